Source: an optimization exercise on an open RTL-to-GDS flow (aim: small area, a short achievable clock period and few clock cycles). Production flows keep margins and buffers that such runs may drop.
Function was checked by simulation only, so behaviour that the tests miss may differ from the original.
Runs are listed by start time; runs that overlapped did not see each other's results, and the first one shown may already differ from the original design.
Some runs may be left out. An edit can pass the tests and still lose a function that they never use.

===== flow/config.mk =====
export PLATFORM = sky130hd
export DESIGN_NAME = bsq_core
export DESIGN_NICKNAME = bsq_core
export VERILOG_FILES = /design/flow/design.v
export SDC_FILE = /design/flow/constraint.sdc
export NUM_CORES = 4
export LEC_CHECK = 0
export CAP_MARGIN = 20
export CORE_MARGIN = 2
export CORE_UTILIZATION = 40
export SLEW_MARGIN = 20

===== flow/design.v =====
module bsq_core (
    input  wire        clk,
    input  wire        rst,
    input  wire        cmd_valid,
    output wire        cmd_ready,
    input  wire [31:0] cmd,
    input  wire [63:0] data,
    output wire        rsp_valid,
    input  wire        rsp_ready,
    output reg  [1:0]  rsp,
    output reg  [63:0] result,
    output wire        fault_o
);
    localparam integer N    = 64;            
    localparam integer NBIT = 8 * N;         
    localparam integer PW   = 10;            
    localparam integer BW   = 7;             
    localparam [3:0] OP_STAT  = 4'h0, OP_PNEW = 4'h1, OP_PRST  = 4'h2,
                     OP_ADD   = 4'h3, OP_ADDS = 4'h4, OP_UINIT = 4'h5,
                     OP_READ  = 4'h6, OP_READS = 4'h7, OP_BRD  = 4'h8,
                     OP_BWR   = 4'h9, OP_WPOS = 4'hA, OP_PLEN  = 4'hB,
                     OP_RPOS  = 4'hC, OP_ULENR = 4'hD;
    localparam [1:0] R_OK = 2'd0, R_FAULTED = 2'd1, R_REJECTED = 2'd2;
    localparam [3:0] C_WR_OVERFLOW = 4'd1, C_RD_OVERFLOW = 4'd2,
                     C_BAD_WIDTH   = 4'd3, C_BAD_CMD     = 4'd4,
                     C_BAD_ADDR    = 4'd5, C_BAD_LEN     = 4'd6;
    localparam [1:0] S_IDLE = 2'd0, S_DECODE = 2'd1, S_CHUNK = 2'd2, S_RESP = 2'd3;
    reg [7:0]    buffer [0:N-1];
    reg [PW-1:0] wpos;           
    reg [PW-1:0] upos;           
    reg [BW-1:0] ulen;
    reg          fault;
    reg [3:0]    cause;
    reg [1:0]    state;
    reg [31:0]   cmd_q;
    reg [63:0]   data_q;
    reg          is_write;       
    reg          is_signed;      
    reg [5:0]    remain;         
    reg [PW-1:0] cpos;           
    reg [63:0]   wval;           
    reg [63:0]   acc;            
    reg [5:0]    shift;          
    assign cmd_ready = (state == S_IDLE) && !rst;
    assign rsp_valid = (state == S_RESP);
    assign fault_o   = fault;
    wire [3:0]  op    = cmd_q[3:0];
    wire [5:0]  nbits = cmd_q[9:4];
    wire [21:0] addr  = cmd_q[31:10];
    reg bad_cmd;
    reg is_query;
    always @(*) begin
        case (op)
            OP_STAT, OP_PNEW, OP_PRST, OP_UINIT,
            OP_WPOS, OP_PLEN, OP_RPOS, OP_ULENR:
                bad_cmd = (nbits != 6'd0) || (addr != 22'd0);
            OP_ADD, OP_ADDS, OP_READ, OP_READS:
                bad_cmd = (addr != 22'd0);
            OP_BRD, OP_BWR:
                bad_cmd = (nbits != 6'd0);
            default:
                bad_cmd = 1'b1;
        endcase
        is_query = !bad_cmd && (op == OP_STAT || op == OP_WPOS || op == OP_PLEN ||
                                op == OP_RPOS || op == OP_ULENR);
    end
    wire        signed_op = (op == OP_ADDS) || (op == OP_READS);
    wire [6:0]  nmove     = {1'b0, nbits} + {6'd0, signed_op};
    wire        bad_width = (nbits > 6'd57);
    wire [PW:0] wend      = {1'b0, wpos} + {{(PW-6){1'b0}}, nmove};
    wire [PW:0] uend      = {1'b0, upos} + {{(PW-6){1'b0}}, nmove};
    wire        wr_ovf    = (nmove != 7'd0) && (wend > NBIT[PW:0]);
    wire        rd_ovf    = (nmove != 7'd0) && (uend > NBIT[PW:0]);
    wire        bad_addr  = (addr >= N[21:0]);
    wire        bad_len   = (data_q > {{(64-BW){1'b0}}, N[BW-1:0]});
    wire        adds_sign = data_q[63];
    wire [63:0] adds_mag  = adds_sign ? (~data_q + 64'd1) : data_q;
    wire [BW-1:0] ubyte = upos[PW-1:3];
    wire [BW-1:0] wbyte = wpos[PW-1:3];
    wire          more  = (ubyte < ulen);
    wire [63:0]   status_word = {56'd0, cause, 2'b00, more, fault};
    wire [BW-1:0] plen  = wbyte + {{(BW-1){1'b0}}, (wpos[2:0] != 3'd0)};
    wire [BW-1:0] cbyte   = cpos[PW-1:3];
    wire [2:0]    cbit    = cpos[2:0];
    wire [3:0]    room    = 4'd8 - {1'b0, cbit};
    wire [3:0]    k       = (remain < {2'b00, room}) ? remain[3:0] : room;
    wire [7:0]    kmask   = (8'd1 << k) - 8'd1;
    wire [7:0]    cur     = buffer[cbyte[BW-2:0]];
    wire [7:0]    wr_bits = (wval[7:0] & kmask) << cbit;
    wire [7:0]    rd_bits = (cur >> cbit) & kmask;
    wire          last    = (remain == {2'b00, k});
    wire [63:0]   acc_next  = acc | ({56'd0, rd_bits} << shift);
    wire [63:0]   rd_mag    = acc_next >> 1;
    wire [63:0]   rd_result = is_signed ? (acc_next[0] ? (~rd_mag + 64'd1) : rd_mag) : acc_next;
    integer i;
    always @(posedge clk) begin
        if (rst) begin
            for (i = 0; i < N; i = i + 1)
                buffer[i] <= 8'd0;
            wpos      <= {PW{1'b0}};
            upos      <= {PW{1'b0}};
            ulen      <= {BW{1'b0}};
            fault     <= 1'b0;
            cause     <= 4'd0;
            state     <= S_IDLE;
            rsp       <= R_OK;
            result    <= 64'd0;
            cmd_q     <= 32'd0;
            data_q    <= 64'd0;
            is_write  <= 1'b0;
            is_signed <= 1'b0;
            remain    <= 6'd0;
            cpos      <= {PW{1'b0}};
            wval      <= 64'd0;
            acc       <= 64'd0;
            shift     <= 6'd0;
        end else begin
            case (state)
                S_IDLE: begin
                    if (cmd_valid) begin
                        cmd_q  <= cmd;
                        data_q <= data;
                        state  <= S_DECODE;
                    end
                end
                S_DECODE: begin
                    rsp    <= R_OK;
                    result <= 64'd0;
                    state  <= S_RESP;
                    if (fault && !is_query) begin
                        rsp <= R_REJECTED;
                    end else if (bad_cmd) begin
                        rsp   <= R_FAULTED;
                        fault <= 1'b1;
                        cause <= C_BAD_CMD;
                    end else begin
                        case (op)
                            OP_STAT:  result <= status_word;
                            OP_WPOS:  result <= {{(64-PW){1'b0}}, wpos};
                            OP_PLEN:  result <= {{(64-BW){1'b0}}, plen};
                            OP_RPOS:  result <= {{(64-PW){1'b0}}, upos};
                            OP_ULENR: result <= {{(64-BW){1'b0}}, ulen};
                            OP_PNEW: begin
                                for (i = 0; i < N; i = i + 1)
                                    buffer[i] <= 8'd0;
                                wpos <= {PW{1'b0}};
                            end
                            OP_PRST:  wpos <= {PW{1'b0}};
                            OP_UINIT: begin
                                if (bad_len) begin
                                    rsp   <= R_FAULTED;
                                    fault <= 1'b1;
                                    cause <= C_BAD_LEN;
                                end else begin
                                    upos <= {PW{1'b0}};
                                    ulen <= data_q[BW-1:0];
                                end
                            end
                            OP_BRD, OP_BWR: begin
                                if (bad_addr) begin
                                    rsp   <= R_FAULTED;
                                    fault <= 1'b1;
                                    cause <= C_BAD_ADDR;
                                end else if (op == OP_BRD) begin
                                    result <= {56'd0, buffer[addr[BW-2:0]]};
                                end else begin
                                    buffer[addr[BW-2:0]] <= data_q[7:0];
                                end
                            end
                            OP_ADD, OP_ADDS: begin
                                if (bad_width) begin
                                    rsp   <= R_FAULTED;
                                    fault <= 1'b1;
                                    cause <= C_BAD_WIDTH;
                                end else if (wr_ovf) begin
                                    rsp   <= R_FAULTED;
                                    fault <= 1'b1;
                                    cause <= C_WR_OVERFLOW;
                                end else if (nmove != 7'd0) begin
                                    is_write  <= 1'b1;
                                    is_signed <= 1'b0;
                                    remain    <= nmove[5:0];
                                    cpos      <= wpos;
                                    wval      <= (op == OP_ADDS) ? {adds_mag[62:0], adds_sign} : data_q;
                                    wpos      <= wend[PW-1:0];
                                    state     <= S_CHUNK;
                                end
                            end
                            OP_READ, OP_READS: begin
                                if (bad_width) begin
                                    rsp   <= R_FAULTED;
                                    fault <= 1'b1;
                                    cause <= C_BAD_WIDTH;
                                end else if (rd_ovf) begin
                                    rsp   <= R_FAULTED;
                                    fault <= 1'b1;
                                    cause <= C_RD_OVERFLOW;
                                end else if (nmove != 7'd0) begin
                                    is_write  <= 1'b0;
                                    is_signed <= (op == OP_READS);
                                    remain    <= nmove[5:0];
                                    cpos      <= upos;
                                    acc       <= 64'd0;
                                    shift     <= 6'd0;
                                    upos      <= uend[PW-1:0];
                                    state     <= S_CHUNK;
                                end
                            end
                            default: ;
                        endcase
                    end
                end
                S_CHUNK: begin
                    if (is_write) begin
                        buffer[cbyte[BW-2:0]] <= cur | wr_bits;
                        wval <= wval >> k;
                    end else begin
                        acc   <= acc_next;
                        shift <= shift + {2'b00, k};
                    end
                    cpos   <= cpos + {{(PW-4){1'b0}}, k};
                    remain <= remain - {2'b00, k};
                    if (last) begin
                        state <= S_RESP;
                        if (!is_write)
                            result <= rd_result;
                    end
                end
                S_RESP: begin
                    if (rsp_ready)
                        state <= S_IDLE;
                end
            endcase
        end
    end
endmodule

===== flow/run.sh =====
#!/bin/bash
# synth_recipe.tcl (not shown) runs the flow's synth.tcl, then flattens the netlist and writes it again
# the make line also repeats each setting of config.mk as NAME=value (left out here)
make -C /OpenROAD-flow-scripts/flow DESIGN_CONFIG=/design/flow/config.mk WORK_HOME=/design/flow/orfs CLKGATE_MAP_FILE= SYNTH_SCRIPT=/design/flow/synth_recipe.tcl finish

===== flow/constraint.sdc =====
create_clock -name core_clock -period 10.0 [get_ports {clk}]
set_input_delay 2.0000 -clock core_clock [delete_from_list [all_inputs] [get_ports {clk}]]
set_output_delay 2.0000 -clock core_clock [all_outputs]
set_load 0.01 [all_outputs]

==> results of run 1 <==
-- cell type report --
| type | instances | area [um2] |
|---|---|---|
| Inverter | 80 | 302 |
| Antenna cell | 5 | 12.5 |
| Sequential cell | 870 | 22600 |
| Clock buffer | 131 | 2720 |
| Tap cell | 1650 | 2060 |
| Multi-Input combinational cell | 3898 | 26700 |
| Timing Repair Buffer | 264 | 2430 |
| Fill cell | 11900 | 68700 |
| Clock inverter | 53 | 518 |
-- registers in the layout, indices dropped and copies added (netlist names), 9 cells and up, named ones only --
| name | cells |
|---|---|
| cmd_q | 32 |
| result | 64 |
| wval | 64 |
| cpos | 9 |
| wpos | 10 |
| upos | 10 |
| buffer | 512 |
| data_q | 64 |
| acc | 64 |
-- worst max-delay path by stage --
stage	start	end	cells after the start
2_1_floorplan	cpos[0]$_SDFFE_PP0P_	result[49]$_SDFFE_PP0P_	28
6_report	cpos[0]$_SDFFE_PP0P_	result[49]$_SDFFE_PP0P_	25
3_5_place_dp	cpos[0]$_SDFFE_PP0P_	result[56]$_SDFFE_PP0P_	24
3_3_place_gp	cpos[0]$_SDFFE_PP0P_	result[61]$_SDFFE_PP0P_	25
4_1_cts	cpos[0]$_SDFFE_PP0P_	result[56]$_SDFFE_PP0P_	24
5_1_grt	cpos[0]$_SDFFE_PP0P_	result[49]$_SDFFE_PP0P_	25
-- layout by cell type (no fill, tap or decap), types with 73 or more instances in the layout --
| cell | count |
|---|---|
| nand2_1 | 654 |
| nor2_1 | 893 |
| nand3_1 | 81 |
| buf_4 | 94 |
| a22oi_1 | 118 |
| a211oi_1 | 88 |
| xor2_1 | 73 |
| mux4_2 | 213 |
| mux2i_1 | 383 |
| o21ai_0 | 173 |
| a21oi_1 | 288 |
| clkdlybuf4s50_1 | 167 |
| nor3_1 | 115 |
| clkbuf_16 | 101 |
| edfxtp_1 | 512 |
| dfxtp_1 | 351 |
-- per-layer routing --
layer	routed length, um	part of all wire	vias up	track usage
met5	21	0.00011	-	0
met4	7110	0.039	4	0.0995
met3	16500	0.090	409	0.0513
met2	82300	0.45	2154	0.420
met1	76900	0.42	21400	0.382
li1	-	-	19400	-
-- stage by stage --
step	utilization	setup slack [ns]
floorplan	-	3.02
global placement	0.429	1.63
detailed placement	0.429	1.42
CTS	0.455	1.40
global route	0.455	0.820
finish	0.455	1.45
-- worst min-delay path: stages (launching register included) --
cell,delay [ns]
dfxtp_1,0.31
nand2_1,0.05
a21oi_1,0.05
-- kinds of logic after synthesis --
| kind of cell | after synthesis | share of synthesized area |
|---|---|---|
| compound gates | 1099 | 0.143 |
| fa+ha+maj | 51 | 0.0131 |
| flops | 870 | 0.442 |
| simple gates | 2013 | 0.169 |
| buf+inv | 483 | 0.0382 |
| xor+xnor | 125 | 0.0215 |
| mux | 610 | 0.172 |
==> summary.txt, run 1 <==
Worst hold path
The startpoint identified for the worst hold timing path is cmd_q[17]$_SDFFE_PP0P_. The worst hold path terminates at cmd_q[17]$_SDFFE_PP0P_. The class of the tightest hold or removal check is reg2reg.

The number of instances on the worst hold path is 2.

Setup path
The buffering stage count on the worst path with inverters included is 5. The dominant cell type by count on the critical path is buf_4. The critical path is of the reg2reg type. The worst register-to-register path ends at result[49]$_SDFFE_PP0P_.

The element type at the critical path end is a register. The worst register-to-register path has a setup slack of 1.45 ns. The kind of cell adding the most delay to the critical path is compound AO/OA/AOI/OAI gates. Data on the critical path is required at its endpoint by 10.63 ns.

The slowest stage of the critical path is the buf_4 cell. The largest fanout of any net on the critical path is 74. Data arrives at the worst endpoint at 9.18 ns. The worst register-to-register path has a depth of 25.

The startpoint identified for the worst register-to-register timing path is cpos[0]$_SDFFE_PP0P_. The element type at the critical path start is a register. The largest stage delay on the critical path is 0.82 ns.

Yosys
The average cell area after synthesis is 9.71 um2. The number of enable flip-flop cells after synthesis is between 500 and 600. The leading area contributor after synthesis is edfxtp_1. The total of warnings raised by yosys is 1. In the synthesized netlist, the cells that appear most often are 896 x nor2_1, 655 x nand2_1, 512 x edfxtp_1. Yosys mapped the design onto 99 distinct sky130hd cell types. Among all flip-flop cells after synthesis, the most frequent one is edfxtp_1. By area the synthesized netlist is led by edfxtp_1 30%, dfxtp_1 14%, mux4_2 9.4%. The part of the Yosys area used for sequential elements is 0.442. In the synthesized netlist the async set-or-reset flop fraction comes to 0. The most instantiated library cell after synthesis is nor2_1. The mapped netlist covers a little over 50,000 um2.

The post-synthesis net count is 5,402. The cell count after synthesis is 5,251. The share of Yosys cell area claimed by the top area cell type is 0.302. Counting flops and latches in the post-synthesis netlist gives a little under 900.

Clock tree
The level count of the clock H-tree is 3. Clock tree synthesis found a total of 870 sinks. Clock-pin slew was measured on the worst setup and hold paths at roughly 0.06 ns.

In this run the post-CTS setup repair buffer count came out at 0. The cell sitting at the root of the clock tree is a clkbuf_16. After clock tree synthesis, the repair step resized 0 gates. The maximum clock path buffer count is 3. The TritonCTS clock tree is done. The hold buffer count at CTS is 0. The worst-skew pair later-pin latency is around 0.74 ns. The number of clock buffers added by TritonCTS is 100.

Timing
Derived from the worst setup path, the maximum achievable clock frequency is between 100 and 150 MHz. The hold violation count in the final report is 0. In the final timing run, aggregate negative setup slack is 0 ns. The transition time at the pin with the least slew margin is 1.15 ns. The final worst clock skew is 0.0375 ns. The worst pin sits at a relative slew slack of 0.229. Setup repair after global routing left no endpoint under its margin. Of the available clock period, the critical path in the final layout requires 0.855.

The worst slack on hold paths is ~0.46 ns. Setup violations remaining at the end of the flow were counted as 0. After layout, the minimum clock period comes to 8.55 ns. The number of max-slew violations in the final report is 0.

Route
The first detailed-routing pass ran for 7 iterations. The residual antenna-violating net count after detailed routing is 0. The starting DRC count in detailed routing is 5,611. After detailed routing, the number of remaining DRC violations is 0. The routed layout has 43,400 vias. The average wire length per cell after detail routing is 26.3 um.

The average vias per placed instance is 6.24. The routed design has 183 mm of wire.

Die
The number of placement rows is 130. The die is 361 um wide. 169 I/O pins were placed. The core area is around 130,000 um2. The vertical extent of the die is 361 um.

The floorplan step defined a die boundary enclosing 130,000 um2. The starting density of the core is 0.404.

Flow run
The max capacitance violation total is 0.

Layout
The fraction of layout instances using a drive strength above 1 is 0.105. The number of nets in the final layout is about 5,400. The post-route cell area is roughly 57,000 um2.

The layout-stage area growth over the synthesis result is 12.5%. Excluding fillers, the count of instances in the completed layout stands at 6,951.

Placed design
The count of input and output buffers is about 170. Once detailed placement completed, the half-perimeter wirelength came to 128 mm. The number of placed instances, taps included, is 6,762. After detailed placement, the total cell area comes to 54,100 um2. The global placer's final weighted congestion is approximately 0.98.

Global route
The number of global-route vias before repair is 40,700. The largest net degree at the start of global routing is 94. Summed over all layers, the global routing overflow is 0.

The initial antenna violation count is 6. For this run, the total global-route usage over all layers was measured as 0.273. The first global-routing pass estimated 271 mm of wire.

Outcome
The run finished with no timing, DRC or antenna violations.
Testbench counts, summed over its fixed seeds: cycles 20,219.
Power of run 1 is not shown: the default activity estimate is doubtful for this run.
==> run 2, diff against run 1 <==
==> flow/design.v (replaced) <==
module bsq_core (
    input  wire        clk,
    input  wire        rst,
    input  wire        cmd_valid,
    output wire        cmd_ready,
    input  wire [31:0] cmd,
    input  wire [63:0] data,
    output wire        rsp_valid,
    input  wire        rsp_ready,
    output wire [1:0]  rsp,
    output wire [63:0] result,
    output wire        fault_o
);
    localparam [1:0] S_IDLE = 2'd0, S_RESP = 2'd1, S_BRD = 2'd2;
    reg [511:0] bufq;            
    reg [9:0]   wpos;            
    reg [9:0]   upos;            
    reg [6:0]   ulen;
    reg         fault;
    reg [3:0]   cause;
    reg [1:0]   state;
    reg [1:0]   rsp_q;
    reg [63:0]  res_q;           
    reg         neg_q;           
    reg         wr_q;            
    reg         clr_q;           
    reg         bwr_q;           
    reg [8:0]   wp_q;
    reg [57:0]  wval_q;
    reg [8:0]   rp_q;
    reg [7:0]   rw_q;            
    assign cmd_ready = (state == S_IDLE) && !rst;
    assign rsp_valid = (state == S_RESP);
    assign fault_o   = fault;
    assign rsp       = rsp_q;
    reg [63:0] pre_or;
    integer j;
    always @(*) begin
        pre_or[0] = 1'b0;
        for (j = 1; j < 64; j = j + 1)
            pre_or[j] = pre_or[j-1] | res_q[j-1];
    end
    assign result = res_q ^ ({64{neg_q}} & pre_or);
    wire [63:0] word [0:7];
    genvar g;
    generate
        for (g = 0; g < 8; g = g + 1) begin : gw
            assign word[g] = bufq[64*g +: 64];
        end
    endgenerate
    reg [121:0] wa;
    reg [73:0]  wb;
    reg [60:0]  wc;
    reg [57:0]  win;
    integer k;
    always @(*) begin
        wa = 122'd0;
        for (k = 0; k < 8; k = k + 1)
            wa[63:0] = wa[63:0] | (word[k] & {64{rw_q[k]}});
        for (k = 0; k < 7; k = k + 1)
            wa[121:64] = wa[121:64] | (word[k+1][57:0] & {58{rw_q[k]}});
        for (j = 0; j < 74; j = j + 1)
            case (rp_q[5:4])
                2'd0: wb[j] = wa[j];
                2'd1: wb[j] = wa[j+16];
                2'd2: wb[j] = wa[j+32];
                default: wb[j] = wa[j+48];
            endcase
        for (j = 0; j < 61; j = j + 1)
            case (rp_q[3:2])
                2'd0: wc[j] = wb[j];
                2'd1: wc[j] = wb[j+4];
                2'd2: wc[j] = wb[j+8];
                default: wc[j] = wb[j+12];
            endcase
        for (j = 0; j < 58; j = j + 1)
            case (rp_q[1:0])
                2'd0: win[j] = wc[j];
                2'd1: win[j] = wc[j+1];
                2'd2: win[j] = wc[j+2];
                default: win[j] = wc[j+3];
            endcase
    end
    wire        accept = cmd_valid && cmd_ready;
    wire [3:0]  op     = cmd[3:0];
    wire [5:0]  nbits  = cmd[9:4];
    wire [21:0] addr   = cmd[31:10];
    wire        nb_z   = (nbits == 6'd0);
    wire        ad_z   = (addr == 22'd0);
    wire op_stat = (op == 4'h0), op_pnew = (op == 4'h1), op_prst = (op == 4'h2),
         op_add  = (op == 4'h3), op_adds = (op == 4'h4), op_uinit = (op == 4'h5),
         op_read = (op == 4'h6), op_reads = (op == 4'h7), op_brd = (op == 4'h8),
         op_bwr  = (op == 4'h9), op_wpos = (op == 4'hA), op_plen = (op == 4'hB),
         op_rpos = (op == 4'hC), op_ulenr = (op == 4'hD);
    wire op_bitw = op_add | op_adds;
    wire op_bitr = op_read | op_reads;
    wire op_byte = op_brd | op_bwr;
    wire op_q    = op_stat | op_wpos | op_plen | op_rpos | op_ulenr;
    wire bad_cmd = ((op_q | op_pnew | op_prst | op_uinit) & !(nb_z && ad_z)) |
                   ((op_bitw | op_bitr) & !ad_z) |
                   (op_byte & !nb_z) |
                   (op[3:1] == 3'b111);
    wire is_query = op_q & nb_z & ad_z;
    wire        sgn       = op_adds | op_reads;
    wire [6:0]  nmove     = {1'b0, nbits} + {6'd0, sgn};
    wire        bad_width = (nbits > 6'd57);
    wire [10:0] wend      = {1'b0, wpos} + {4'd0, nmove};
    wire [10:0] uend      = {1'b0, upos} + {4'd0, nmove};
    wire        wr_ovf    = (nmove != 7'd0) && (wend > 11'd512);
    wire        rd_ovf    = (nmove != 7'd0) && (uend > 11'd512);
    wire        bad_addr  = (addr[21:6] != 16'd0);
    wire        bad_len   = (data[63:7] != 57'd0) || (data[6] && data[5:0] != 6'd0);
    wire rej = fault && !is_query;
    reg [3:0] fcause;
    always @(*) begin
        if (bad_cmd)                                fcause = 4'd4;
        else if ((op_bitw | op_bitr) && bad_width)  fcause = 4'd3;
        else if (op_byte && bad_addr)               fcause = 4'd5;
        else if (op_uinit && bad_len)               fcause = 4'd6;
        else if (op_bitw && wr_ovf)                 fcause = 4'd1;
        else if (op_bitr && rd_ovf)                 fcause = 4'd2;
        else                                        fcause = 4'd0;
    end
    wire faulted = !rej && (fcause != 4'd0);
    wire ok      = !rej && (fcause == 4'd0);
    reg [56:0] mask;
    always @(*)
        for (j = 0; j < 57; j = j + 1)
            mask[j] = (nbits > j);
    reg [56:0] dpre;
    always @(*) begin
        dpre[0] = 1'b0;
        for (j = 1; j < 57; j = j + 1)
            dpre[j] = dpre[j-1] | data[j-1];
    end
    wire [56:0] dmag = data[56:0] ^ ({57{data[63]}} & dpre);
    wire [57:0] wval_d = op_adds ? {dmag & mask, data[63]} :
                         op_bwr  ? {50'd0, data[7:0]} :
                                   {1'b0, data[56:0] & mask};
    wire [56:0] rsrc  = op_reads ? win[57:1] : win[56:0];
    wire [56:0] rmag  = rsrc & mask;
    wire [6:0]  plen  = wpos[9:3] + {6'd0, (wpos[2:0] != 3'd0)};
    wire        more  = (upos[9:3] < ulen);
    reg [63:0] res_d;
    always @(*) begin
        res_d = 64'd0;
        if (ok) begin
            if (op_stat)  res_d[7:0] = {cause, 2'b00, more, fault};
            if (op_wpos)  res_d[9:0] = wpos;
            if (op_plen)  res_d[6:0] = plen;
            if (op_rpos)  res_d[9:0] = upos;
            if (op_ulenr) res_d[6:0] = ulen;
            if (op_bitr)  res_d[56:0] = rmag;
        end
    end
    reg [9:0] upos_n;
    always @(*) begin
        upos_n = upos;
        if (rst)
            upos_n = 10'd0;
        else if (accept && ok && op_uinit)
            upos_n = 10'd0;
        else if (accept && ok && op_bitr)
            upos_n = uend[9:0];
    end
    wire [8:0] rp_d = (!rst && accept && ok && op_brd) ? {addr[5:0], 3'b000} : upos_n[8:0];
    always @(posedge clk) begin
        upos <= upos_n;
        rp_q <= rp_d;
        for (k = 0; k < 8; k = k + 1)
            rw_q[k] <= (rp_d[8:6] == k);
        wr_q  <= 1'b0;
        clr_q <= 1'b0;
        bwr_q <= 1'b0;
        if (rst) begin
            wpos  <= 10'd0;
            ulen  <= 7'd0;
            fault <= 1'b0;
            cause <= 4'd0;
            state <= S_IDLE;
            rsp_q <= 2'd0;
            res_q <= 64'd0;
            neg_q <= 1'b0;
            wp_q  <= 9'd0;
            wval_q <= 58'd0;
        end else begin
            case (state)
                S_IDLE: if (cmd_valid) begin
                    rsp_q <= rej ? 2'd2 : faulted ? 2'd1 : 2'd0;
                    res_q <= res_d;
                    neg_q <= ok && op_reads && win[0];
                    state <= (ok && op_brd) ? S_BRD : S_RESP;
                    wp_q   <= op_bwr ? {addr[5:0], 3'b000} : wpos[8:0];
                    wval_q <= wval_d;
                    if (faulted) begin
                        fault <= 1'b1;
                        cause <= fcause;
                    end
                    if (ok) begin
                        if (op_pnew) begin
                            clr_q <= 1'b1;
                            wpos  <= 10'd0;
                        end
                        if (op_prst)
                            wpos <= 10'd0;
                        if (op_bitw) begin
                            wr_q <= 1'b1;
                            wpos <= wend[9:0];
                        end
                        if (op_bwr) begin
                            wr_q  <= 1'b1;
                            bwr_q <= 1'b1;
                        end
                        if (op_uinit)
                            ulen <= data[6:0];
                    end
                end
                S_BRD: begin
                    res_q <= {56'd0, win[7:0]};
                    state <= S_RESP;
                end
                default: if (rsp_ready) state <= S_IDLE;
            endcase
        end
    end
    wire [5:0] woff = wp_q[5:0];
    wire [63:0] r0 = {6'd0, wval_q};
    reg  [63:0] r1, r2, r3;
    reg  [63:0] rl, rh;
    always @(*) begin
        for (j = 0; j < 64; j = j + 1)
            case (woff[5:4])
                2'd0: r1[j] = r0[j];
                2'd1: r1[j] = r0[(j + 48) % 64];
                2'd2: r1[j] = r0[(j + 32) % 64];
                default: r1[j] = r0[(j + 16) % 64];
            endcase
        for (j = 0; j < 64; j = j + 1)
            case (woff[3:2])
                2'd0: r2[j] = r1[j];
                2'd1: r2[j] = r1[(j + 60) % 64];
                2'd2: r2[j] = r1[(j + 56) % 64];
                default: r2[j] = r1[(j + 52) % 64];
            endcase
        for (j = 0; j < 64; j = j + 1)
            case (woff[1:0])
                2'd0: r3[j] = r2[j];
                2'd1: r3[j] = r2[(j + 63) % 64];
                2'd2: r3[j] = r2[(j + 62) % 64];
                default: r3[j] = r2[(j + 61) % 64];
            endcase
        for (j = 0; j < 64; j = j + 1) begin
            rl[j] = r3[j] & (j >= woff);
            rh[j] = r3[j] & (j < woff);
        end
    end
    wire wen = wr_q && !rst;
    reg [7:0] wsl, wsh;
    reg [63:0] keep;
    always @(*) begin
        for (k = 0; k < 8; k = k + 1) begin
            wsl[k] = wen && (wp_q[8:6] == k);
            wsh[k] = wen && (wp_q[8:6] + 3'd1 == k) && (k != 0);
        end
        for (k = 0; k < 64; k = k + 1)
            keep[k] = !(rst || clr_q || (bwr_q && wp_q[8:3] == k));
    end
    integer p;
    always @(posedge clk)
        for (p = 0; p < 512; p = p + 1)
            bufq[p] <= (bufq[p] & keep[p/8]) | (wsl[p/64] & rl[p%64]) | (wsh[p/64] & rh[p%64]);
endmodule
==> run 2 against run 1 <==
Compared with the run above:
- still clean
- wire length is 32% higher
- final cell count is 3.7% higher
- final area is 7.6% lower
- synthesized area is 7.8% lower
- synthesized cell count is 9.1% higher
- via count is 20% higher
- fmax is 14% higher
- critical endpoint is now wpos[3]$_SDFFE_PP0P_
==> summary.txt, run 2 <==
Yosys
Yosys mapped a number of flops with a built-in enable equal to 0. The mux contribution to synthesized area is 0.139. The synthesized design contains 689 register bits. The share of synthesized area in the top cell type comes to 0.294. The most used flip-flop cell after synthesis is dfxtp_1.

The leading area contributor after synthesis is dfxtp_1. The commonest cells after synthesis are 716 x nand2_1, 689 x dfxtp_1, 450 x o21ai_0. By area the synthesized netlist is led by dfxtp_1 29%, mux2i_1 7.2%, a22o_1 6.7%. The part of the Yosys area used for sequential elements is 0.294.

The most instantiated library cell after synthesis is nand2_1. The xor/xnor cell area share of the yosys netlist is 0.0242. The post-synthesis cell area is between 40,000 and 50,000 um2. The basic-gate share of the synthesized area counting and, or, nand and nor cells is 0.165. The post-synthesis net count is between 5,000 and 6,000. The number of distinct library cell variants in the gate-level netlist after synthesis is 88. The dominant combinational cell family by area after synthesis is compound AO/OA/AOI/OAI gates.

Of all flip-flops after synthesis, the portion carrying an async set or reset was 0. The average cell area after synthesis is around 8 um2. The total of warnings raised by yosys is 1. The arithmetic-cell share of the synthesized area counting full adders, half adders and majority gates is 0.00778. The synthesized-area fraction occupied by ao, oa, aoi and oai cells is 0.326.

The cell count after synthesis is approximately 5,700.

Route
The routed wire length is 241 mm. For this run, the detailed router's first-pass iteration total came to 14. Dividing the detail-routed wire length by the instance count gives between 30 and 40 um. For this block, the initial DRC count from the detailed router was 9,058. For this run, design rule violations remaining after detail routing come to 0. The average vias per placed instance is 7.21. The residual antenna-violating net count after detailed routing is 0. The number of vias in the routed layout is 51,900.

Setup path
The element type at the critical path start is an input pin. The critical path goes through clkdlybuf4s50_1 > or2_2 > a21oi_1 > ha_1 > ha_1 > nand3_1 > xnor2_1 > ha_1 > a21oi_1 > nor2b_1 > or4_1 > a32oi_1 > nand4_1 > a211oi_1 > nand4_1 > or4_1 > a21oi_1. The largest stage delay on the critical path is ~0.71 ns. The reg-to-reg critical path startpoint is rw_q[0]$_DFF_P_. STA puts the critical path data required time at between 10 and 15 ns.

The element type at the critical path end is a register. The largest fanout of any net on the critical path is 18. The largest individual stage delay along the critical path comes from the cell nand4_1. In this run the worst setup path begins at cmd[1]. The critical path is of the in2reg type. The arrival time of data at the critical path endpoint is around 8.1 ns.

Global route
The initial antenna violation count came to 9. The number of global-route vias before repair is 47,000. The first global-routing pass estimated 342 mm of wire. The total congestion overflow is 0. The overall global routing resource usage is 0.382. The largest net degree at the start of global routing is 101.

Placed design
Routability-driven placement finished with a final weighted congestion of roughly 1.1. During placement, the flow inserted port buffers numbering roughly 170. The total half-perimeter wirelength after legalization and detailed placement is 167 mm.

Timing
Setup violations remaining at the end of the flow were counted as 0. The number of max-slew violations in the final report is 0. Setup repair after global routing left no endpoint under its margin. The top achievable clock speed is about 130 MHz. The worst pin sits at a relative slew slack of 0.0859. The summed negative setup slack over all endpoints is 0 ns. The final critical-path required period is 7.47 ns. Of the available clock period, the critical path in the final layout requires 0.747. The hold violation count in the final report is 0.

The transition time at the pin with the least slew margin is about 1.3 ns. The final worst clock skew is 0.0394 ns.

Clock tree
The TritonCTS clock tree is done. The H-tree was split into 3 levels. The clock passes through at most 3 buffers.

The number of clock buffers added by TritonCTS is 86. The sink count of the clock tree is 689. The clock reaches the later pin of the worst-skew pair after roughly 0.71 ns. CTS placed an instance of clkbuf_16 at the clock tree root.

Once the clock tree was built, the resizer swapped 0 gates to a different size. The count of buffers added by post-CTS timing repair for setup is 0. The clock slew seen by the registers of the worst setup and hold paths is 0.06 ns. For this design, the CTS-stage hold fixing added 0 buffers.

Die
For this design the top-level I/O count stands at 169. The die covers ~120,000 um2. The floorplan has 125 rows. In this run the standard cell core region covers 116,000 um2. The starting density of the core is 0.404.

The die is 347 um tall. Measured along the x axis, the die boundary spans 347 um.

Worst hold path
The startpoint identified for the worst hold timing path is bufq[51]$_DFF_P_. The class of the tightest hold or removal check is reg2reg.

Layout
In the final layout, the share of cells above drive strength 1 is 0.101. The layout-stage area growth over the synthesis result is 12.8%. The layout has 11,400 filler cells. The top cell types in the final layout, fill and taps aside, are 712 x nand2_1, 670 x dfxtp_1, 448 x o21ai_0. The library cell used most frequently in the layout, excluding fill and tap cells, is nand2_1. The flip-flop count of the largest register after layout is 512. The most flop-heavy register is bufq. The largest registers in the layout are bufq: 512 flops, wval_q: 58 flops, res_q: 57 flops. The final layout contains 5,738 nets.

Flow run
Max-cap violations in this run came to 0.

Outcome
The run finished with no timing, DRC or antenna violations.
run 2: changes by cell type in the layout (fill, tap and decap cells not counted), moves of 112 or more:
cell      delta
a22o_1     +355
nor2_1     -536
dfxtp_1    +319
edfxtp_1   -512
a22oi_1    +287
o21ai_0    +275
mux4_2     -112
run 2: worst paths after layout:
kind	endpoint	slack, ns	cells after the start
setup / recovery	wpos[3]$_SDFFE_PP0P_	2.53	17
hold / removal	bufq[51]$_DFF_P_	0.46	2
setup reg to reg	res_q[44]$_SDFFE_PP0P_	4.51	11
hold reg to reg	bufq[51]$_DFF_P_	0.46	2
run 2: worst max-delay path: cells and delay by family:
| family | cells | cell delay [ns] |
|---|---|---|
| adders and majority gates | 3 | 0.84 |
| and+or+nand+nor | 7 | 2.80 |
| buffers and inverters | 1 | 0.65 |
| AOI/OAI and AO/OA | 5 | 1.36 |
| xor gates and xnor gates | 1 | 0.44 |
run 2: metrics by stage:
step	setup slack, ns	std cells	hold WS [ns]	area (um2)	util
floorplan	3.59	5730	0.426	47000	-
global placement	1.93	7038	0.435	49800	0.428
detailed placement	1.88	7042	0.444	49800	0.428
CTS	2.58	7202	0.456	52900	0.455
global route	1.95	7206	0.477	53000	0.455
finish	2.53	7209	0.457	53000	0.455
run 2: logic make-up (layout without fill, tap and decap cells):
kind of cell / Yosys count / count (layout)
AOI/OAI and AO/OA: 2120 / 2120
xor gates and xnor gates: 130 / 130
adders and majority gates: 28 / 28
buffers and inverters: 559 / 511
DFF: 689 / 689
muxes: 515 / 515
other: 0 / 3
and+or+nand+nor: 1689 / 1689
run 2: routing by layer:
metal,track usage,share of wire,up-vias
li1,-,-,22000
met1,0.497,0.38,24900
met2,0.534,0.40,4087
met3,0.119,0.14,934
met4,0.264,0.082,10
met5,0.00160,0.00022,-
run 2: area by class of cell:
type	count	area, um2	area share
Multi-Input combinational cell	4482	31200	0.590
Clock buffer	124	2530	0.0477
Timing Repair Buffer	304	2720	0.0514
Tap cell	1524	1910	0.0360
Sequential cell	689	13800	0.261
Clock inverter	36	553	0.0104
Inverter	47	178	0.00335
Antenna cell	3	7.51	0.000142
Testbench counts for the RTL of run 2, summed over its fixed seeds: cycles 8,678.
Power of run 2 is not shown: the default activity estimate is doubtful for this run.
==> run 3, diff against run 2 <==
==> flow/design.v (replaced) <==
module bsq_core (
    input  wire        clk,
    input  wire        rst,
    input  wire        cmd_valid,
    output wire        cmd_ready,
    input  wire [31:0] cmd,
    input  wire [63:0] data,
    output wire        rsp_valid,
    input  wire        rsp_ready,
    output wire [1:0]  rsp,
    output wire [63:0] result,
    output wire        fault_o
);
    reg [511:0] bufq;            
    reg [9:0]   wpos;            
    reg [9:0]   upos;            
    reg [6:0]   ulen;
    reg         fault;
    reg [3:0]   cause;
    reg [6:0]   wroom;           
    reg [6:0]   uroom;           
    reg         s_idle, s_dr, s_resp;
    reg         first_q;         
    reg [1:0]   rsp_q;
    reg [3:0]   fc_q;            
    reg         ok_q;            
    reg         res_q;           
    reg         o_w, o_r, o_uinit, o_w0, o_pnew, o_bwr;
    reg [6:0]   nmove_q;
    reg [63:0]  dq;              
    reg         neg_q;           
    reg [5:0]   dn_q;            
    reg         ds_q;            
    reg         wr2_q;           
    reg [8:0]   wp_q;            
    reg [8:0]   rp_q;            
    reg [7:0]   rlo_q;           
    reg [7:0]   rhi_q;           
    reg         wph_q;           
    reg [5:0]   toff_q;          
    reg [5:0]   amt_q;           
    assign cmd_ready = s_idle && !rst;
    assign rsp_valid = s_resp;
    assign fault_o   = fault;
    assign rsp       = rsp_q;
    reg [63:0] pre_or;
    integer j, k;
    always @(*) begin
        pre_or[0] = 1'b0;
        for (j = 1; j < 64; j = j + 1)
            pre_or[j] = pre_or[j-1] | dq[j-1];
    end
    assign result = {64{ok_q && res_q}} & (dq ^ ({64{neg_q}} & pre_or));
    reg [63:0] ge;               
    reg [63:0] lo, hi, vin, r1, r2, rot;
    always @(*) begin
        for (j = 0; j < 64; j = j + 1)
            ge[j] = (j >= toff_q);
        lo = 64'd0;
        hi = 64'd0;
        for (k = 0; k < 8; k = k + 1) begin
            lo = lo | (bufq[64*k +: 64] & {64{rlo_q[k]}});
            hi = hi | (bufq[64*k +: 64] & {64{rhi_q[k]}});
        end
        for (j = 0; j < 64; j = j + 1)
            vin[j] = wph_q ? dq[j] : (ge[j] ? lo[j] : hi[j]);
        for (j = 0; j < 64; j = j + 1)
            case (amt_q[5:4])
                2'd0: r1[j] = vin[j];
                2'd1: r1[j] = vin[(j + 16) % 64];
                2'd2: r1[j] = vin[(j + 32) % 64];
                default: r1[j] = vin[(j + 48) % 64];
            endcase
        for (j = 0; j < 64; j = j + 1)
            case (amt_q[3:2])
                2'd0: r2[j] = r1[j];
                2'd1: r2[j] = r1[(j + 4) % 64];
                2'd2: r2[j] = r1[(j + 8) % 64];
                default: r2[j] = r1[(j + 12) % 64];
            endcase
        for (j = 0; j < 64; j = j + 1)
            case (amt_q[1:0])
                2'd0: rot[j] = r2[j];
                2'd1: rot[j] = r2[(j + 1) % 64];
                2'd2: rot[j] = r2[(j + 2) % 64];
                default: rot[j] = r2[(j + 3) % 64];
            endcase
    end
    wire [57:0] win = rot[57:0];
    wire        accept = cmd_valid && cmd_ready;
    wire [3:0]  op     = cmd[3:0];
    wire [5:0]  nbits  = cmd[9:4];
    wire [21:0] addr   = cmd[31:10];
    wire        nb_z   = (nbits == 6'd0);
    wire        ahi_z  = (addr[21:6] == 16'd0);
    wire        ad_z   = ahi_z && (addr[5:0] == 6'd0);
    wire op_stat = (op == 4'h0), op_pnew = (op == 4'h1), op_prst = (op == 4'h2),
         op_add  = (op == 4'h3), op_adds = (op == 4'h4), op_uinit = (op == 4'h5),
         op_read = (op == 4'h6), op_reads = (op == 4'h7), op_brd = (op == 4'h8),
         op_bwr  = (op == 4'h9), op_wpos = (op == 4'hA), op_plen = (op == 4'hB),
         op_rpos = (op == 4'hC), op_ulenr = (op == 4'hD);
    wire op_bitw = op_add | op_adds;
    wire op_bitr = op_read | op_reads;
    wire op_byte = op_brd | op_bwr;
    wire op_q    = op_stat | op_wpos | op_plen | op_rpos | op_ulenr;
    wire bad_cmd = ((op_q | op_pnew | op_prst | op_uinit) & !(nb_z && ad_z)) |
                   ((op_bitw | op_bitr) & !ad_z) |
                   (op_byte & !nb_z) |
                   (op[3:1] == 3'b111);
    wire is_query = op_q & nb_z & ad_z;
    wire        sgn       = op_adds | op_reads;
    wire        bad_width = (nbits > 6'd57);
    wire        wr_ovf    = !wroom[6] && (sgn ? (nbits >= wroom[5:0]) : (nbits > wroom[5:0]));
    wire        rd_ovf    = !uroom[6] && (sgn ? (nbits >= uroom[5:0]) : (nbits > uroom[5:0]));
    wire        bad_len   = (data[63:7] != 57'd0) || (data[6] && data[5:0] != 6'd0);
    wire rej = fault && !is_query;
    reg [3:0] fcause;
    always @(*) begin
        if (bad_cmd)                                fcause = 4'd4;
        else if ((op_bitw | op_bitr) && bad_width)  fcause = 4'd3;
        else if (op_byte && !ahi_z)                 fcause = 4'd5;
        else if (op_uinit && bad_len)               fcause = 4'd6;
        else if (op_bitw && wr_ovf)                 fcause = 4'd1;
        else if (op_bitr && rd_ovf)                 fcause = 4'd2;
        else                                        fcause = 4'd0;
    end
    wire        in_dr  = s_dr;
    wire [5:0]  rn     = in_dr ? dn_q : nbits;
    wire        rs     = in_dr ? ds_q : op_reads;
    reg [56:0] mask;
    always @(*)
        for (j = 0; j < 57; j = j + 1)
            mask[j] = (rn > j);
    reg [56:0] dpre;
    always @(*) begin
        dpre[0] = 1'b0;
        for (j = 1; j < 57; j = j + 1)
            dpre[j] = dpre[j-1] | data[j-1];
    end
    wire [56:0] dmag   = data[56:0] ^ ({57{data[63]}} & dpre);
    wire [57:0] wval_d = op_adds ? {dmag & mask, data[63]} :
                         op_bwr  ? {50'd0, data[7:0]} :
                                   {1'b0, data[56:0] & mask};
    wire [56:0] rmag = (rs ? win[57:1] : win[56:0]) & mask;
    wire        rneg = rs & win[0];
    wire [6:0]  plen = wpos[9:3] + {6'd0, (wpos[2:0] != 3'd0)};
    wire        more = (upos[9:3] < ulen);
    reg [63:0] dq_acc;
    always @(*) begin
        dq_acc = 64'd0;
        if (op_stat)  dq_acc[7:0] = {cause, 2'b00, more, fault};
        if (op_wpos)  dq_acc[9:0] = wpos;
        if (op_plen)  dq_acc[6:0] = plen;
        if (op_rpos)  dq_acc[9:0] = upos;
        if (op_ulenr) dq_acc[6:0] = ulen;
        if (op_uinit) dq_acc[6:0] = data[6:0];
        if (op_bitr)  dq_acc[56:0] = rmag;
        if (op_bitw | op_bwr) dq_acc[57:0] = wval_d;
    end
    wire ex = first_q && ok_q;
    reg [9:0] wpos_n, upos_n;
    always @(*) begin
        wpos_n = wpos;
        upos_n = upos;
        if (rst) begin
            wpos_n = 10'd0;
            upos_n = 10'd0;
        end else if (ex) begin
            if (o_w0)
                wpos_n = 10'd0;
            if (o_w)
                wpos_n = wpos + {3'd0, nmove_q};
            if (o_uinit)
                upos_n = 10'd0;
            if (o_r)
                upos_n = upos + {3'd0, nmove_q};
        end
    end
    wire [9:0] wrm = 10'd512 - wpos_n;
    wire [9:0] urm = 10'd512 - upos_n;
    wire [8:0] rp_n   = accept ? (op_brd ? {addr[5:0], 3'b000} : rp_q) : upos_n[8:0];
    wire       wph_n  = !rst && ((accept && (op_bitw || op_bwr)) || (first_q && o_w));
    wire [5:0] woff_n = accept ? (op_bwr ? {addr[2:0], 3'b000} : wpos[5:0]) : wp_q[5:0];
    always @(posedge clk) begin
        wpos   <= wpos_n;
        upos   <= upos_n;
        wroom  <= (wrm[9:6] != 4'd0) ? 7'd64 : {1'b0, wrm[5:0]};
        uroom  <= (urm[9:6] != 4'd0) ? 7'd64 : {1'b0, urm[5:0]};
        rp_q   <= rp_n;
        for (k = 0; k < 8; k = k + 1) begin
            rlo_q[k] <= (rp_n[8:6] == k);
            rhi_q[k] <= (rp_n[8:6] + 3'd1 == k) && (k != 0);
        end
        wph_q  <= wph_n;
        toff_q <= wph_n ? woff_n : rp_n[5:0];
        amt_q  <= wph_n ? (6'd0 - woff_n) : rp_n[5:0];
        wr2_q  <= !rst && ex && o_w;
        first_q <= accept;
        if (accept)
            wp_q <= op_bwr ? {addr[5:0], 3'b000} : wpos[8:0];
        else if (first_q)
            wp_q[8:6] <= wp_q[8:6] + 3'd1;
        if (rst) begin
            ulen   <= 7'd0;
            fault  <= 1'b0;
            cause  <= 4'd0;
            s_idle <= 1'b1;
            s_dr   <= 1'b0;
            s_resp <= 1'b0;
        end else begin
            if (ex && o_uinit)
                ulen <= dq[6:0];
            if (first_q && !ok_q && fc_q != 4'd0) begin
                fault <= 1'b1;
                cause <= fc_q;
            end
            if (accept) begin
                s_idle <= 1'b0;
                s_dr   <= op_brd || (op_bitr && wph_q);
                s_resp <= !(op_brd || (op_bitr && wph_q));
            end else if (s_dr) begin
                s_dr   <= 1'b0;
                s_resp <= 1'b1;
            end else if (s_resp && rsp_ready) begin
                s_resp <= 1'b0;
                s_idle <= 1'b1;
            end
        end
        if (accept) begin
            rsp_q   <= rej ? 2'd2 : (fcause != 4'd0) ? 2'd1 : 2'd0;
            ok_q    <= !rej && (fcause == 4'd0);
            fc_q    <= rej ? 4'd0 : fcause;
            res_q   <= op_q || op_bitr || op_brd;
            o_w     <= op_bitw;
            o_r     <= op_bitr;
            o_uinit <= op_uinit;
            o_w0    <= op_pnew || op_prst;
            o_pnew  <= op_pnew;
            o_bwr   <= op_bwr;
            nmove_q <= {1'b0, nbits} + {6'd0, sgn};
            dq      <= dq_acc;
            neg_q   <= op_reads && win[0];
            dn_q    <= op_brd ? 6'd8 : nbits;
            ds_q    <= op_reads;
        end else if (s_dr) begin
            dq      <= {7'd0, rmag};
            neg_q   <= rneg;
        end
    end
    wire       wen = ((ex && (o_w || o_bwr)) || wr2_q) && !rst;
    reg [63:0] wbits;
    reg [7:0]  ws;
    reg [63:0] keep;
    always @(*) begin
        for (j = 0; j < 64; j = j + 1)
            wbits[j] = rot[j] & (wr2_q ? !ge[j] : ge[j]);
        for (k = 0; k < 8; k = k + 1)
            ws[k] = wen && (wp_q[8:6] == k);
        for (k = 0; k < 64; k = k + 1)
            keep[k] = !(rst || (ex && o_pnew) || (ex && o_bwr && wp_q[8:3] == k));
    end
    integer p;
    always @(posedge clk)
        for (p = 0; p < 512; p = p + 1)
            bufq[p] <= (bufq[p] & keep[p/8]) | (ws[p/64] & wbits[p%64]);
endmodule
--- a/flow/config.mk
+++ b/flow/config.mk
@@ -8,4 +8,5 @@
 export CAP_MARGIN = 20
 export CORE_MARGIN = 2
 export CORE_UTILIZATION = 40
+export SETUP_SLACK_MARGIN = 5
 export SLEW_MARGIN = 20
==> run 3 against run 2 <==
Compared with the run above:
- sequential cell count increased by 4
- still clean on timing, DRC and antenna
- largest cell class unchanged
- sequential share of layout area up 2.7 points
- highest routed layer unchanged
- non-clock buffer count is 82 higher
- final area decreased by 2.5%
- register-to-register slack better by 0.26 ns
- critical path depth fell by 5
- wire length up 13%
==> summary.txt, run 3 <==
Clock tree
The cell sitting at the root of the clock tree is a clkbuf_16. The clock reaches the later pin of the worst-skew pair after 0.71 ns. The hold buffer count at CTS is 0.

The clock passes through at most 3 buffers. The level count of the clock H-tree is 3. TritonCTS built the clock tree. The total clock buffers created by CTS is 82.

Clock-pin slew was measured on the worst setup and hold paths at around 0.060 ns. Counting every sink on the clock net gives 693.

Yosys
The xor/xnor cell area share of the yosys netlist is 0.0392. The number of flip-flops and latches in the synthesized netlist is roughly 690. Sorting the synthesized cells by area gives the leading types as dfxtp_1 27%, a22oi_1 7.4%, edfxtp_1 6.4%. The post-synthesis cell area is 44,300 um2. The mux contribution to synthesized area is 0.0358. After synthesis, the most frequently instantiated cells are 624 x nand2_1, 598 x dfxtp_1, 437 x a22oi_1. The average cell area after synthesis is around 8.3 um2.

The basic-gate share of the synthesized area counting and, or, nand and nor cells is 0.176. The post-synthesis net count is 5,513. The share of synthesized registers carrying an async set or reset is 0. For this run, the number of Yosys warnings is 1. For this run, the leading register cell type out of synthesis is dfxtp_1. The most instantiated library cell after synthesis is nand2_1. The synthesized-area fraction occupied by ao, oa, aoi and oai cells was 0.350. The part of the Yosys area used for sequential elements is 0.335. Synthesis produced roughly 5,400 cells. After synthesis, the largest family of logic cells by area is compound AO/OA/AOI/OAI gates. The share of Yosys cell area claimed by the top area cell type is 0.270.

The synthesized design contains 95 enable-type register cells. Of the total synthesized cell area, the portion taken by full adders, half adders and majority gates is 0.0142. The number of distinct library cell variants in the gate-level netlist after synthesis is 117. Of all cell types, the one taking the most synthesized area is dfxtp_1.

Timing
Setup repair after global routing could not meet its margin everywhere. The final cycle utilization of the critical path is 0.606. The hold violation count in the final report was 0. Clock skew on the completed layout was measured at between 0.04 and 0.05 ns. The relative max-transition margin is 0.186.

The summed negative setup slack over all endpoints is 0 ns. The final critical-path required period is between 6 and 7 ns. The worst slack on hold paths is 0.458 ns. At the pin with the least slew margin, the transition time is 1.22 ns. Setup violations remaining at the end of the flow were counted as 0. For this run, the top clock speed supported by timing is 165 MHz. The number of max-slew violations in the final report is 0.

Setup path
The element type at the critical path start is a register. The most critical setup path has its startpoint at dq[14]$_DFFE_PP_. STA puts the critical path data arrival time at 4.06 ns.

STA puts the critical path data required time at 8.00 ns. The number of cells on the worst reg-to-reg path is 11. The category of the critical setup timing path is reg2out.

The reg-to-reg critical path startpoint is rlo_q[4]$_DFF_P_. Along the worst path, the maximum fanout reaches 5. The element type at the critical path end is an output pin.

Die
The floorplan step set the die width to 337 um. After floorplanning, the core was divided into ~120 placement rows. 169 I/O pins were placed.

The vertical extent of the die is 337 um. The die area is 113,000 um2. The starting density of the core is 0.402. The core area is ~110,000 um2.

Route
The iteration count of the initial detailed-routing pass is 9. The average wire length per cell after detail routing is 39.3 um. The routed layout has 51,000 vias. Once detail routing completed, the nets flagged for antenna violations numbered 0. For this run, design rule violations remaining after detail routing come to 0. After detailed routing, the number of vias per cell comes to 7.34. The starting DRC count in detailed routing is about 8,900.

Summed over all layers, the routed wires come to 273 mm.

Outcome
The flow ran to the end and the layout has no timing, DRC or antenna violations.

Layout
After the last flow step, the layout net total stands at between 5,000 and 6,000. The post-route cell area is 51,700 um2. The fraction of layout instances using a drive strength above 1 is 0.139. The library cell used most frequently in the layout, excluding fill and tap cells, is nand2_1. Counting flops per register, the top entry is bufq. The top cell types in the final layout, fill and taps aside, are 607 x nand2_1, 571 x dfxtp_1, 435 x a22oi_1. The largest registers in the layout are bufq: 512 flops, dq: 58 flops. The flip-flop count of the largest register after layout is 512. From synthesis to final layout, the design area changed by 16.6%.

Global route
The number of global-route vias before repair is between 40,000 and 50,000. The overall global routing resource usage is 0.465. Entering global routing, the biggest net connects 65 pins. The initial antenna violation count is 11. The first global-routing pass estimated 375 mm of wire. The total congestion overflow is 0.

Placed design
Port buffering added about 170 buffers. The placed instances occupy a cell area of 47,400 um2. Once detailed placement completed, the half-perimeter wirelength came to 199 mm. The global placer's final weighted congestion is 1.15.

Worst hold path
The worst hold path begins at bufq[53]$_DFF_P_. The number of instances on the worst hold path is 2. The min-delay analysis places its worst path in the category reg2reg.

Flow run
The max capacitance violation total is 0.
-- run 3: cell types whose count changed after synthesis, sizes merged, moves of 91 or more --
cell / before / now
mux2i: 337 / 79
edfxtp: 0 / 95
buf: 101 / 200
a22o: 358 / 254
dfxtp: 689 / 598
o221ai: 127 / 35
clkbuf: 411 / 239
nand2: 716 / 625
-- run 3: cells by family after synthesis --
family,after synthesis
compound gates,2126
simple gates,1669
xor+xnor,198
fa+ha+maj,49
flops,693
mux,125
buf+inv,504
-- run 3: cell type report --
class | count | area, um2
fillers | 11000 | 58500
multi-input cells | 4168 | 28600
flip-flops and latches | 693 | 14900
repair buffers | 386 | 3370
clock buffers | 112 | 2400
well taps | 1488 | 1860
clock inverters | 35 | 334
inverters | 65 | 248
diodes | 7 | 17.5
-- run 3: per-layer routing --
| metal | track usage | wire, um | up-vias |
|---|---|---|---|
| li1 | - | - | 20900 |
| met1 | 0.591 | 101000 | 24900 |
| met2 | 0.673 | 112000 | 4190 |
| met3 | 0.141 | 36700 | 967 |
| met4 | 0.316 | 23700 | 4 |
| met5 | 0 | 25 | - |
-- run 3: repair_timing --
item | 4_1_cts | 5_1_grt
gates cloned | 1 | 1
gates resized for setup | 318 | 110
setup buffers | 37 | 25
setup endpoints to repair | 582 | 422
pin swaps | 38 | 29
-- run 3: critical path, stage by stage (launching register included) --
cell	delay, ns
edfxtp_1	0.57
or2_2	0.41
nor4_2	0.23
nand4_1	0.18
buf_6	0.18
nor4_4	0.21
nand4b_1	0.25
or3_4	0.49
buf_6	0.16
o31ai_4	0.21
xor2_1	0.23
nor2_1	0.07
buf_2	0.17
-- run 3: per-stage QoR --
step	setup WS [ns]	util	cells
2_1_floorplan	5.02	-	5364
3_3_place_gp	3.82	0.430	6734
3_5_place_dp	3.78	0.430	6734
4_1_cts	3.89	0.462	6919
5_1_grt	3.83	0.469	6948
6_report	3.94	0.469	6954
-- run 3: final timing paths --
check             slack [ns]                end
hold / removal          0.46   bufq[53]$_DFF_P_
setup reg to reg        4.77  bufq[511]$_DFF_P_
setup / recovery        3.94         result[54]
hold reg to reg         0.46   bufq[53]$_DFF_P_
Testbench counts for the RTL of run 3, summed over its fixed seeds: cycles 8,678.
Power of run 3 is not shown: the default activity estimate is doubtful for this run.
==> run 4, diff against run 3 <==
--- a/flow/design.v
+++ b/flow/design.v
@@ -17,40 +17,33 @@
     reg [6:0]   ulen;
     reg         fault;
     reg [3:0]   cause;
-    reg [6:0]   wroom;           
-    reg [6:0]   uroom;           
-    reg         s_idle, s_dr, s_resp;
+    reg         s_idle, s_dr, s_dr1, s_resp;
+    reg         brd_q;           
     reg         first_q;         
     reg [1:0]   rsp_q;
     reg [3:0]   fc_q;            
     reg         ok_q;            
     reg         res_q;           
     reg         o_w, o_r, o_uinit, o_w0, o_pnew, o_bwr;
-    reg [6:0]   nmove_q;
+    reg [5:0]   nb_q;            
+    reg         sg_q;            
     reg [63:0]  dq;              
-    reg         neg_q;           
-    reg [5:0]   dn_q;            
-    reg         ds_q;            
+    reg [57:0]  win_q;           
+    reg         wv_q;            
     reg         wr2_q;           
     reg [8:0]   wp_q;            
     reg [8:0]   rp_q;            
     reg [7:0]   rlo_q;           
-    reg [7:0]   rhi_q;           
     reg         wph_q;           
     reg [5:0]   toff_q;          
     reg [5:0]   amt_q;           
+    wire [7:0]  rhi_q = {rlo_q[6:0], 1'b0};      
     assign cmd_ready = s_idle && !rst;
     assign rsp_valid = s_resp;
     assign fault_o   = fault;
     assign rsp       = rsp_q;
-    reg [63:0] pre_or;
     integer j, k;
-    always @(*) begin
-        pre_or[0] = 1'b0;
-        for (j = 1; j < 64; j = j + 1)
-            pre_or[j] = pre_or[j-1] | dq[j-1];
-    end
-    assign result = {64{ok_q && res_q}} & (dq ^ ({64{neg_q}} & pre_or));
+    assign result = {64{ok_q && res_q}} & dq;
     reg [63:0] ge;               
     reg [63:0] lo, hi, vin, r1, r2, rot;
     always @(*) begin
@@ -110,6 +103,8 @@
     wire is_query = op_q & nb_z & ad_z;
     wire        sgn       = op_adds | op_reads;
     wire        bad_width = (nbits > 6'd57);
+    wire [6:0]  wroom     = (!wpos[9] && !(wpos[8:6] == 3'd7 && wpos[5:0] != 6'd0)) ? 7'd64 : {1'b0, 6'd0 - wpos[5:0]};
+    wire [6:0]  uroom     = (!upos[9] && !(upos[8:6] == 3'd7 && upos[5:0] != 6'd0)) ? 7'd64 : {1'b0, 6'd0 - upos[5:0]};
     wire        wr_ovf    = !wroom[6] && (sgn ? (nbits >= wroom[5:0]) : (nbits > wroom[5:0]));
     wire        rd_ovf    = !uroom[6] && (sgn ? (nbits >= uroom[5:0]) : (nbits > uroom[5:0]));
     wire        bad_len   = (data[63:7] != 57'd0) || (data[6] && data[5:0] != 6'd0);
@@ -124,9 +119,9 @@
         else if (op_bitr && rd_ovf)                 fcause = 4'd2;
         else                                        fcause = 4'd0;
     end
-    wire        in_dr  = s_dr;
-    wire [5:0]  rn     = in_dr ? dn_q : nbits;
-    wire        rs     = in_dr ? ds_q : op_reads;
+    wire        in_dr  = s_dr1;
+    wire [5:0]  rn     = in_dr ? nb_q : nbits;
+    wire        rs     = in_dr ? sg_q : op_reads;
     reg [56:0] mask;
     always @(*)
         for (j = 0; j < 57; j = j + 1)
@@ -141,8 +136,14 @@
     wire [57:0] wval_d = op_adds ? {dmag & mask, data[63]} :
                          op_bwr  ? {50'd0, data[7:0]} :
                                    {1'b0, data[56:0] & mask};
-    wire [56:0] rmag = (rs ? win[57:1] : win[56:0]) & mask;
-    wire        rneg = rs & win[0];
+    wire [56:0] rmag = (rs ? win_q[57:1] : win_q[56:0]) & mask;
+    reg  [63:0] rpre;
+    always @(*) begin
+        rpre[0] = 1'b0;
+        for (j = 1; j < 64; j = j + 1)
+            rpre[j] = rpre[j-1] | ((j <= 57) ? rmag[j-1] : 1'b0);
+    end
+    wire [63:0] rres = {7'd0, rmag} ^ ({64{rs && win_q[0]}} & rpre);
     wire [6:0]  plen = wpos[9:3] + {6'd0, (wpos[2:0] != 3'd0)};
     wire        more = (upos[9:3] < ulen);
     reg [63:0] dq_acc;
@@ -154,7 +155,7 @@
         if (op_rpos)  dq_acc[9:0] = upos;
         if (op_ulenr) dq_acc[6:0] = ulen;
         if (op_uinit) dq_acc[6:0] = data[6:0];
-        if (op_bitr)  dq_acc[56:0] = rmag;
+        if (op_bitr)  dq_acc = rres;
         if (op_bitw | op_bwr) dq_acc[57:0] = wval_d;
     end
     wire ex = first_q && ok_q;
@@ -169,28 +170,38 @@
             if (o_w0)
                 wpos_n = 10'd0;
             if (o_w)
-                wpos_n = wpos + {3'd0, nmove_q};
+                wpos_n = wpos + {4'd0, nb_q} + {9'd0, sg_q};
             if (o_uinit)
                 upos_n = 10'd0;
             if (o_r)
-                upos_n = upos + {3'd0, nmove_q};
-        end
-    end
-    wire [9:0] wrm = 10'd512 - wpos_n;
-    wire [9:0] urm = 10'd512 - upos_n;
-    wire [8:0] rp_n   = accept ? (op_brd ? {addr[5:0], 3'b000} : rp_q) : upos_n[8:0];
+                upos_n = upos + {4'd0, nb_q} + {9'd0, sg_q};
+        end
+    end
+    wire [9:0] uspec  = upos + {4'd0, nbits} + {9'd0, sgn};
+    reg  [8:0] rp_n;
+    always @(*) begin
+        rp_n = upos_n[8:0];
+        if (accept) begin
+            if (op_brd)
+                rp_n = {addr[5:0], 3'b000};
+            else if (op_bitr && wv_q)
+                rp_n = uspec[8:0];
+            else if (op_uinit)
+                rp_n = 9'd0;
+            else
+                rp_n = upos[8:0];
+        end
+    end
     wire       wph_n  = !rst && ((accept && (op_bitw || op_bwr)) || (first_q && o_w));
     wire [5:0] woff_n = accept ? (op_bwr ? {addr[2:0], 3'b000} : wpos[5:0]) : wp_q[5:0];
     always @(posedge clk) begin
         wpos   <= wpos_n;
         upos   <= upos_n;
-        wroom  <= (wrm[9:6] != 4'd0) ? 7'd64 : {1'b0, wrm[5:0]};
-        uroom  <= (urm[9:6] != 4'd0) ? 7'd64 : {1'b0, urm[5:0]};
         rp_q   <= rp_n;
-        for (k = 0; k < 8; k = k + 1) begin
+        win_q  <= win;
+        wv_q   <= !rst && !wph_q && !(ex && o_pnew) && (rp_q == upos_n[8:0]);
+        for (k = 0; k < 8; k = k + 1)
             rlo_q[k] <= (rp_n[8:6] == k);
-            rhi_q[k] <= (rp_n[8:6] + 3'd1 == k) && (k != 0);
-        end
         wph_q  <= wph_n;
         toff_q <= wph_n ? woff_n : rp_n[5:0];
         amt_q  <= wph_n ? (6'd0 - woff_n) : rp_n[5:0];
@@ -206,6 +217,7 @@
             cause  <= 4'd0;
             s_idle <= 1'b1;
             s_dr   <= 1'b0;
+            s_dr1  <= 1'b0;
             s_resp <= 1'b0;
         end else begin
             if (ex && o_uinit)
@@ -216,10 +228,15 @@
             end
             if (accept) begin
                 s_idle <= 1'b0;
-                s_dr   <= op_brd || (op_bitr && wph_q);
-                s_resp <= !(op_brd || (op_bitr && wph_q));
+                s_dr   <= op_brd || (op_bitr && !wv_q);
+                s_resp <= !(op_brd || (op_bitr && !wv_q));
+                brd_q  <= op_brd;
             end else if (s_dr) begin
                 s_dr   <= 1'b0;
+                s_dr1  <= !brd_q;
+                s_resp <= brd_q;
+            end else if (s_dr1) begin
+                s_dr1  <= 1'b0;
                 s_resp <= 1'b1;
             end else if (s_resp && rsp_ready) begin
                 s_resp <= 1'b0;
@@ -237,14 +254,13 @@
             o_w0    <= op_pnew || op_prst;
             o_pnew  <= op_pnew;
             o_bwr   <= op_bwr;
-            nmove_q <= {1'b0, nbits} + {6'd0, sgn};
+            nb_q    <= op_brd ? 6'd8 : nbits;
+            sg_q    <= sgn;
             dq      <= dq_acc;
-            neg_q   <= op_reads && win[0];
-            dn_q    <= op_brd ? 6'd8 : nbits;
-            ds_q    <= op_reads;
         end else if (s_dr) begin
-            dq      <= {7'd0, rmag};
-            neg_q   <= rneg;
+            dq      <= {56'd0, win[7:0]};
+        end else if (s_dr1) begin
+            dq      <= rres;
         end
     end
     wire       wen = ((ex && (o_w || o_bwr)) || wr2_q) && !rst;
==> run 4 against run 3 <==
Compared with the run above:
- still clean on timing, DRC and antenna
- sequential cell count rose by 33
- register-to-register slack better by 0.11 ns
- clock skew rose by 0.0016 ns
- critical path type is now reg2reg
- critical endpoint is now bufq[77]$_DFF_P_
==> summary.txt, run 4 <==
Die
The core region is 112,000 um2. The floorplan step set the die height to 339 um. The die area is between 100,000 and 150,000 um2. In this run the core area contains 123 standard-cell rows. The x dimension of the die is 339 um. The number of I/O pins is ~170.

The starting density of the core is 0.402.

Route
Dividing the detail-routed wire length by the instance count gives 35.9 um. In this run the top signal layer used is met5. The first routing iteration left 7,551 violations. The routed layout has 50,100 vias.

The routed wire length is ~250 mm. The number of remaining DRC errors is 0. In the final routing, the length of wire on met1 measures 97.5 mm.

The detail route stage leaves a number of antenna-violating nets equal to 0. After detailed routing, the met3 layer carries 30.7 mm of wire. Wire segments on met2 add up to approximately 110 mm in the final route.

Using the TritonRoute via totals, the vias-per-cell ratio works out to 7.11. The iteration count of the initial detailed-routing pass is 7.

Timing
Setup repair after global routing could not meet its margin everywhere. Of the available clock period, the critical path in the final layout requires 0.512. The transition time at the pin with the least slew margin is roughly 1.2 ns. The number of max-slew violations in the final report is 0. Setup violations remaining at the end of the flow were counted as 0.

Headroom to the max-slew limit came out at 0.164. Summed over all failing endpoints, the final setup total negative slack is 0 ns. The final worst clock skew is 0.0503 ns.

The hold violation count in the final report came to 0. The final critical-path required period is 5.12 ns. The top achievable clock speed is 195 MHz.

Layout
Counting the fill cells in the layout gives approximately 11,000. Summing all multi-input logic gate instances after layout gives approximately 28,000 um2. Leaving out fill and tap cells, the most frequent cells in the layout are 747 x nand2_1, 617 x dfxtp_1, 411 x a22oi_1.

The storage element area is 15,500 um2. The layout-stage area growth over the synthesis result is 16.3%. The fraction of layout instances using a drive strength above 1 is 0.113. The number of nets in the final layout is about 5,600.

The most flop-heavy register is bufq. The register with the most flip-flops in the layout has 512 of them. The post-route cell area is 52,300 um2. The largest registers in the layout are bufq: 512 flops, dq: 59 flops, win_q: 58 flops. Leaving out fill and tap cells, the most frequent cell in the layout is nand2_1.

Global route
Entering global routing, the biggest net connects approximately 110 pins. The total overflow left after global routing is 0. The global-route wire length before repair is 352 mm. The initial antenna violation count is 22.

The number of global-route vias before repair is 45,700. The overall global routing resource usage is 0.419.

Placed design
The total half-perimeter wirelength after legalization and detailed placement is 180 mm. The count of input and output buffers is between 150 and 200. At the end of routability-driven placement, the weighted congestion stood at 1.07.

The instance area after placement is 47,900 um2.

Yosys
The share of synthesized registers carrying an async set or reset is 0. The biggest area contributor in the post-synthesis netlist is dfxtp_1. The commonest cells after synthesis are 751 x nand2_1, 637 x dfxtp_1, 419 x a22oi_1, 419 x o21ai_0, 316 x a21oi_1.

Counting distinct cell types in the post-synthesis netlist gives 106. Yosys mapped a number of flops with a built-in enable equal to 89. Yosys instantiated no cell more often than nand2_1. Synthesis inferred slightly above 700 register bits. The share of Yosys cell area claimed by the top area cell type is 0.283. The flip-flop cell with the highest count after synthesis is dfxtp_1. When the netlist entered floorplanning its net count stood at 5,643. Synthesis produced 5,492 cells. The part of the Yosys area used for sequential elements is 0.343. The total of warnings raised by yosys is 1.

In this run the mean area of a mapped cell was 8.19 um2. The synthesized netlist occupies a cell area of 45,000 um2. After synthesis, the cell types taking the most area are dfxtp_1 28%, a22oi_1 7.0%, nand2_1 6.3%.

Clock tree
The CTS root buffer is clkbuf_16. TritonCTS built the clock tree. The clock slew seen by the registers of the worst setup and hold paths is about 0.06 ns.

The total clock buffers created by CTS is 85. The clock drives 726 sinks. The later pin in the worst-skew pair is clocked with a latency of 0.71 ns. The maximum clock path buffer count is 3. The H-tree was split into 3 levels.

Setup path
The number of buffers and inverters on the critical path is 1. The element type at the critical path start is a register. The largest single stage delay on the critical path is 0.60 ns. Across all register-to-register paths, the minimum setup slack is between 4 and 5 ns.

STA classifies the critical path endpoint as a register. The startpoint identified for the worst register-to-register timing path is toff_q[2]$_DFF_P_. The largest fanout of any net on the critical path is around 40. The number of cells on the worst reg-to-reg path is 11. STA puts the critical path data required time at 10.60 ns. For this design, the slowest cell found on the critical path is a222oi_1. The category of the critical setup timing path is reg2reg. The signal on the critical path passes through buf_6 > o21a_2 > a31oi_1 > mux2i_2 > a222oi_1 > a22oi_1 > a221oi_2 > a22oi_1 > mux2i_4 > a32oi_2 > o21ai_0.

The kind of cell adding the most delay to the critical path is compound AO/OA/AOI/OAI gates. The arrival time of data at the critical path endpoint is about 5.7 ns. The end of the worst register-to-register path is bufq[77]$_DFF_P_. The dominant cell type by count on the critical path is a22oi_1.

Worst hold path
The class of the tightest hold or removal check is reg2reg. The endpoint with the worst hold slack is bufq[5]$_DFF_P_. The startpoint identified for the worst hold timing path is bufq[5]$_DFF_P_. Along the worst hold path, the cell count comes to 2.

Outcome
The flow ran to the end and the layout has no timing, DRC or antenna violations.

Flow run
The max capacitance violation total is 0.
run 4: how the worst max path moves through the flow:
stage,startpoint,endpoint,depth (start not counted)
3_3_place_gp,cmd[1],dq[47]$_DFFE_PP_,12
2_1_floorplan,cmd[2],dq[50]$_DFFE_PP_,14
4_1_cts,amt_q[0]$_DFF_P_,bufq[299]$_DFF_P_,12
5_1_grt,data[0],dq[40]$_DFFE_PP_,13
3_5_place_dp,cmd[1],dq[47]$_DFFE_PP_,12
6_report,toff_q[2]$_DFF_P_,bufq[77]$_DFF_P_,11
run 4: repair_timing:
action / 4_1_cts / 5_1_grt
resized for setup: 121 / 106
setup buffers: 17 / 9
setup endpoints to repair: 594 / 531
hold buffers: 0 / 0
gates cloned: 2 / 1
pin swaps: 7 / 10
run 4: tightest hold or removal path, cell delays in order (launching register included):
cell     delay (ns)
dfxtp_1        0.31
nand2_1        0.05
o21ai_1        0.05
run 4: cell families after synthesis:
logic type	count (synthesis)	synth area share
xor+xnor	196	0.0381
mux	187	0.0466
simple gates	1701	0.175
buf+inv	518	0.0496
compound gates	2113	0.333
flops	726	0.343
fa+ha+maj	51	0.0152
run 4: routing by layer:
layer  global-route usage  vias up
li1                     -    21200
met1                0.544    24300
met2                0.621     3699
met3                0.113      847
met4                0.246       20
met5                    0        -
run 4: layout make-up:
cell class / count / area share
clock buffer: 118 / 0.0489
clock inverter: 42 / 0.0116
antenna: 6 / 0.000287
inverter: 73 / 0.00526
timing repair buffer: 333 / 0.0602
tap: 1500 / 0.0359
sequential: 726 / 0.296
multi-input combinational: 4248 / 0.542
run 4: metrics by stage:
stage,setup WS (ns),std cells,utilization,hold slack [ns]
detailed placement,2.74,6850,0.427,0.444
global placement,2.75,6849,0.427,0.436
floorplan,4.99,5492,-,0.425
global route,4.96,7040,0.467,0.483
finish,4.88,7046,0.467,0.455
CTS,4.99,7029,0.462,0.457
Testbench counts for the RTL of run 4, summed over its fixed seeds: cycles 8,678.
Power of run 4 is not shown: the default activity estimate is doubtful for this run.
==> run 5, diff against run 4 <==
--- a/flow/config.mk
+++ b/flow/config.mk
@@ -5,8 +5,9 @@
 export SDC_FILE = /design/flow/constraint.sdc
 export NUM_CORES = 4
 export LEC_CHECK = 0
+export ABC_AREA = 1
 export CAP_MARGIN = 20
 export CORE_MARGIN = 2
-export CORE_UTILIZATION = 40
+export CORE_UTILIZATION = 50
 export SETUP_SLACK_MARGIN = 5
 export SLEW_MARGIN = 20
==> run 5 against run 4 <==
Compared with the run above:
- still clean
- synthesized area is 3.6% lower
- critical path depth grew 28
- die area decreased by 23%
- hold slack improved by 0.014 ns
- synthesized cell count up 15%
- first-iteration DRC count shrank 3.5%
- via count rose by 1.3%
- non-clock buffer count grew 73
- sequential share of layout area up 0.28 points
- fmax shrank 20%
- final area fell by 1.1%
- critical path type is now in2reg
- critical endpoint is now dq[32]$_DFFE_PP_
==> summary.txt, run 5 <==
Setup path
The arrival time of data at the critical path endpoint is 6.81 ns. The cell with the biggest individual delay on the critical path is o21ai_1. The element type at the critical path end is a register. The largest single stage delay on the critical path is between 0.2 and 0.25 ns. The element type at the critical path start is an input pin.

By instance count, the cell type seen most on the critical path is buf_6. The start point of the critical path is cmd[2]. The capture point of the critical path is dq[32]$_DFFE_PP_.

The category of the critical setup timing path is in2reg. In this run the register-to-register setup slack is around 4.0 ns. The startpoint identified for the worst register-to-register timing path is s_dr1$_SDFFE_PP0N_. The critical path data required time is roughly 10 ns. Counting cells, the worst reg-to-reg path comes to 39.

In this run the worst path has a maximum fanout of 12. The end of the worst register-to-register path is dq[32]$_DFFE_PP_.

Timing
Of the available clock period, the critical path in the final layout requires 0.638. At the pin with the least slew margin, the transition time is 1.13 ns. Setup total negative slack on the finished layout was measured at 0 ns. Clock skew on the completed layout was measured at just under 0.04 ns. The hold violation count in the final report came to 0.

Based on the critical path, the design can be clocked at up to 157 MHz. The relative max-transition margin is 0.244. Setup repair after global routing could not meet its margin everywhere. The final critical-path required period is roughly 6.4 ns. Setup violations remaining at the end of the flow were counted as 0.

The number of max-slew violations in the final report is 0.

Die
around 170 I/O pins were placed. The number of placement rows is 108. The vertical extent of the die is 299 um. From left edge to right edge, the die measures 299 um. The initial utilization of the core area, before any placement, comes to 0.502. The die area is 89,100 um2. The core area is 86,300 um2.

Layout
The end-of-flow core utilization is 0.599. The most flop-heavy register is bufq. The commonest non-fill, non-tap cell in the layout is nand2_1.

The filler cell count in the final layout is 8,246. The flip-flop count of the largest register after layout is 512. Of the cells placed in the final design, the portion with a size suffix greater than 1 is 0.118. The layout-stage area growth over the synthesis result is 19.3%. The net count of the finished layout is approximately 6,600. The top cell types in the final layout, fill and taps aside, are 1,145 x nand2_1, 821 x inv_1, 625 x dfxtp_1. The largest registers in the layout are bufq: 512 flops, dq: 59 flops, win_q: 58 flops.

Route
Once detail routing completed, the nets flagged for antenna violations numbered 0. The routed layout has between 50,000 and 60,000 vias. The number of remaining DRC errors is 0. Wires add up to 206 mm.

In the routed layout, each cell is associated on average with a via count of 6.61. In this run, the number of DRC markers left after iteration 0 of detailed routing was 7,284. After detailed routing, the average wire length per cell comes to around 27 um. The iteration count of the initial detailed-routing pass is 7.

Yosys
The cell count after synthesis came out at 6,301. The share of Yosys cell area claimed by the top area cell type is 0.294. The share of synthesized registers carrying an async set or reset is 0. The synthesized-area fraction occupied by ao, oa, aoi and oai cells is 0.290. After synthesis, the mean cell area works out to 6.89 um2.

Measured against the total synthesized area, the mux share comes to 0. Sorting the synthesized cells by area gives the leading types as dfxtp_1 29%, nand2_1 10%, o22ai_1 7.8%. For this run, the number of Yosys warnings is 1.

In this run the cell area of the synthesized design comes to 43,400 um2. The synthesized netlist contains 62 unique library cells. The basic-gate share of the synthesized area counting and, or, nand and nor cells is 0.223. The most instantiated library cell after synthesis is nand2_1. Of the total synthesized cell area, the portion taken by XOR and XNOR cells is 0.00828. By area, the combinational part of the netlist is dominated by compound AO/OA/AOI/OAI gates. Among all flip-flop cells after synthesis, the most frequent one is dfxtp_1.

The number of nets handed over by synthesis was around 6,500. By count the netlist is led by 1,184 x nand2_1, 839 x inv_1, 656 x o21ai_0. The leading area contributor after synthesis is dfxtp_1. Of the total synthesized cell area, the portion taken by full adders, half adders and majority gates is 0.0157. Counting flops and latches in the post-synthesis netlist gives 726. Counting flops with a built-in enable in the synthesized netlist gives between 80 and 90.

The share of the Yosys chip area taken by registers is 0.356.

Outcome
The flow ran to the end and the layout has no timing, DRC or antenna violations.

Placed design
Once detailed placement completed, the half-perimeter wirelength came to roughly 140 mm. The count of buffers added on input and output ports is 168. At the end of routability-driven placement, the weighted congestion stood at roughly 1.1.

Clock tree
The number of hold buffers added after CTS was 0. The clock slew seen by the registers of the worst setup and hold paths is 0.06 ns. CTS placed an instance of clkbuf_16 at the clock tree root. TritonCTS created 84 clock buffers. For this design, the sink count on the clock tree is around 730. The TritonCTS clock tree is done. The clock reaches the later pin of the worst-skew pair after 0.68 ns. The maximum clock path buffer count is 3. The H-tree generated during clock tree synthesis spans 3 levels.

Worst hold path
The tightest min-delay check is of the reg2reg type. The launch instance of the worst min-delay path is cause[0]$_SDFFE_PP0P_. The number of instances on the worst hold path is 2.

Global route
Entering global routing, the biggest net connects 142 pins. The global-route wire length before repair is 299 mm. The number of global-route vias before repair came to 45,800. The total congestion overflow is 0. Across every metal layer, demand over resource in global routing totals 0.441. The initial antenna violation count is 7.

Flow run
The max capacitance violation total is 0.
==> run 5: kinds of logic (layout without fill, tap and decap cells) <==
logic type | Yosys count | count (layout)
adder cells (fa/ha/maj) | 51 | 51
AO/OA/AOI/OAI | 2026 | 2026
flip-flops | 726 | 726
buffers and inverters | 1225 | 1428
other | 0 | 5
XOR/XNOR | 41 | 41
AND/OR/NAND/NOR | 2232 | 2237
==> run 5: worst min-delay path by stage <==
stage,end,slack [ns]
after floorplan,cause[0]$_SDFFE_PP0P_,0.42
after global placement,cause[0]$_SDFFE_PP0P_,0.45
after detailed placement,cause[0]$_SDFFE_PP0P_,0.47
after CTS,cause[0]$_SDFFE_PP0P_,0.47
after global routing,cause[0]$_SDFFE_PP0P_,0.49
final,cause[0]$_SDFFE_PP0P_,0.47
==> run 5: repair_timing <==
item / in CTS / in global routing
endpoints found under the setup margin: 652 / 595
pin swaps: 75 / 68
setup buffers: 115 / 32
gates cloned: 4 / 2
resized for setup: 303 / 230
==> run 5: through the flow <==
stage	instances	hold WS (ns)	instance area (um2)	setup slack, ns
2_1_floorplan	6301	0.424	43500	3.81
3_3_place_gp	7357	0.450	46100	1.93
3_5_place_dp	7357	0.466	46100	1.82
4_1_cts	7630	0.474	50700	3.72
5_1_grt	7664	0.490	51700	3.35
6_report	7669	0.469	51800	3.62
==> run 5: metal layers <==
metal,GRT usage,up-vias,share of wire
li1,-,22400,-
met1,0.600,23800,0.39
met2,0.636,3726,0.41
met3,0.104,767,0.14
met4,0.255,6,0.067
met5,0,-,0.00020
==> run 5: layout make-up <==
cell class,instances,area (um2),share of cell area
Multi-Input combinational cell,4355,24900,0.481
Sequential cell,726,15400,0.298
Timing Repair Buffer,406,3730,0.0721
Inverter,868,3380,0.0652
Clock buffer,130,2570,0.0497
Tap cell,1155,1450,0.0279
Clock inverter,24,255,0.00493
Antenna cell,5,12.5,0.000242
==> run 5: worst max-delay path: cells and delay by family <==
| family | cells | cell delay (ns) |
|---|---|---|
| buffers and inverters | 18 | 1.96 |
| and+or+nand+nor | 19 | 2.34 |
| AOI/OAI and AO/OA | 2 | 0.48 |
Power of run 5 is not shown: the default activity estimate is doubtful for this run.
==> run 6, diff against run 5 <==
--- a/flow/config.mk
+++ b/flow/config.mk
@@ -5,9 +5,9 @@
 export SDC_FILE = /design/flow/constraint.sdc
 export NUM_CORES = 4
 export LEC_CHECK = 0
-export ABC_AREA = 1
+export ABC_CLOCK_PERIOD_IN_PS = 4000
 export CAP_MARGIN = 20
 export CORE_MARGIN = 2
-export CORE_UTILIZATION = 50
+export CORE_UTILIZATION = 40
 export SETUP_SLACK_MARGIN = 5
 export SLEW_MARGIN = 20
==> run 6 against run 5 <==
Compared with the run above:
- still clean on timing, DRC and antenna
- non-clock buffer count is 73 lower
- final area is 1.1% higher
- sequential share of layout area decreased by 0.28 points
- count of clock-buffer cells in the layout decreased by 12
- final cell count decreased by 8.1%
- critical path type is now reg2reg
- critical endpoint is now bufq[77]$_DFF_P_
- highest routed layer unchanged
==> summary.txt, run 6 <==
Route
The starting DRC count in detailed routing is 7,551. The average vias per placed instance is 7.11. Dividing the detail-routed wire length by the instance count gives roughly 36 um. The routed wire length is 253 mm. For this run, design rule violations remaining after detail routing come to 0. The iteration count of the initial detailed-routing pass is 7. In this run the remaining antenna-violating nets after routing total 0. The number of vias in the routed layout is 50,100.

Setup path
For the worst flop-to-flop path, the logic depth is 11. The reg-to-reg critical path startpoint is toff_q[2]$_DFF_P_. The kind of cell with the highest combined delay along the critical path is compound AO/OA/AOI/OAI gates.

The critical path is of the reg2reg type. The dominant cell type by count on the critical path is a22oi_1. Together, buffers and inverters on the worst path number 1.

The critical path data required time is about 11 ns. The most critical setup path has its startpoint at toff_q[2]$_DFF_P_. The end of the worst register-to-register path is bufq[77]$_DFF_P_. The worst setup path is launched from a register. The minimum setup slack among reg-to-reg paths is 4.88 ns.

The logic depth of the worst path, buffers included is 11. The largest fanout of any net on the critical path is 41. The signal on the critical path passes through buf_6 > o21a_2 > a31oi_1 > mux2i_2 > a222oi_1 > a22oi_1 > a221oi_2 > a22oi_1 > mux2i_4 > a32oi_2 > o21ai_0.

STA classifies the critical path endpoint as a register. The capture point of the critical path is bufq[77]$_DFF_P_. The largest stage delay on the critical path is 0.60 ns. The cell with the biggest individual delay on the critical path is a222oi_1. Data on the critical path arrives at its endpoint at 5.72 ns.

Die
The vertical extent of the die is 339 um. The core area is 112,000 um2. The floorplan step set the die width to approximately 340 um. The starting density of the core is 0.402. The number of I/O pins is 169. The floorplan has 123 rows. The die area is 115,000 um2.

Yosys
The commonest cells after synthesis are 751 x nand2_1, 637 x dfxtp_1, 419 x a22oi_1, 419 x o21ai_0, 316 x a21oi_1. Yosys mapped the design onto around 110 distinct sky130hd cell types. The post-synthesis net count is 5,643.

In the post-synthesis netlist, the biggest area contributors are dfxtp_1 28%, a22oi_1 7.0%, nand2_1 6.3%. The average instance in the mapped netlist occupies 8.19 um2. Of the synthesized area, sequential elements account for 0.343.

The number of enable flip-flop cells after synthesis is 89. The total of warnings raised by yosys is 1. The most common cell in the synthesized netlist is nand2_1. After synthesis the netlist holds a flip-flop and latch count of 726.

After technology mapping, the gate count stands at 5,492. The leading area contributor after synthesis is dfxtp_1. In the synthesized netlist the dominant register cell turns out to be dfxtp_1.

The post-synthesis cell area is 45,000 um2. The share of synthesized area in the top cell type comes to 0.283. The share of synthesized registers carrying an async set or reset is 0.

Timing
The final worst clock skew is 0.0503 ns. In this run the tightest slew margin relative to its limit is 0.164. After routing, the total negative slack on setup checks comes to 0 ns. The top achievable clock speed is 195 MHz. The hold violation count in the final report is 0.

Setup repair after global routing could not meet its margin everywhere. Setup violations remaining at the end of the flow were counted as 0. The final cycle utilization of the critical path is 0.512.

The transition time at the pin with the least slew margin is 1.22 ns. The final critical-path required period is 5.12 ns. The number of max-slew violations in the final report is 0.

Layout
The layout-stage area growth over the synthesis result is 16.3%. The top cell types in the final layout, fill and taps aside, are 747 x nand2_1, 617 x dfxtp_1, 411 x a22oi_1. After the last flow step, the layout net total stands at 5,618. In the final layout, the registers with the most flip-flops are bufq: 512 flops, dq: 59 flops, win_q: 58 flops. The register with the most flip-flops in the layout has 512 of them. The commonest non-fill, non-tap cell in the layout is nand2_1. The most flop-heavy register is bufq. Once layout is complete, the cells apart from fillers number around 7,000. The fraction of layout instances using a drive strength above 1 is 0.113.

Placed design
Detailed placement ended at an HPWL of 180 mm. The number of placed instances, taps included, is 6,850. The global placer's final weighted congestion is 1.07.

Input and output buffers added on the ports amount to 168.

Clock tree
The total clock buffers created by CTS is 85. The longest clock path from root to sink contains 3 buffers. The clock net in this run drives a total of 726 sinks. The tree is rooted in a clkbuf_16. The clock tree synthesis step divided the H-tree into 3 levels. The worst-skew pair later-pin latency is between 0.7 and 0.8 ns. Hold repair after CTS inserted 0 buffers. The clock slew seen by the registers of the worst setup and hold paths is 0.06 ns. TritonCTS built the clock tree.

Global route
Across every metal layer, demand over resource in global routing totals 0.419. met2 is the most crowded layer. The number of global-route vias before repair is 45,700. The first global-routing pass estimated between 300 and 400 mm of wire. In the global route stage, met2 resource usage came out at 0.621. The initial antenna violation count came to 22. Entering global routing, the biggest net connects 112 pins.

The total congestion overflow is 0. For met1 alone, demand over resource in global routing was 0.544. For this run, global-route usage on met3 was measured as 0.113.

Outcome
The run finished with no timing, DRC or antenna violations.

Worst hold path
The number of instances on the worst hold path is 2. The class of the tightest hold or removal check is reg2reg.

Flow run
Across the run, the number of max-cap violations was 0.
[run 6: final cells by class]
type	count	area, um2
clock inverters	42	608
diodes	6	15.0
flip-flops and latches	726	15500
inverters	73	275
clock buffers	118	2560
well taps	1500	1880
fillers	11100	59700
multi-input cells	4248	28400
repair buffers	333	3150
[run 6: routing by layer]
metal | vias up | wire length, um
met3 | 847 | 30700
met5 | - | 132
li1 | 21200 | -
met1 | 24300 | 97500
met4 | 20 | 17700
met2 | 3699 | 107000
[run 6: worst min-delay path by stage]
stage	startpoint	to
4_1_cts	bufq[5]$_DFF_P_	bufq[5]$_DFF_P_
3_3_place_gp	bufq[43]$_DFF_P_	bufq[43]$_DFF_P_
5_1_grt	bufq[43]$_DFF_P_	bufq[43]$_DFF_P_
3_5_place_dp	bufq[45]$_DFF_P_	bufq[45]$_DFF_P_
6_report	bufq[5]$_DFF_P_	bufq[5]$_DFF_P_
2_1_floorplan	bufq[127]$_DFF_P_	bufq[127]$_DFF_P_
[run 6: tightest hold or removal path, cell delays in order (launching register included)]
cell and delay, ns:
dfxtp_1 0.31, nand2_1 0.05, o21ai_1 0.05
[run 6: kinds of logic (layout without fill, tap and decap cells)]
| logic type | count (synthesis) | in the layout | synth area share |
|---|---|---|---|
| AO/OA/AOI/OAI | 2113 | 2113 | 0.333 |
| XOR/XNOR | 196 | 196 | 0.0381 |
| adder cells (fa/ha/maj) | 51 | 51 | 0.0152 |
| buffers and inverters | 518 | 566 | 0.0496 |
| flip-flops | 726 | 726 | 0.343 |
| multiplexers | 187 | 187 | 0.0466 |
| other | 0 | 6 | 0 |
| AND/OR/NAND/NOR | 1701 | 1701 | 0.175 |
[run 6: repair_timing]
action,in CTS,in global routing
endpoints found under the setup margin,594,531
hold endpoints to repair,0,0
gates cloned,2,1
setup buffers,17,9
resized for setup,121,106
pin swaps,7,10
[run 6: stage by stage]
step / instance area (um2) / worst slack, ns / hold WS (ns) / util
4_1_cts: 51700 / 4.99 / 0.457 / 0.462
6_report: 52300 / 4.88 / 0.455 / 0.467
5_1_grt: 52300 / 4.96 / 0.483 / 0.467
3_3_place_gp: 47900 / 2.75 / 0.436 / 0.427
3_5_place_dp: 47900 / 2.74 / 0.444 / 0.427
2_1_floorplan: 45000 / 4.99 / 0.425 / -
Power of run 6 is not shown: the default activity estimate is doubtful for this run.
==> run 7, diff against run 6 <==
--- a/flow/config.mk
+++ b/flow/config.mk
@@ -5,9 +5,10 @@
 export SDC_FILE = /design/flow/constraint.sdc
 export NUM_CORES = 4
 export LEC_CHECK = 0
-export ABC_CLOCK_PERIOD_IN_PS = 4000
 export CAP_MARGIN = 20
 export CORE_MARGIN = 2
 export CORE_UTILIZATION = 40
+export CTS_CLUSTER_DIAMETER = 150
+export CTS_CLUSTER_SIZE = 20
 export SETUP_SLACK_MARGIN = 5
 export SLEW_MARGIN = 20
==> run 7 against run 6 <==
Compared with the run above:
- register-to-register slack got worse by 0.02 ns
- still clean
- worst setup slack got worse by 0.024 ns
- critical endpoint is now bufq[299]$_DFF_P_
- count of clock-buffer cells in the layout fell by 64
- synthesized area did not move
- clock skew fell by 0.0068 ns
- die area did not move
==> summary.txt, run 7 <==
Outcome
The run finished with no timing, DRC or antenna violations.

Layout
The multi-input logic area is 28,400 um2. The filler cells instantiated in the layout total approximately 11,000. The most flop-heavy register is bufq. Leaving out fill and tap cells, the most frequent cell in the layout is nand2_1. The count of placed standard cells in the final layout, fillers left out is 6,947.

After the last flow step, the layout net total stands at 5,575. The fraction of layout instances using a drive strength above 1 is 0.0967. In the layout the commonest cells are 747 x nand2_1, 617 x dfxtp_1, 409 x a22oi_1.

Summing all flip-flop and latch instances after layout gives 15,500 um2. The largest registers in the layout are bufq: 512 flops, dq: 59 flops, win_q: 58 flops. The register with the most flip-flops in the layout has 512 of them. From synthesis to final layout, the design area changed by 11.9%.

Route
The routed wire length is 252 mm. The residual antenna-violating net count after detailed routing is 0. After detailed routing, the average wire length per cell comes to 36.3 um. In the routed layout, each cell is associated on average with a via count of slightly above 7.

The starting DRC count in detailed routing is between 7,000 and 8,000. The number of vias in the routed layout is 49,900. The iteration count of the initial detailed-routing pass is 10. The number of remaining DRC errors is 0.

Yosys
By area the synthesized netlist is led by dfxtp_1 28%, a22oi_1 7.0%, nand2_1 6.3%. The number of flip-flops and latches in the synthesized netlist is 726. The largest total area in the synthesized netlist belongs to dfxtp_1. The average cell area after synthesis is ~8.2 um2. The most used flip-flop cell after synthesis is dfxtp_1.

In the synthesized netlist, the cells that appear most often are 751 x nand2_1, 637 x dfxtp_1, 419 x a22oi_1, 419 x o21ai_0, 316 x a21oi_1. Of all flip-flops after synthesis, the portion carrying an async set or reset was 0. The share of Yosys cell area claimed by the top area cell type is 0.283. The cell count after synthesis is 5,492. The number of enable flip-flop cells after synthesis is 89. The netlist uses 106 different library cells. The total of warnings raised by yosys is 1.

The post-synthesis net count is 5,643. The mapped netlist covers 45,000 um2. The part of the Yosys area used for sequential elements is 0.343. The most instantiated library cell after synthesis is nand2_1.

Placed design
Buffers placed on the I/O ports in this run total 168. The pre-CTS worst setup slack is 2.74 ns. The global placer's final weighted congestion is roughly 1.1.

Detailed placement finished with a half-perimeter wire length of 180 mm. The count of placed standard cells including taps is 6,850.

Timing
The hold violation count in the final report was 0. The final worst slack is 4.85 ns. The worst slack on hold paths is 0.459 ns. The number of max-slew violations in the final report is 0.

Headroom to the max-slew limit came out at 0.120. Dividing the final minimum period by the clock period gives 0.515. Counting I/O delays and the setup requirement, the final critical path takes 5.15 ns. Setup repair after global routing could not meet its margin everywhere. Clock skew on the completed layout was measured at roughly 0.044 ns.

The transition time at the pin with the least slew margin is 1.32 ns. For this run, the top clock speed supported by timing is 194 MHz. The number of endpoints failing setup at the final stage is 0. Setup total negative slack on the finished layout was measured at 0 ns.

Global route
After global routing the overflow that remains totals 0. The number of global-route vias before repair came to 45,200. The largest net degree at the start of global routing is 112. Across every metal layer, demand over resource in global routing totals 0.416. The initial antenna violation count is 25. The global-route wire length before repair is 349 mm.

Worst hold path
The class of the tightest hold or removal check is reg2reg.

Setup path
For the worst setup path, the data arrival time is around 5.7 ns. The largest fanout of any net on the critical path is 101. Traced cell by cell, the critical path runs through buf_12 > a222oi_1 > nand3_1 > mux2i_1 > o211ai_1 > a32oi_1 > mux2i_1 > mux4_2 > nand2_1 > o2bb2a_1 > o21ai_0. The dominant cell type by count on the critical path is mux2i_1.

By startpoint and endpoint, the worst setup path is classified as reg2reg. The largest individual stage delay along the critical path comes from the cell a32oi_1. The element type at the critical path end is a register.

The critical path data required time is 10.53 ns. The element type at the critical path start is a register. For this run, the slowest stage of the critical path takes 0.73 ns.

Die
In this run the standard cell core region covers 112,000 um2. The x dimension of the die is approximately 340 um. The number of placement rows is 123. The vertical extent of the die is 339 um. The die covers 115,000 um2.

Pin placement for this block handled ~170 I/O pins. The starting density of the core is 0.402.

Clock tree
For the worst-skew pair, the clock arrives at the later sink with an insertion delay of approximately 0.70 ns. The CTS root buffer is clkbuf_16. The maximum clock path buffer count is 3. The clock slew seen by the registers of the worst setup and hold paths is 0.09 ns. The total clock buffers created by CTS is 42. The TritonCTS clock tree is done. The sink count of the clock tree is 726. The level count of the clock H-tree is 2.

Flow run
Across the run, the number of max-cap violations was 0.
[run 7: cell counts after synthesis]
No cell type changed its count.
[run 7: through the flow]
step / cell area, um2 / util
after floorplan: 45000 / -
after global routing: 50300 / 0.449
after global placement: 47900 / 0.427
final: 50400 / 0.449
after CTS: 49800 / 0.444
after detailed placement: 47900 / 0.427
[run 7: worst max-delay path: cells and delay by family, from the launching register on]
family                 cells  cell delay [ns]
AO/OA/AOI/OAI              5             2.17
multiplexers               3             1.33
flip-flops                 1             0.47
AND/OR/NAND/NOR            2             0.44
buffers and inverters      1             0.24
[run 7: area by class of cell]
class,count,share of cell area
multi-input combinational,4248,0.564
timing repair buffer,333,0.0625
clock buffer,54,0.0218
inverter,73,0.00547
antenna,8,0.000398
tap,1500,0.0373
sequential,726,0.307
clock inverter,5,0.00147
[run 7: layer usage]
metal,vias to the layer above,part of all wire,routed length (um),global-route usage
li1,21000,-,-,-
met5,-,0.00045,114,0
met1,24300,0.38,97100,0.543
met2,3799,0.42,107000,0.617
met3,755,0.12,31200,0.113
met4,18,0.068,17100,0.235
[run 7: repair_timing]
action / 4_1_cts / 5_1_grt
resized for setup: 127 / 102
pin swaps: 8 / 10
cloned: 2 / 1
setup endpoints to repair: 597 / 525
setup buffers: 18 / 8
hold buffers: 0 / 0
[run 7: worst paths after layout]
path,start,endpoint,slack (ns),cells past startpoint
worst max-delay path,rlo_q[5]$_DFF_P_,bufq[299]$_DFF_P_,4.85,11
worst min-delay path,bufq[5]$_DFF_P_,bufq[5]$_DFF_P_,0.46,2
worst max register to register,rlo_q[5]$_DFF_P_,bufq[299]$_DFF_P_,4.85,11
worst min register to register,bufq[5]$_DFF_P_,bufq[5]$_DFF_P_,0.46,2
[run 7: kinds of logic after synthesis]
family | after synthesis | share of synthesized area
DFF | 726 | 0.343
adders and majority gates | 51 | 0.0152
xor gates and xnor gates | 196 | 0.0381
and+or+nand+nor | 1701 | 0.175
muxes | 187 | 0.0466
AOI/OAI and AO/OA | 2113 | 0.333
buffers and inverters | 518 | 0.0496
Power of run 7 is not shown: the default activity estimate is doubtful for this run.
==> run 8, diff against run 7 <==
--- a/flow/config.mk
+++ b/flow/config.mk
@@ -7,7 +7,7 @@
 export LEC_CHECK = 0
 export CAP_MARGIN = 20
 export CORE_MARGIN = 2
-export CORE_UTILIZATION = 40
+export CORE_UTILIZATION = 50
 export CTS_CLUSTER_DIAMETER = 150
 export CTS_CLUSTER_SIZE = 20
 export SETUP_SLACK_MARGIN = 5
==> run 8 against run 7 <==
Compared with the run above:
- still clean on timing, DRC and antenna
- sequential share of layout area increased by 0.13 points
- worst setup slack lost 0.057 ns
- first-iteration DRC count is 19% higher
- utilization is 11 points higher
- hold slack worse by 0.0045 ns
- fmax decreased by 1.1%
- clock skew shrank 0.012 ns
- non-clock buffer count is 21 higher
==> summary.txt, run 8 <==
Yosys
The share of Yosys cell area claimed by the top area cell type is 0.283. By area the synthesized netlist is led by dfxtp_1 28%, a22oi_1 7.0%, nand2_1 6.3%. The part of the Yosys area used for sequential elements is 0.343. A synthesized cell averages 8.19 um2.

Counting flops and latches in the post-synthesis netlist gives 726. In the synthesized netlist, the number of instances is 5,492. For this run, asynchronously set or reset flops after synthesis account for 0. nand2_1 is the most common cell in the netlist. The post-synthesis net count is approximately 5,600. For this run, the number of Yosys warnings is 1. The synthesized netlist occupies a cell area of 45,000 um2. For this run, the leading register cell type out of synthesis is dfxtp_1. Synthesis instantiated 106 different standard cells from the library.

Counting instances in the post-synthesis netlist gives the leading cell types as 751 x nand2_1, 637 x dfxtp_1, 419 x a22oi_1, 419 x o21ai_0, 316 x a21oi_1. The number of enable flip-flop cells after synthesis is a little under 90. The leading area contributor after synthesis is dfxtp_1.

Layout
The filler cell count in the final layout is 8,231. Of the cells placed in the final design, the portion with a size suffix greater than 1 is 0.101. The multi-input logic area is ~28,000 um2. The flip-flop count of the largest register after layout is 512. The storage element area is 15,500 um2. The largest registers in the layout are bufq: 512 flops, dq: 59 flops, win_q: 58 flops. The library cells used most frequently in the layout, excluding fill and tap cells, are 746 x nand2_1, 618 x dfxtp_1, 408 x a22oi_1. bufq holds more flip-flops than any other register.

The commonest non-fill, non-tap cell in the layout is nand2_1. The layout-stage area growth over the synthesis result is 11.4%. The number of nets in the final layout is 5,596.

Setup path
The category of the critical setup timing path is reg2reg. The element type at the critical path start is a register. The critical path data required time is 10.55 ns. The arrival time of data at the critical path endpoint is 5.75 ns. The most critical setup path has its endpoint at bufq[180]$_DFF_P_. The minimum setup slack among reg-to-reg paths is 4.80 ns. The largest stage delay on the critical path is 0.85 ns.

Of all nets on the critical path, the largest fanout is 85. Counting cells, the worst reg-to-reg path comes to 11. STA classifies the critical path endpoint as a register. The slowest stage of the critical path is the a222oi_1 cell. Traced cell by cell, the critical path runs through buf_12 > a222oi_1 > nand3_1 > a222oi_1 > mux2_2 > nand2_1 > o221a_2 > mux2i_1 > mux2i_1 > a311o_1 > a22o_1. The reg-to-reg critical path startpoint is rlo_q[4]$_DFF_P_.

The critical path starts at rlo_q[4]$_DFF_P_. In this run the critical register-to-register path is captured at bufq[180]$_DFF_P_.

Route
For this run, design rule violations remaining after detail routing come to 0. The iteration count of the initial detailed-routing pass is 13. For this block, the via count after detailed routing is 50,600. Dividing the detail-routed wire length by the instance count gives ~36 um. Wires add up to 242 mm. The starting DRC count in detailed routing is 9,220.

The average vias per placed instance is around 7.6. The residual antenna-violating net count after detailed routing is 0.

Die
The die covers about 92,000 um2. From left edge to right edge, the die measures 304 um. The core area is ~90,000 um2. The vertical extent of the die is between 300 and 400 um.

The starting density of the core is 0.502. Pin placement for this block handled 169 I/O pins. The floorplan has 110 rows.

Placed design
In this run the tool buffered the top-level ports with 168 buffer cells. The global placer's final weighted congestion is 1.13. The total half-perimeter wirelength after legalization and detailed placement is 175 mm.

Clock tree
After clock tree synthesis, the clock-pin slew on the worst setup and hold paths is 0.09 ns. The tree is rooted in a clkbuf_16. The level count of the clock H-tree is 2.

The sink count of the clock tree is 726. The total clock buffers created by CTS is between 40 and 50. The worst-skew pair later-pin latency is 0.66 ns. The maximum clock path buffer count is 3. The hold buffer count at CTS is 0. The TritonCTS clock tree is done.

Timing
The final critical-path required period is 5.20 ns. At the pin with the least slew margin, the transition time is between 1 and 1.5 ns. The final cycle utilization of the critical path is 0.520.

Timing would allow up to 192 MHz. Across the routed clock network, the largest skew measured is between 0.03 and 0.04 ns. The relative max-transition margin is 0.163. The summed negative setup slack over all endpoints is 0 ns.

The number of max-slew violations in the final report is 0. The hold violation count in the final report is 0. Setup violations remaining at the end of the flow were counted as 0. Setup repair after global routing could not meet its margin everywhere.

Outcome
The flow ran to the end and the layout has no timing, DRC or antenna violations.

Worst hold path
The path class of the tightest hold or removal check is reg2reg.

Global route
Entering global routing, the biggest net connects 94 pins. After global routing the overflow that remains totals 0. The global-route wire length before repair is between 300 and 400 mm. The initial antenna violation count was 17. The number of global-route vias before repair is 45,900.

For this run, the total global-route usage over all layers was measured as 0.497.

Flow run
The max capacitance violation total is 0.
run 8: cell counts after synthesis:
No cell type changed its count.
run 8: critical path, delay by kind of cell (launching register included):
kind | cells | cell delay (ns)
buffers and inverters | 1 | 0.27
AOI/OAI and AO/OA | 5 | 2.30
and+or+nand+nor | 2 | 0.29
muxes | 3 | 1.48
DFF | 1 | 0.53
run 8: worst min path at each step:
stage | from | to | slack (ns) | cells after the start
after global placement | bufq[255]$_DFF_P_ | bufq[255]$_DFF_P_ | 0.43 | 2
final | bufq[5]$_DFF_P_ | bufq[5]$_DFF_P_ | 0.45 | 2
after detailed placement | bufq[62]$_DFF_P_ | bufq[62]$_DFF_P_ | 0.44 | 2
after CTS | bufq[5]$_DFF_P_ | bufq[5]$_DFF_P_ | 0.46 | 2
after global routing | bufq[255]$_DFF_P_ | bufq[255]$_DFF_P_ | 0.48 | 2
after floorplan | bufq[127]$_DFF_P_ | bufq[127]$_DFF_P_ | 0.42 | 2
run 8: cell families after synthesis:
logic type | count (synthesis) | synth area share
AO/OA/AOI/OAI | 2113 | 0.333
XOR/XNOR | 196 | 0.0381
adder cells (fa/ha/maj) | 51 | 0.0152
buffers and inverters | 518 | 0.0496
flip-flops | 726 | 0.343
multiplexers | 187 | 0.0466
AND/OR/NAND/NOR | 1701 | 0.175
run 8: area by class of cell:
type | count | share of cell area
clock inverter | 3 | 0.000599
antenna | 11 | 0.000549
sequential | 726 | 0.309
multi-input combinational | 4248 | 0.567
clock buffer | 55 | 0.0224
inverter | 73 | 0.00546
tap | 1176 | 0.0293
timing repair buffer | 354 | 0.0664
run 8: stage by stage:
| stage | setup WS (ns) | cells | instance area (um2) | util | hold slack [ns] |
|---|---|---|---|---|---|
| CTS | 4.95 | 6615 | 49400 | 0.551 | 0.456 |
| finish | 4.80 | 6646 | 50100 | 0.560 | 0.454 |
| global route | 4.84 | 6635 | 50100 | 0.559 | 0.478 |
| global placement | 2.97 | 6540 | 47500 | 0.531 | 0.434 |
| floorplan | 4.99 | 5492 | 45000 | - | 0.425 |
| detailed placement | 2.96 | 6541 | 47600 | 0.531 | 0.442 |
run 8: timing repair:
action,4_1_cts,5_1_grt
setup buffers,12,20
resized for setup,117,117
cloned,4,0
pin swaps,9,17
endpoints found under the setup margin,565,428
run 8: metal layers:
layer | vias up | routed length, um | GRT usage
met1 | 24000 | 87000 | 0.621
met5 | - | 57 | 0
li1 | 21000 | - | -
met2 | 4427 | 99100 | 0.720
met3 | 1092 | 33500 | 0.154
met4 | 8 | 22200 | 0.370
Power of run 8 is not shown: the default activity estimate is doubtful for this run.

port drivers added, routing unchanged:
In the flow no input, the clock included, has a driving cell. The finished layouts below were timed again as built, in two steps.
Step 1 assumes that a clkbuf_16 drives the clock port and a buf_2 every other input.
Step 2 moves the port delays by t, midway between the first and last clock arrival at a register: inputs arrive t later, outputs are due t later. That takes back most of the time a late clock gives input paths.
a / b / c = ideal / step 1 / step 2; a / b = the first two.
run	t, ns	slack for setup (ns)	clock arrival spread, ns
run 1	0.786	1.450 / 1.450 / 1.450	0.037 / 0.037
run 2	0.776	2.526 / 2.584 / 1.808	0.041 / 0.040
run 3	0.766	3.940 / 3.858 / 4.223	0.049 / 0.049
run 4	0.772	4.877 / 4.877 / 4.317	0.051 / 0.051
run 5	0.733	3.617 / 3.632 / 2.899	0.038 / 0.038
run 6	0.772	4.877 / 4.877 / 4.317	0.051 / 0.051
run 7	0.754	4.853 / 4.853 / 4.335	0.043 / 0.044
run 8	0.728	4.795 / 4.795 / 4.405	0.033 / 0.033
After both steps every run listed still meets setup and hold.
